Context: an optimization exercise on an open-source flow, tuned for small area, a short achievable clock period and few clock cycles. The choices shown serve that exercise and are no tape-out recipe. RTL that was checked went through simulation tests only; none was proved equivalent to the original. The runs stand in the order in which they began. Some may have run side by side, so a run need not build on the results above it, and the first need not be the original design. Not every run is shown, and edits may drop behaviour that the tests do not exercise. No functional check of the RTL was part of runs 3 and 4.

==> design.v <==
module bdu (
    input  wire        clk,
    input  wire        rst,           
    input  wire        reg_we,
    input  wire [3:0]  reg_waddr,
    input  wire [31:0] reg_wdata,
    input  wire [3:0]  reg_raddr,
    output reg  [31:0] reg_rdata,
    output wire        irq,
    output wire        busy,
    output reg         raw_re,
    output reg  [14:0] raw_addr,
    input  wire [7:0]  raw_rdata,
    output reg         plane_en,
    output reg         plane_we,
    output reg  [13:0] plane_addr,
    output reg  [7:0]  plane_wdata,
    input  wire [7:0]  plane_rdata,
    output reg         rgb_we,
    output reg  [15:0] rgb_addr,
    output reg  [7:0]  rgb_wdata
);
    localparam [33:0] RAW_CAP   = 34'd32768;
    localparam [33:0] PLANE_CAP = 34'd16384;
    localparam [33:0] RGB_CAP   = 34'd49152;
    localparam [1:0] PH_IDLE = 2'd0, PH_UNPACK = 2'd1, PH_DEMOSAIC = 2'd2, PH_HALT = 2'd3;
    localparam [3:0] E_ARG_CMD = 4'd1, E_ARG_CFG = 4'd2, E_ALLOC = 4'd3,
                     E_SHORT_READ = 4'd4, E_BOUNDS = 4'd5;
    localparam [3:0] R_CTRL = 4'd0, R_CMD = 4'd1, R_STATUS = 4'd2, R_WIDTH = 4'd3,
                     R_HEIGHT = 4'd4, R_BITDEPTH = 4'd5, R_PATTERN = 4'd6,
                     R_RAW_LEN = 4'd7, R_PIX = 4'd8, R_FPIX = 4'd9, R_FADDR = 4'd10;
    reg        ie;
    reg [15:0] width, height;
    reg [4:0]  bitdepth;
    reg [1:0]  pattern;
    reg [31:0] raw_len;
    reg [1:0]  phase;
    reg [31:0] pix;
    reg        chain;
    reg        done, patnop;
    reg [3:0]  ecode;
    reg [31:0] fpix, faddr;
    reg [3:0]  step;              
    reg [15:0] col;               
    reg        line_odd;          
    reg [7:0]  b0;                
    reg [7:0]  op0, op1, op2, op3;  
    assign busy = (phase == PH_UNPACK) || (phase == PH_DEMOSAIC);
    assign irq  = ie && (done || phase == PH_HALT);
    wire [31:0] npix      = width * height;
    wire [36:0] nbits     = npix * bitdepth;
    wire [33:0] rawlen    = (nbits + 37'd7) >> 3;
    wire [36:0] nbits10   = npix * 5'd10;
    wire [33:0] rawlen10  = (nbits10 + 37'd7) >> 3;
    wire [33:0] rgblen    = {2'b00, npix} * 34'd3;
    wire legal_depth = (bitdepth >= 5'd1 && bitdepth <= 5'd10) ||
                       bitdepth == 5'd12 || bitdepth == 5'd16;
    wire dims_zero   = (width == 16'd0) || (height == 16'd0);
    always @(*) begin
        case (reg_raddr)
            R_CTRL:     reg_rdata = {31'd0, ie};
            R_STATUS:   reg_rdata = {20'd0, ecode, 2'b00, phase, patnop,
                                     (phase == PH_HALT), done, busy};
            R_WIDTH:    reg_rdata = {16'd0, width};
            R_HEIGHT:   reg_rdata = {16'd0, height};
            R_BITDEPTH: reg_rdata = {27'd0, bitdepth};
            R_PATTERN:  reg_rdata = {30'd0, pattern};
            R_RAW_LEN:  reg_rdata = raw_len;
            R_PIX:      reg_rdata = pix;
            R_FPIX:     reg_rdata = fpix;
            R_FADDR:    reg_rdata = faddr;
            default:    reg_rdata = 32'd0;
        endcase
    end
    wire [36:0] bitoff   = pix * bitdepth;
    wire [33:0] byteoff  = bitoff[36:3];
    wire [2:0]  shift    = bitoff[2:0];
    wire        need_b1  = (bitdepth != 5'd8) && (byteoff + 34'd1 < rawlen);
    wire [7:0]  b1       = need_b1 ? raw_rdata : 8'd0;
    wire [15:0] window   = {b1, b0} >> shift;
    wire [15:0] dmask    = (16'd1 << bitdepth) - 16'd1;
    wire [15:0] value    = (bitdepth == 5'd16) ? window : (window & dmask);
    wire [23:0] scaled   = ({value, 8'd0}) >> bitdepth;
    wire [7:0]  unpacked = scaled[7:0];
    wire        row_odd  = (col[0] == 1'b0);    
    wire        is_oe    = line_odd && !row_odd;
    wire [3:0]  nreads   = is_oe ? 4'd4 : 4'd3;
    wire [33:0] c        = {2'b00, pix};
    wire [33:0] w34      = {18'd0, width};
    reg  [33:0] rd_idx;
    always @(*) begin
        rd_idx = c;
        case ({line_odd, row_odd})
            2'b11: case (step)                
                       4'd0:    rd_idx = c + w34 + 34'd1;
                       4'd1:    rd_idx = c + 34'd1;
                       default: rd_idx = c;
                   endcase
            2'b10: case (step)                
                       4'd0:    rd_idx = c + w34;
                       4'd1:    rd_idx = c;
                       4'd2:    rd_idx = c + w34 - 34'd1;
                       default: rd_idx = c - 34'd1;
                   endcase
            2'b01: case (step)                
                       4'd0:    rd_idx = c + 34'd1;
                       4'd1:    rd_idx = c;
                       default: rd_idx = c - w34;
                   endcase
            default: case (step)              
                       4'd0:    rd_idx = c;
                       4'd1:    rd_idx = c - 34'd1;
                       default: rd_idx = c - w34 - 34'd1;
                   endcase
        endcase
    end
    wire        rd_oob   = rd_idx >= {2'b00, npix};
    wire [8:0]  gsum     = {1'b0, op1} + {1'b0, op2};
    wire [7:0]  comp_b   = op0;
    wire [7:0]  comp_g   = is_oe ? gsum[8:1] : op1;
    wire [7:0]  comp_r   = is_oe ? op3 : op2;
    wire [33:0] rgb_base = c * 34'd3;
    wire cmd_wr   = reg_we && (reg_waddr == R_CMD);
    wire is_srst  = reg_wdata == 32'h0000_0004;
    wire is_unp   = reg_wdata == 32'h0000_0001;
    wire is_dem   = reg_wdata == 32'h0000_0002;
    wire is_conv  = (reg_wdata & 32'hFFFF_00FF) == 32'h0000_0003;
    wire cfg_ok   = (phase == PH_IDLE) || (phase == PH_HALT);
    task automatic do_reset;
        begin
            ie       <= 1'b0;
            width    <= 16'd0;
            height   <= 16'd0;
            bitdepth <= 5'd10;
            pattern  <= 2'd0;
            raw_len  <= 32'd0;
            phase    <= PH_IDLE;
            pix      <= 32'd0;
            chain    <= 1'b0;
            done     <= 1'b0;
            patnop   <= 1'b0;
            ecode    <= 4'd0;
            fpix     <= 32'd0;
            faddr    <= 32'd0;
            step     <= 4'd0;
            col      <= 16'd0;
            line_odd <= 1'b1;
        end
    endtask
    task automatic fault(input [3:0] code, input [31:0] fp, input [31:0] fa);
        begin
            ecode <= code;
            fpix  <= fp;
            faddr <= fa;
            chain <= 1'b0;
            phase <= PH_HALT;
        end
    endtask
    task automatic start_phase(input [1:0] ph, input ch);
        begin
            chain    <= ch;
            pix      <= 32'd0;
            phase    <= ph;
            step     <= 4'd0;
            col      <= 16'd0;
            line_odd <= 1'b1;
        end
    endtask
    always @(posedge clk) begin
        raw_re   <= 1'b0;
        plane_en <= 1'b0;
        plane_we <= 1'b0;
        rgb_we   <= 1'b0;
        if (rst) begin
            do_reset;
        end else if (cmd_wr && is_srst) begin
            do_reset;
        end else begin
            if (reg_we) begin
                case (reg_waddr)
                    R_CTRL:     ie <= reg_wdata[0];
                    R_WIDTH:    if (cfg_ok) width    <= reg_wdata[15:0];
                    R_HEIGHT:   if (cfg_ok) height   <= reg_wdata[15:0];
                    R_BITDEPTH: if (cfg_ok) bitdepth <= reg_wdata[4:0];
                    R_PATTERN:  if (cfg_ok) pattern  <= reg_wdata[1:0];
                    R_RAW_LEN:  if (cfg_ok) raw_len  <= reg_wdata;
                    default: ;
                endcase
            end
            if (cmd_wr && phase == PH_IDLE) begin
                done   <= 1'b0;
                patnop <= 1'b0;
                if (is_unp) begin
                    if (dims_zero || !legal_depth)
                        fault(E_ARG_CFG, 32'd0, reg_wdata);
                    else if (rawlen > RAW_CAP || {2'b00, npix} > PLANE_CAP)
                        fault(E_ALLOC, 32'd0, reg_wdata);
                    else if ({2'b00, raw_len} < rawlen)
                        fault(E_SHORT_READ, 32'd0, reg_wdata);
                    else
                        start_phase(PH_UNPACK, 1'b0);
                end else if (is_dem) begin
                    if (dims_zero)
                        fault(E_ARG_CFG, 32'd0, reg_wdata);
                    else if ({2'b00, npix} > PLANE_CAP || rgblen > RGB_CAP)
                        fault(E_ALLOC, 32'd0, reg_wdata);
                    else if (pattern != 2'd0) begin
                        pix    <= 32'd0;
                        patnop <= 1'b1;
                        done   <= 1'b1;
                    end else
                        start_phase(PH_DEMOSAIC, 1'b0);
                end else if (is_conv) begin
                    if (reg_wdata[15:8] != 8'd0)
                        fault(E_ARG_CMD, 32'd0, reg_wdata);
                    else begin
                        bitdepth <= 5'd10;
                        pattern  <= 2'd0;
                        if (dims_zero)
                            fault(E_ARG_CFG, 32'd0, reg_wdata);
                        else if (rawlen10 > RAW_CAP || {2'b00, npix} > PLANE_CAP ||
                                 rgblen > RGB_CAP)
                            fault(E_ALLOC, 32'd0, reg_wdata);
                        else if ({2'b00, raw_len} < rawlen10)
                            fault(E_SHORT_READ, 32'd0, reg_wdata);
                        else
                            start_phase(PH_UNPACK, 1'b1);
                    end
                end else begin
                    fault(E_ARG_CMD, 32'd0, reg_wdata);
                end
            end
            if (phase == PH_UNPACK) begin
                case (step)
                    4'd0: begin
                        raw_re   <= 1'b1;
                        raw_addr <= byteoff[14:0];
                        step     <= 4'd1;
                    end
                    4'd1: begin
                        step <= 4'd2;
                    end
                    4'd2: begin
                        b0 <= raw_rdata;
                        if (need_b1) begin
                            raw_re   <= 1'b1;
                            raw_addr <= byteoff[14:0] + 15'd1;
                        end
                        step <= 4'd3;
                    end
                    4'd3: begin
                        step <= 4'd4;
                    end
                    4'd4: begin
                        plane_en    <= 1'b1;
                        plane_we    <= 1'b1;
                        plane_addr  <= pix[13:0];
                        plane_wdata <= unpacked;
                        step        <= 4'd0;
                        if (pix + 32'd1 == npix) begin
                            if (chain) begin
                                chain <= 1'b0;
                                start_phase(PH_DEMOSAIC, 1'b0);
                            end else begin
                                pix  <= pix + 32'd1;
                                step <= 4'd5;
                            end
                        end else begin
                            pix <= pix + 32'd1;
                        end
                    end
                    default: begin
                        phase <= PH_IDLE;
                        done  <= 1'b1;
                        step  <= 4'd0;
                    end
                endcase
            end
            if (phase == PH_DEMOSAIC) begin
                if (step == 4'd8) begin
                    phase <= PH_IDLE;
                    done  <= 1'b1;
                    step  <= 4'd0;
                end else if (step < nreads) begin
                    if (rd_oob) begin
                        fault(E_BOUNDS, pix, rd_idx[31:0]);
                    end else begin
                        plane_en   <= 1'b1;
                        plane_addr <= rd_idx[13:0];
                        step       <= step + 4'd1;
                    end
                end else if (step == nreads) begin
                    step <= step + 4'd1;
                end else if (step == nreads + 4'd1) begin
                    rgb_we    <= 1'b1;
                    rgb_addr  <= rgb_base[15:0];
                    rgb_wdata <= comp_b;
                    step      <= step + 4'd1;
                end else if (step == nreads + 4'd2) begin
                    rgb_we    <= 1'b1;
                    rgb_addr  <= rgb_base[15:0] + 16'd1;
                    rgb_wdata <= comp_g;
                    step      <= step + 4'd1;
                end else begin
                    rgb_we    <= 1'b1;
                    rgb_addr  <= rgb_base[15:0] + 16'd2;
                    rgb_wdata <= comp_r;
                    step      <= 4'd0;
                    pix       <= pix + 32'd1;
                    if (col + 16'd1 == width) begin
                        col      <= 16'd0;
                        line_odd <= !line_odd;
                    end else begin
                        col <= col + 16'd1;
                    end
                    if (pix + 32'd1 == npix)
                        step <= 4'd8;
                end
            end
        end
    end
    always @(posedge clk) begin
        if (phase == PH_DEMOSAIC) begin
            case (step)
                4'd2: op0 <= plane_rdata;
                4'd3: op1 <= plane_rdata;
                4'd4: op2 <= plane_rdata;
                4'd5: op3 <= plane_rdata;
                default: ;
            endcase
        end
    end
endmodule
==> run.sh <==
#!/bin/bash
# synth_recipe.tcl (not shown) runs the flow's synth.tcl, then flattens the netlist and writes it again
# the make line also repeats each setting of config.mk as NAME=value (left out here)
make -C /OpenROAD-flow-scripts/flow DESIGN_CONFIG=/design/flow/config.mk WORK_HOME=/design/flow/orfs CLKGATE_MAP_FILE= SYNTH_SCRIPT=/design/flow/synth_recipe.tcl finish
==> config.mk <==
export PLATFORM = sky130hd
export DESIGN_NAME = bdu
export DESIGN_NICKNAME = bdu
export VERILOG_FILES = /design/flow/design.v
export SDC_FILE = /design/flow/constraint.sdc
export NUM_CORES = 4
export LEC_CHECK = 0
export CAP_MARGIN = 30
export CORE_MARGIN = 2
export CORE_UTILIZATION = 40
export PLACE_DENSITY = 0.6
export SLEW_MARGIN = 30
==> constraint.sdc <==
create_clock -name core_clock -period 13.0 [get_ports {clk}]
set_input_delay 2.6000 -clock core_clock [delete_from_list [all_inputs] [get_ports {clk}]]
set_output_delay 2.6000 -clock core_clock [all_outputs]
set_load 0.01 [all_outputs]
==> results.toml, run 1 <==
[yosys]
ys_ff_latch = 303
ys_warn_count = 1
yosys.area.top_type = "fa_1"
synthTopCellsByCount = "nand2_1 (808), nor2_1 (604), inv_1 (589), ha_1 (547), a21oi_1 (440)"
synth.distinct_cells = 113
synth.avg_cell_area_um2 = 7.65
syn-num-nets = 8287
synthArstFlopShare = 0
yosysMostFrequentCell = "nand2_1"
synth_top_flop_cell = "dfxtp_1"
synth.area.top_cells = "fa_1 (14%), ha_1 (12%), dfxtp_1 (7.2%)"
synth_edf_count = 101
syn-instance-count = 7298
synth_top_cell_area_share = 0.137
synth-seq-area-share = 0.127
syn_area_um2 = 55800

[worst_setup_path]
crit_top_cell = "fa_1"
cpMaxStageDelayCell = "fa_1"
critPathMaxStageDelay_ns = 0.60
start_kind = "flop"
path_delay_family = "adder cells"
cp.arrival_ns = 13.17
critPathLaunch = "height[4]"
crit_end = "plane_wdata[4]"
worstPathRequired_ns = 13.50
path_buf_inv = 14
end_kind = "flop"
crit_type = "reg2reg"
reg2reg_from = "height[4]"
cp_num_cells = 49
ff2ff_path_depth = 49
rrSetupSlack_ns = 0.33
r2r-end = "plane_wdata[4]"
crit_fanout = 8

[timing]
finalCritPeriodShare = 0.975
setup_viol = 0
period_needed_ns = 12.67
fin_worst_skew_ns = 0.0319
worstMarginPinSlew_ns = 1.12
slew_viol_final = 0
finalWorstSetupSlack_ns = 0.326
hold_violations = 0
fmax_ghz = 0.0789
tns_ns = 0
maxSlewHeadroom = 0.256

[grt]
grt_use_total = 0.342
antenna_found_initial = 22
grt_max_degree = 66
grt_overflow = 0
grt_pass1_wl_um = 369000
grt_pass1_vias = 55900

[route]
finalWirelength_um = 249000
post_drt_via_cell_ratio = 6.18
drc = 0
drt_first_pass_iters = 9
drt_iter0_drc = 7527
routed-via-count = 59000
ant_nets = 0
wl_per_cell_um = 26.1

[clock_tree]
h-tree-depth = 2
cts_sinks = 303
cts_buffer_depth = 3
cts.clk_slew.worst_paths_ns = 0.06
cts-root-buf = "clkbuf_16"
clock_latency_ns = 0.65
cts_tree = "done"
numCtsBuffers = 42

[run_status]
status = "complete, no violations"

[placement]
place_ws_ns = -0.327
io_buffers = 157
hpwl_um = 200000
place_congestion = 1.00

[die]
die_height_um = 378
dieArea_um2 = 143000
core_area_um2 = 139000
io_pins = 158
initial_utilization = 0.401
fp.dieW_um = 378
row_count = 137

[final_layout]
drive_gt1_frac = 0.124
fill_cells = 13900
area_growth_syn_to_layout_pct = 16.6
final_core_utilization = 0.468
register_area_um2 = 7130
layout.nets = 8628
multiInputGateArea_um2 = 45500

[min_path]
hold_class = "reg2reg"

[run]
cap_viol_max_count = 0
-- worst min-delay path by stage --
| stage | cells after the start | from | end | slack, ns |
|---|---|---|---|---|
| after floorplan | 2 | ecode[3] | ecode[3] | 0.41 |
| after global placement | 2 | ecode[3] | ecode[3] | 0.43 |
| after detailed placement | 2 | ecode[3] | ecode[3] | 0.43 |
| after CTS | 2 | ecode[3] | ecode[3] | 0.44 |
| after global routing | 2 | ecode[3] | ecode[3] | 0.48 |
| final | 2 | ecode[3] | ecode[3] | 0.45 |
-- logic make-up (layout without fill, tap and decap cells) --
kind of cell / Yosys count / after routing / share of synthesized area
AOI/OAI and AO/OA: 1892 / 1892 / 0.231
xor gates and xnor gates: 408 / 408 / 0.0655
adders and majority gates: 930 / 930 / 0.260
buffers and inverters: 1063 / 1438 / 0.0728
DFF: 303 / 303 / 0.127
muxes: 76 / 76 / 0.0139
other: 0 / 9 / 0
and+or+nand+nor: 2626 / 2626 / 0.230
-- metrics by stage --
stage / cells / hold slack (ns) / area (µm²)
after floorplan: 7298 / 0.414 / 55800
after global placement: 9450 / 0.425 / 62600
after detailed placement: 9452 / 0.426 / 62700
after CTS: 9537 / 0.437 / 64300
after global routing: 9552 / 0.479 / 65100
final: 9558 / 0.446 / 65100
-- registers in the layout, indices dropped and copies added (netlist names), 5 cells and up --
signal,cells
raw_addr,15
b0,8
bitdepth,5
rgb_addr,16
raw_len,32
width,16
plane_wdata,8
fpix,32
op3,8
plane_addr,14
pix,32
height,16
op2,8
op1,8
faddr,32
rgb_wdata,8
op0,8
col,16
-- routing by layer --
metal | routed length [µm] | vias up | track usage
li1 | - | 26600 | -
met2 | 105000 | 3120 | 0.512
met5 | 124 | - | 0
met1 | 106000 | 28700 | 0.478
met4 | 13200 | 20 | 0.150
met3 | 25100 | 595 | 0.0636
-- area by class of cell --
cell class / instances / area share
diodes: 9 / 0.000346
clock buffers: 46 / 0.0165
clock inverters: 32 / 0.00680
inverters: 600 / 0.0347
multi-input cells: 5932 / 0.699
flip-flops and latches: 303 / 0.110
well taps: 1876 / 0.0361
repair buffers: 760 / 0.0974
-- placed cells by master (no fill, tap or decap), types with 42 or more instances in the layout --
cell type / n
a21oi_1: 426
a21o_1: 132
and3_1: 70
a31oi_1: 76
fa_1: 374
a222oi_1: 43
nand3_1: 184
o21a_1: 62
clkdlybuf4s50_1: 157
and2_1: 276
or3_1: 46
xnor2_1: 262
buf_4: 580
nor3_1: 166
a211oi_1: 64
nand2b_1: 53
mux2i_1: 64
edfxtp_1: 101
nand2_1: 802
dfxtp_1: 172
nor2b_1: 63
clkbuf_16: 42
xor2_1: 136
inv_1: 583
nand4_1: 93
nor4_1: 60
a221oi_1: 83
o211ai_1: 63
nor2_1: 589
a22oi_1: 79
o21ai_0: 352
ha_1: 525
-- worst min-delay path: stages (launching register included) --
cell and delay [ns]:
dfxtp_1 0.31, nand2_1 0.05, nor3_1 0.04
-- timing repair --
action	CTS	global route
hold buffers	0	0
setup endpoints to repair	38	129
pin swaps	7	73
resized for setup	36	144
setup buffers	7	13
Testbench counts, summed over its fixed seeds: cycles 737,804.
Power of run 1 is not shown: the default activity estimate is doubtful for this run.
==> inputs of run 2 (changes only) <==
==> design.v (replaced) <==
module bdu (
    input  wire        clk,
    input  wire        rst,           
    input  wire        reg_we,
    input  wire [3:0]  reg_waddr,
    input  wire [31:0] reg_wdata,
    input  wire [3:0]  reg_raddr,
    output reg  [31:0] reg_rdata,
    output wire        irq,
    output wire        busy,
    output reg         raw_re,
    output reg  [14:0] raw_addr,
    input  wire [7:0]  raw_rdata,
    output reg         plane_en,
    output reg         plane_we,
    output reg  [13:0] plane_addr,
    output reg  [7:0]  plane_wdata,
    input  wire [7:0]  plane_rdata,
    output reg         rgb_we,
    output reg  [15:0] rgb_addr,
    output reg  [7:0]  rgb_wdata
);
    localparam [1:0] PH_IDLE = 2'd0, PH_UNPACK = 2'd1, PH_DEMOSAIC = 2'd2, PH_HALT = 2'd3;
    localparam [2:0] E_ARG_CMD = 3'd1, E_ARG_CFG = 3'd2, E_ALLOC = 3'd3,
                     E_SHORT_READ = 3'd4, E_BOUNDS = 3'd5;
    localparam [3:0] R_CTRL = 4'd0, R_CMD = 4'd1, R_STATUS = 4'd2, R_WIDTH = 4'd3,
                     R_HEIGHT = 4'd4, R_BITDEPTH = 4'd5, R_PATTERN = 4'd6,
                     R_RAW_LEN = 4'd7, R_PIX = 4'd8, R_FPIX = 4'd9, R_FADDR = 4'd10;
    localparam [2:0] T_NONE = 3'd0, T_B = 3'd1, T_G = 3'd2, T_R = 3'd3, T_X = 3'd4, T_RB = 3'd5;
    reg        ie;
    reg [15:0] width, height;
    reg [4:0]  bitdepth;
    reg [1:0]  pattern;
    reg [31:0] raw_len;
    reg [1:0]  phase;
    reg        done, patnop;
    reg [2:0]  ecode;
    reg [14:0] pix;               
    reg [13:0] fpix;
    reg [31:0] faddr;
    reg [14:0] npix;              
    reg        novf;              
    reg [1:0]  s;                 
    reg        unp_on;            
    reg        upend;             
    reg        dem_todo;          
    reg        dact;              
    reg        dwp;               
    reg        rdef;              
    reg        flt;               
    reg [14:0] uc;                
    reg [2:0]  bs;                
    reg [4:0]  amt;               
    reg [7:0]  b0;                
    reg [13:0] col;               
    reg        lodd;              
    reg [7:0]  opb, opg, opr;     
    reg [2:0]  tg1, tg2;          
    assign busy = phase[0] ^ phase[1];
    assign irq  = ie & (done | (phase == PH_HALT));
    always @(*) begin
        case (reg_raddr)
            R_CTRL:     reg_rdata = {31'd0, ie};
            R_STATUS:   reg_rdata = {20'd0, 1'b0, ecode, 2'b00, phase, patnop,
                                     (phase == PH_HALT), done, busy};
            R_WIDTH:    reg_rdata = {16'd0, width};
            R_HEIGHT:   reg_rdata = {16'd0, height};
            R_BITDEPTH: reg_rdata = {27'd0, bitdepth};
            R_PATTERN:  reg_rdata = {30'd0, pattern};
            R_RAW_LEN:  reg_rdata = raw_len;
            R_PIX:      reg_rdata = {17'd0, pix};
            R_FPIX:     reg_rdata = {18'd0, fpix};
            R_FADDR:    reg_rdata = faddr;
            default:    reg_rdata = 32'd0;
        endcase
    end
    wire        wr_ok = reg_we & ~busy;
    wire [15:0] ma    = (wr_ok && reg_waddr == R_WIDTH)  ? reg_wdata[15:0] : width;
    wire [15:0] mb    = (wr_ok && reg_waddr == R_HEIGHT) ? reg_wdata[15:0] : height;
    wire [15:0] p16   = ma * mb;
    reg         phi;              
    integer     i;
    always @(*) begin
        phi = 1'b0;
        for (i = 0; i < 16; i = i + 1)
            phi = phi | (ma[i] & (|(mb >> (15 - i))));
    end
    wire        ovf_n = phi | (p16 > 16'd16384);
    wire        dims_zero = (width == 16'd0) | (height == 16'd0);
    wire        legal     = (bitdepth >= 5'd1 && bitdepth <= 5'd10) ||
                            bitdepth == 5'd12 || bitdepth == 5'd16;
    wire [18:0] prodd     = bitdepth[4] ? {npix, 4'b0000} : npix * bitdepth[3:0];
    wire [18:0] prod10    = {1'b0, npix, 3'b000} + {3'b000, npix, 1'b0};
    wire        rl_hi     = |raw_len[31:16];
    wire [18:0] rl8       = {raw_len[15:0], 3'b000};
    wire        short_d   = ~rl_hi & (rl8 < prodd);
    wire        short_10  = ~rl_hi & (rl8 < prod10);
    wire cmd_wr  = reg_we && (reg_waddr == R_CMD);
    wire is_srst = reg_wdata == 32'h0000_0004;
    wire is_unp  = reg_wdata == 32'h0000_0001;
    wire is_dem  = reg_wdata == 32'h0000_0002;
    wire is_conv = (reg_wdata & 32'hFFFF_00FF) == 32'h0000_0003;
    wire [14:0] ucn    = uc + 15'd1;
    wire        issue  = unp_on & (ucn != npix);
    wire [4:0]  t      = {2'b00, bs} + bitdepth;
    wire        nb1    = amt[4] | (amt[3] & (|amt[2:0]));    
    wire        delta  = amt[4] | (amt == 5'd8);              
    wire        rinc   = (s == 2'd0) ? (upend & nb1) : delta;
    wire [14:0] raddr_n = raw_addr + {14'd0, rinc};
    wire [23:0] win    = {raw_rdata, b0, 8'd0} >> amt;
    wire [7:0]  hmask  = (bitdepth[4] | bitdepth[3]) ? 8'hFF : ~(8'hFF >> bitdepth[2:0]);
    wire [7:0]  ext    = win[7:0] & hmask;
    wire oo = lodd & ~col[0];
    wire oe = lodd &  col[0];
    wire eo = ~lodd & ~col[0];
    wire fz = upend;              
    localparam [1:0] O_Z = 2'd0, O_W = 2'd1, O_NW = 2'd2, O_WM1 = 2'd3;
    reg [1:0] osel;
    reg       cin, rd;
    reg [2:0] tag;
    always @(*) begin
        osel = O_Z; cin = 1'b0; rd = 1'b0; tag = T_NONE;
        case (s)
            2'd0: if (oo) begin
                      rd = 1'b1;
                      if (fz) tag = T_R;
                      else begin osel = O_W; cin = 1'b1; tag = T_B; end
                  end else if (oe) begin
                      rd = 1'b1; osel = O_WM1; tag = T_X;
                  end else if (eo) begin
                      rd = 1'b1; cin = 1'b1; tag = T_B;
                  end else if (rdef) begin
                      rd = 1'b1; osel = O_NW; tag = T_RB;
                  end
            2'd1: if (oo) begin
                      rd = 1'b1; cin = 1'b1; tag = T_G;
                  end else if (eo) begin
                      rd = 1'b1; tag = T_G;
                  end
            default: if (!fz) begin
                      if (oo) begin
                          rd = 1'b1; tag = T_R;
                      end else if (eo) begin
                          rd = 1'b1; osel = O_NW; cin = 1'b1; tag = T_R;
                      end
                  end
        endcase
    end
    wire [15:0] wm1  = width - 16'd1;
    wire [15:0] opnd = (osel == O_Z) ? 16'd0 : (osel == O_W) ? width :
                       (osel == O_NW) ? ~width : wm1;
    wire [15:0] addr = {1'b0, pix} + opnd + {15'd0, cin};
    wire        chk  = (oo & ~fz) | eo;
    wire        oob  = addr >= {1'b0, npix};
    wire [14:0] pixn = pix + 15'd1;
    wire [8:0]  gsum = {1'b0, opg} + {1'b0, plane_rdata};
    always @(posedge clk) begin
        raw_re   <= 1'b0;
        plane_en <= 1'b0;
        plane_we <= 1'b0;
        rgb_we   <= 1'b0;
        tg1      <= T_NONE;
        tg2      <= tg1;
        case (tg2)
            T_B:       opb <= plane_rdata;
            T_G:       opg <= plane_rdata;
            T_R, T_RB: opr <= plane_rdata;
            T_X:       opg <= gsum[8:1];
            default: ;
        endcase
        if (rst || (cmd_wr && is_srst)) begin
            ie       <= 1'b0;
            width    <= 16'd0;
            height   <= 16'd0;
            bitdepth <= 5'd10;
            pattern  <= 2'd0;
            raw_len  <= 32'd0;
            phase    <= PH_IDLE;
            pix      <= 15'd0;
            done     <= 1'b0;
            patnop   <= 1'b0;
            ecode    <= 3'd0;
            fpix     <= 14'd0;
            faddr    <= 32'd0;
            npix     <= 15'd0;
            novf     <= 1'b0;
            unp_on   <= 1'b0;
            upend    <= 1'b0;
            dem_todo <= 1'b0;
            dact     <= 1'b0;
            dwp      <= 1'b0;
            rdef     <= 1'b0;
            flt      <= 1'b0;
        end else begin
            npix <= p16[14:0];
            novf <= ovf_n;
            if (reg_we) begin
                case (reg_waddr)
                    R_CTRL:     ie <= reg_wdata[0];
                    R_WIDTH:    if (!busy) width    <= reg_wdata[15:0];
                    R_HEIGHT:   if (!busy) height   <= reg_wdata[15:0];
                    R_BITDEPTH: if (!busy) bitdepth <= reg_wdata[4:0];
                    R_PATTERN:  if (!busy) pattern  <= reg_wdata[1:0];
                    R_RAW_LEN:  if (!busy) raw_len  <= reg_wdata;
                    default: ;
                endcase
            end
            if (cmd_wr && phase == PH_IDLE) begin
                done   <= 1'b0;
                patnop <= 1'b0;
                s        <= 2'd2;
                uc       <= 15'h7FFF;
                bs       <= 3'd0;
                amt      <= 5'd0;
                raw_addr <= 15'd0;
                col      <= 14'd0;
                lodd     <= 1'b1;
                rgb_addr <= 16'hFFFF;
                flt      <= 1'b0;
                if (is_unp) begin
                    if (dims_zero || !legal) begin
                        ecode <= E_ARG_CFG; fpix <= 14'd0; faddr <= reg_wdata; phase <= PH_HALT;
                    end else if (novf) begin
                        ecode <= E_ALLOC; fpix <= 14'd0; faddr <= reg_wdata; phase <= PH_HALT;
                    end else if (short_d) begin
                        ecode <= E_SHORT_READ; fpix <= 14'd0; faddr <= reg_wdata; phase <= PH_HALT;
                    end else begin
                        phase <= PH_UNPACK; unp_on <= 1'b1; pix <= 15'd0;
                    end
                end else if (is_dem) begin
                    if (dims_zero) begin
                        ecode <= E_ARG_CFG; fpix <= 14'd0; faddr <= reg_wdata; phase <= PH_HALT;
                    end else if (novf) begin
                        ecode <= E_ALLOC; fpix <= 14'd0; faddr <= reg_wdata; phase <= PH_HALT;
                    end else if (pattern != 2'd0) begin
                        patnop <= 1'b1;
                        done   <= 1'b1;
                        pix    <= 15'd0;
                    end else begin
                        phase <= PH_DEMOSAIC; dem_todo <= 1'b1; pix <= 15'd0;
                    end
                end else if (is_conv) begin
                    if (reg_wdata[15:8] != 8'd0) begin
                        ecode <= E_ARG_CMD; fpix <= 14'd0; faddr <= reg_wdata; phase <= PH_HALT;
                    end else begin
                        bitdepth <= 5'd10;
                        pattern  <= 2'd0;
                        if (dims_zero) begin
                            ecode <= E_ARG_CFG; fpix <= 14'd0; faddr <= reg_wdata; phase <= PH_HALT;
                        end else if (novf) begin
                            ecode <= E_ALLOC; fpix <= 14'd0; faddr <= reg_wdata; phase <= PH_HALT;
                        end else if (short_10) begin
                            ecode <= E_SHORT_READ; fpix <= 14'd0; faddr <= reg_wdata; phase <= PH_HALT;
                        end else begin
                            phase <= PH_UNPACK; unp_on <= 1'b1; dem_todo <= 1'b1; pix <= 15'd0;
                        end
                    end
                end else begin
                    ecode <= E_ARG_CMD; fpix <= 14'd0; faddr <= reg_wdata; phase <= PH_HALT;
                end
            end
            if (busy) begin
                s <= (s == 2'd2) ? 2'd0 : s + 2'd1;
                if (s == 2'd0) begin
                    raw_addr <= raddr_n;
                    if (upend & nb1) raw_re <= 1'b1;
                end
                if (s == 2'd1 && upend) b0 <= raw_rdata;
                if (s == 2'd2) begin
                    if (upend) begin
                        plane_en    <= 1'b1;
                        plane_we    <= 1'b1;
                        plane_addr  <= uc[13:0];
                        plane_wdata <= ext;
                    end
                    if (issue) begin
                        raw_re   <= 1'b1;
                        raw_addr <= raddr_n;
                        uc       <= ucn;
                        amt      <= t;
                        bs       <= t[2:0];
                        upend    <= 1'b1;
                    end else begin
                        upend  <= 1'b0;
                        unp_on <= 1'b0;
                    end
                end
                if (dact) begin
                    if (s == 2'd0 && chk && oob) begin
                        flt   <= 1'b1;
                        dact  <= 1'b0;
                        fpix  <= pix[13:0];
                        faddr <= {16'd0, addr};
                    end else if (rd) begin
                        plane_en   <= 1'b1;
                        plane_addr <= addr[13:0];
                        tg1        <= tag;
                    end
                end
                if (dwp) begin
                    rgb_we   <= 1'b1;
                    rgb_addr <= rgb_addr + 16'd1;
                    case (s)
                        2'd0:    rgb_wdata <= opb;
                        2'd1:    rgb_wdata <= opg;
                        default: rgb_wdata <= (tg2 == T_RB) ? plane_rdata : opr;
                    endcase
                end
                if (s == 2'd2) begin
                    if (dact && oo && fz) opb <= ext;
                    rdef <= dact & eo & fz;
                    dwp  <= dact;
                    if (dact) begin
                        pix <= pixn;
                        if ({2'b00, col} == wm1) begin
                            col  <= 14'd0;
                            lodd <= ~lodd;
                        end else begin
                            col <= col + 14'd1;
                        end
                        if (pixn == npix) dact <= 1'b0;
                    end
                    if (dem_todo && (issue ? (!width[0] && {1'b0, uc} == width) : 1'b1)) begin
                        dem_todo <= 1'b0;
                        dact     <= 1'b1;
                    end
                end
                if (s == 2'd0 && !unp_on && !upend && !dem_todo && !dact && !dwp) begin
                    if (flt) begin
                        phase <= PH_HALT;
                        ecode <= E_BOUNDS;
                    end else begin
                        phase <= PH_IDLE;
                        done  <= 1'b1;
                        pix   <= npix;
                    end
                end
            end
        end
    end
endmodule
==> run 2 against run 1 <==
Net effect: still clean on timing, DRC and antenna; sequential share of layout area grew 14 points; synthesized area shrank 53%; final cell count shrank 58%; clock-buffer cell count grew 5; register-to-register slack gained 4.3 ns; hold slack lost 0.12 ns; worst setup slack gained 3.0 ns; critical path type is now in2reg; largest cell class unchanged.
==> results.toml, run 2 <==
[run_status]
status = "complete, no violations"

[timing]
period_needed_ns = 9.66
worstMarginPinSlew_ns = 0.982
finalCritPeriodShare = 0.743
tns_ns = 0
slew_viol_final = 0
maxSlewHeadroom = 0.343
fmax_ghz = 0.104
hold_violations = 0
fin_worst_skew_ns = 0.0276
rsz0062_at_grt = "no"
setup_viol = 0

[yosys]
synth.distinct_cells = 108
synth_edf_count = 125
ys_warn_count = 1
syn-instance-count = 3048
synth_top_cell_area_share = 0.144
synth-seq-area-share = 0.283
yosysMostFrequentCell = "nor2_1"
ys_ff_latch = 306
syn_area_um2 = 26100
synth_top_flop_cell = "dfxtp_1"
synth.area.top_cells = "edfxtp_1 (14%), dfxtp_1 (14%), fa_1 (8.5%)"
yosys.area.top_type = "edfxtp_1"
syn-num-nets = 3383
synthTopCellsByCount = "nor2_1 (301), nand2_1 (272), inv_1 (236), a21oi_1 (214), dfxtp_1 (181)"
synthArstFlopShare = 0
synth.avg_cell_area_um2 = 8.56

[run]
cap_viol_max_count = 0

[placement]
place_congestion = 0.964
placedInstanceArea_um2 = 28200
hpwl_um = 68100
io_buffers = 157
placedCellCount = 3911

[route]
ant_nets = 0
drc = 0
post_drt_via_cell_ratio = 5.92
routed-via-count = 23600
drt_first_pass_iters = 6
finalWirelength_um = 90300
drt_iter0_drc = 2203
wl_per_cell_um = 22.7

[grt]
grt_overflow = 0
antenna_found_initial = 2
grt_pass1_vias = 23000
grt_max_degree = 66
grt_use_total = 0.265
grt_pass1_wl_um = 138000

[worst_setup_path]
end_kind = "flop"
ff2ff_path_depth = 27
reg2reg_from = "phase[1]"
critPathLaunch = "reg_waddr[3]"
crit_type = "in2reg"
cpMaxStageDelayCell = "mux2i_1"
critPathMaxStageDelay_ns = 0.75
worstPathRequired_ns = 13.41
crit_top_cell = "fa_1"
crit_fanout = 19
cp.arrival_ns = 10.07
start_kind = "input port"

[die]
fp.dieW_um = 259
row_count = 93
io_pins = 158
dieArea_um2 = 67300
die_height_um = 259
initial_utilization = 0.405
core_area_um2 = 64500

[final_layout]
fin_cells = 3981
fin_area_um2 = 29600
drive_gt1_frac = 0.0707
area_growth_syn_to_layout_pct = 13.3
layout.nets = 3432
largestRegisters = "faddr x32, raw_len x32"
layout_common_cells = "nor2_1 (301), nand2_1 (272), inv_1 (235), a21oi_1 (214), dfxtp_1 (181)"
layout_commonest_cell = "nor2_1"

[clock_tree]
postCtsHoldBufs = 0
cts_sinks = 306
cts_buffer_depth = 3
cts-root-buf = "clkbuf_16"
clock_latency_ns = 0.56
h-tree-depth = 2
numCtsBuffers = 37
cts_tree = "done"
cts_setup_buffers = 0
ctsResizeCount = 0
cts.clk_slew.worst_paths_ns = 0.06

[min_path]
min_path_cells = 0
worstHoldStart = "tg1[0]"
hold_class = "reg2reg"
-- run 2: area by class of cell --
class	instances	area, µm²
inverters	236	887
diodes	1	2.50
clock inverters	16	198
multi-input cells	2313	17000
fillers	6294	34900
clock buffers	51	1090
repair buffers	203	1930
well taps	855	1070
flip-flops and latches	306	7380
-- run 2: worst paths after layout --
check | slack, ns | end
min reg2reg | 0.33 | tg2[0]
min | 0.33 | tg2[0]
max reg2reg | 4.66 | novf
max | 3.34 | novf
-- run 2: kinds of logic (layout without fill, tap and decap cells) --
| logic type | after synthesis | count (layout) | synth area share |
|---|---|---|---|
| and+or+nand+nor | 1011 | 1011 | 0.193 |
| AOI/OAI and AO/OA | 744 | 744 | 0.187 |
| buffers and inverters | 429 | 506 | 0.0670 |
| DFF | 306 | 306 | 0.283 |
| adders and majority gates | 277 | 277 | 0.165 |
| xor gates and xnor gates | 144 | 144 | 0.0489 |
| muxes | 137 | 137 | 0.0568 |
| other | 0 | 1 | 0 |
-- run 2: per-layer routing --
metal / part of all wire / wire [µm] / vias up / global-route usage
met1: 0.44 / 39400 / 11500 / 0.356
met5: 0.00014 / 13 / - / 0
met3: 0.074 / 6700 / 175 / 0.0441
met4: 0.036 / 3290 / 2 / 0.0947
met2: 0.45 / 40900 / 972 / 0.427
li1: - / - / 10900 / -
-- run 2: critical path: cells and delay by family --
kind,cells,cell delay [ns]
buffers and inverters,6,1.02
AO/OA/AOI/OAI,4,0.92
adder cells (fa/ha/maj),7,2.96
multiplexers,1,0.75
AND/OR/NAND/NOR,7,1.80
-- run 2: per-stage QoR --
step                hold slack [ns]  setup slack (ns)   util
global route                  0.338              2.85  0.458
floorplan                     0.310              4.09      -
finish                        0.328              3.34  0.458
global placement              0.312              2.94  0.438
CTS                           0.329              3.32  0.458
detailed placement            0.315              2.75  0.438
Testbench counts for the RTL of run 2, summed over its fixed seeds: cycles 219,691.
Power of run 2 is not shown: the default activity estimate is doubtful for this run.
==> inputs of run 3 (changes only) <==
--- a/design.v
+++ b/design.v
@@ -20,3 +20,3 @@
     output reg  [15:0] rgb_addr,
-    output reg  [7:0]  rgb_wdata
+    output reg  [7:0]  rgb_wdata      
 );
@@ -28,3 +28,3 @@
                      R_RAW_LEN = 4'd7, R_PIX = 4'd8, R_FPIX = 4'd9, R_FADDR = 4'd10;
-    localparam [2:0] T_NONE = 3'd0, T_B = 3'd1, T_G = 3'd2, T_R = 3'd3, T_X = 3'd4, T_RB = 3'd5;
+    localparam [2:0] T_NONE = 3'd0, T_B = 3'd1, T_G = 3'd2, T_R = 3'd3, T_X = 3'd4;
     reg        ie;
@@ -38,9 +38,9 @@
     reg [14:0] pix;               
-    reg [13:0] fpix;
     reg [31:0] faddr;
-    reg [14:0] npix;              
-    reg        novf;              
+    reg [15:0] plo;
+    reg [7:0]  phi8;
+    reg        phi;               
     reg [1:0]  s;                 
     reg        unp_on;            
-    reg        upend;             
+    reg        fuse;              
     reg        dem_todo;          
@@ -51,5 +51,6 @@
     reg [14:0] uc;                
-    reg [2:0]  bs;                
-    reg [4:0]  amt;               
-    reg [7:0]  b0;                
+    reg [4:0]  ba;                
+    reg        v1, v2;            
+    reg [4:0]  amt1, amt2;        
+    reg [7:0]  w0;                
     reg [13:0] col;               
@@ -71,3 +72,3 @@
             R_PIX:      reg_rdata = {17'd0, pix};
-            R_FPIX:     reg_rdata = {18'd0, fpix};
+            R_FPIX:     reg_rdata = (ecode == E_BOUNDS) ? {17'd0, pix} : 32'd0;
             R_FADDR:    reg_rdata = faddr;
@@ -79,11 +80,14 @@
     wire [15:0] mb    = (wr_ok && reg_waddr == R_HEIGHT) ? reg_wdata[15:0] : height;
-    wire [15:0] p16   = ma * mb;
-    reg         phi;              
+    wire [15:0] plo_n = ma * mb[7:0];
+    wire [7:0]  phi_n8 = ma[7:0] * mb[15:8];
+    reg         phi_n;
     integer     i;
     always @(*) begin
-        phi = 1'b0;
+        phi_n = 1'b0;
         for (i = 0; i < 16; i = i + 1)
-            phi = phi | (ma[i] & (|(mb >> (15 - i))));
+            phi_n = phi_n | (ma[i] & (|(mb >> (15 - i))));
     end
-    wire        ovf_n = phi | (p16 > 16'd16384);
+    wire [15:0] p16  = {plo[15:8] + phi8, plo[7:0]};
+    wire [14:0] npix = p16[14:0];
+    wire        novf = phi | (p16 > 16'd16384);
     wire        dims_zero = (width == 16'd0) | (height == 16'd0);
@@ -103,9 +107,10 @@
     wire [14:0] ucn    = uc + 15'd1;
-    wire        issue  = unp_on & (ucn != npix);
-    wire [4:0]  t      = {2'b00, bs} + bitdepth;
-    wire        nb1    = amt[4] | (amt[3] & (|amt[2:0]));    
-    wire        delta  = amt[4] | (amt == 5'd8);              
-    wire        rinc   = (s == 2'd0) ? (upend & nb1) : delta;
-    wire [14:0] raddr_n = raw_addr + {14'd0, rinc};
-    wire [23:0] win    = {raw_rdata, b0, 8'd0} >> amt;
+    wire        uc_gt_w = {1'b0, uc} > width;
+    wire        fetch  = unp_on & (ba < bitdepth);
+    wire [4:0]  ba_f   = fetch ? ba + 5'd8 : ba;
+    wire        fire_ok = fuse ? (dem_todo ? ~uc_gt_w : (s == 2'd0)) : 1'b1;
+    wire        fire   = unp_on & fire_ok & (ba_f >= bitdepth);
+    wire [4:0]  amt_n  = 5'd16 + bitdepth - ba_f;
+    wire [14:0] uwa    = uc - {13'd0, v1, ~v1};
+    wire [23:0] win    = {raw_rdata, w0, 8'd0} >> amt2;
     wire [7:0]  hmask  = (bitdepth[4] | bitdepth[3]) ? 8'hFF : ~(8'hFF >> bitdepth[2:0]);
@@ -115,3 +120,3 @@
     wire eo = ~lodd & ~col[0];
-    wire fz = upend;              
+    wire fz = (s == 2'd0) ? (fuse & ~dem_todo & unp_on) : (s == 2'd1) ? v1 : v2;
     localparam [1:0] O_Z = 2'd0, O_W = 2'd1, O_NW = 2'd2, O_WM1 = 2'd3;
@@ -125,3 +130,3 @@
                       rd = 1'b1;
-                      if (fz) tag = T_R;
+                      if (fz) begin cin = 1'b1; tag = T_G; end
                       else begin osel = O_W; cin = 1'b1; tag = T_B; end
@@ -132,6 +137,8 @@
                   end else if (rdef) begin
-                      rd = 1'b1; osel = O_NW; tag = T_RB;
+                      rd = 1'b1; osel = O_NW; tag = T_R;
                   end
             2'd1: if (oo) begin
-                      rd = 1'b1; cin = 1'b1; tag = T_G;
+                      rd = 1'b1;
+                      if (fz) tag = T_R;
+                      else begin cin = 1'b1; tag = T_G; end
                   end else if (eo) begin
@@ -156,2 +163,9 @@
     wire [8:0]  gsum = {1'b0, opg} + {1'b0, plane_rdata};
+    always @(*) begin
+        case (s)
+            2'd1:    rgb_wdata = opb;
+            2'd2:    rgb_wdata = opg;
+            default: rgb_wdata = opr;
+        endcase
+    end
     always @(posedge clk) begin
@@ -166,3 +180,3 @@
             T_G:       opg <= plane_rdata;
-            T_R, T_RB: opr <= plane_rdata;
+            T_R:       opr <= plane_rdata;
             T_X:       opg <= gsum[8:1];
@@ -170,2 +184,5 @@
         endcase
+        plo  <= plo_n;
+        phi8 <= phi_n8;
+        phi  <= phi_n;
         if (rst || (cmd_wr && is_srst)) begin
@@ -182,8 +199,6 @@
             ecode    <= 3'd0;
-            fpix     <= 14'd0;
             faddr    <= 32'd0;
-            npix     <= 15'd0;
-            novf     <= 1'b0;
             unp_on   <= 1'b0;
-            upend    <= 1'b0;
+            v1       <= 1'b0;
+            v2       <= 1'b0;
             dem_todo <= 1'b0;
@@ -194,4 +209,2 @@
         end else begin
-            npix <= p16[14:0];
-            novf <= ovf_n;
             if (reg_we) begin
@@ -211,6 +224,6 @@
                 s        <= 2'd2;
-                uc       <= 15'h7FFF;
-                bs       <= 3'd0;
-                amt      <= 5'd0;
-                raw_addr <= 15'd0;
+                uc       <= 15'd0;
+                ba       <= 5'd0;
+                raw_addr <= 15'h7FFF;
+                fuse     <= ~width[0];
                 col      <= 14'd0;
@@ -221,9 +234,9 @@
                     if (dims_zero || !legal) begin
-                        ecode <= E_ARG_CFG; fpix <= 14'd0; faddr <= reg_wdata; phase <= PH_HALT;
+                        ecode <= E_ARG_CFG; faddr <= reg_wdata; phase <= PH_HALT;
                     end else if (novf) begin
-                        ecode <= E_ALLOC; fpix <= 14'd0; faddr <= reg_wdata; phase <= PH_HALT;
+                        ecode <= E_ALLOC; faddr <= reg_wdata; phase <= PH_HALT;
                     end else if (short_d) begin
-                        ecode <= E_SHORT_READ; fpix <= 14'd0; faddr <= reg_wdata; phase <= PH_HALT;
+                        ecode <= E_SHORT_READ; faddr <= reg_wdata; phase <= PH_HALT;
                     end else begin
-                        phase <= PH_UNPACK; unp_on <= 1'b1; pix <= 15'd0;
+                        phase <= PH_UNPACK; unp_on <= 1'b1; pix <= 15'd0; fuse <= 1'b0;
                     end
@@ -231,5 +244,5 @@
                     if (dims_zero) begin
-                        ecode <= E_ARG_CFG; fpix <= 14'd0; faddr <= reg_wdata; phase <= PH_HALT;
+                        ecode <= E_ARG_CFG; faddr <= reg_wdata; phase <= PH_HALT;
                     end else if (novf) begin
-                        ecode <= E_ALLOC; fpix <= 14'd0; faddr <= reg_wdata; phase <= PH_HALT;
+                        ecode <= E_ALLOC; faddr <= reg_wdata; phase <= PH_HALT;
                     end else if (pattern != 2'd0) begin
@@ -243,3 +256,3 @@
                     if (reg_wdata[15:8] != 8'd0) begin
-                        ecode <= E_ARG_CMD; fpix <= 14'd0; faddr <= reg_wdata; phase <= PH_HALT;
+                        ecode <= E_ARG_CMD; faddr <= reg_wdata; phase <= PH_HALT;
                     end else begin
@@ -248,7 +261,7 @@
                         if (dims_zero) begin
-                            ecode <= E_ARG_CFG; fpix <= 14'd0; faddr <= reg_wdata; phase <= PH_HALT;
+                            ecode <= E_ARG_CFG; faddr <= reg_wdata; phase <= PH_HALT;
                         end else if (novf) begin
-                            ecode <= E_ALLOC; fpix <= 14'd0; faddr <= reg_wdata; phase <= PH_HALT;
+                            ecode <= E_ALLOC; faddr <= reg_wdata; phase <= PH_HALT;
                         end else if (short_10) begin
-                            ecode <= E_SHORT_READ; fpix <= 14'd0; faddr <= reg_wdata; phase <= PH_HALT;
+                            ecode <= E_SHORT_READ; faddr <= reg_wdata; phase <= PH_HALT;
                         end else begin
@@ -258,3 +271,3 @@
                 end else begin
-                    ecode <= E_ARG_CMD; fpix <= 14'd0; faddr <= reg_wdata; phase <= PH_HALT;
+                    ecode <= E_ARG_CMD; faddr <= reg_wdata; phase <= PH_HALT;
                 end
@@ -263,25 +276,21 @@
                 s <= (s == 2'd2) ? 2'd0 : s + 2'd1;
-                if (s == 2'd0) begin
-                    raw_addr <= raddr_n;
-                    if (upend & nb1) raw_re <= 1'b1;
+                if (raw_re) w0 <= raw_rdata;
+                if (fetch) begin
+                    raw_re   <= 1'b1;
+                    raw_addr <= raw_addr + 15'd1;
                 end
-                if (s == 2'd1 && upend) b0 <= raw_rdata;
-                if (s == 2'd2) begin
-                    if (upend) begin
-                        plane_en    <= 1'b1;
-                        plane_we    <= 1'b1;
-                        plane_addr  <= uc[13:0];
-                        plane_wdata <= ext;
-                    end
-                    if (issue) begin
-                        raw_re   <= 1'b1;
-                        raw_addr <= raddr_n;
-                        uc       <= ucn;
-                        amt      <= t;
-                        bs       <= t[2:0];
-                        upend    <= 1'b1;
-                    end else begin
-                        upend  <= 1'b0;
-                        unp_on <= 1'b0;
-                    end
+                ba   <= fire ? ba_f - bitdepth : ba_f;
+                v1   <= fire;
+                v2   <= v1;
+                amt1 <= amt_n;
+                amt2 <= amt1;
+                if (fire) begin
+                    uc <= ucn;
+                    if (ucn == npix) unp_on <= 1'b0;
+                end
+                if (v2) begin
+                    plane_en    <= 1'b1;
+                    plane_we    <= 1'b1;
+                    plane_addr  <= uwa[13:0];
+                    plane_wdata <= ext;
                 end
@@ -291,3 +300,2 @@
                         dact  <= 1'b0;
-                        fpix  <= pix[13:0];
                         faddr <= {16'd0, addr};
@@ -302,7 +310,2 @@
                     rgb_addr <= rgb_addr + 16'd1;
-                    case (s)
-                        2'd0:    rgb_wdata <= opb;
-                        2'd1:    rgb_wdata <= opg;
-                        default: rgb_wdata <= (tg2 == T_RB) ? plane_rdata : opr;
-                    endcase
                 end
@@ -322,3 +325,3 @@
                     end
-                    if (dem_todo && (issue ? (!width[0] && {1'b0, uc} == width) : 1'b1)) begin
+                    if (dem_todo && !v1 && (unp_on ? (fuse && uc_gt_w && ba >= bitdepth) : 1'b1)) begin
                         dem_todo <= 1'b0;
@@ -327,3 +330,3 @@
                 end
-                if (s == 2'd0 && !unp_on && !upend && !dem_todo && !dact && !dwp) begin
+                if (!unp_on && !v1 && !v2 && !dem_todo && !dact && !dwp) begin
                     if (flt) begin
==> run 3 against run 2 <==
Net effect: first-iteration DRC count up 13%; sequential share of layout area down 0.36 points; hold slack improved by 0.0014 ns; synthesized cell count rose by 1.3%; largest cell class unchanged; critical endpoint is now plo[15]; clock-buffer cell count rose by 3; synthesized area shrank 1.0%; final cell count is 2.0% higher; via count is 1.9% higher.
==> results.toml, run 3 <==
[die]
core_area_um2 = 64100
row_count = 93
fp.dieW_um = 258
dieArea_um2 = 66600
initial_utilization = 0.403
die_height_um = 258
io_pins = 158

[route]
finalWirelength_um = 93300
routed-via-count = 24000
wl_per_cell_um = 23.0
drc = 0
ant_nets = 0
top_layer = "met4"
m1WireLength_um = 39400
wl_met3_um = 7110
wl_met2_um = 42800
drt_iter0_drc = 2495
post_drt_via_cell_ratio = 5.91
drt_first_pass_iters = 8

[clock_tree]
h-tree-depth = 2
cts_buffer_depth = 3
cts-root-buf = "clkbuf_16"
cts.clk_slew.worst_paths_ns = 0.06
numCtsBuffers = 37
cts_sinks = 302
cts_tree = "done"
postCtsHoldBufs = 0
cts_setup_buffers = 0
ctsResizeCount = 0
clock_latency_ns = 0.58

[timing]
setup_viol = 0
maxSlewHeadroom = 0.340
slew_viol_final = 0
tns_ns = 0
worstMarginPinSlew_ns = 0.979
fmax_ghz = 0.120
period_needed_ns = 8.35
finalCritPeriodShare = 0.642
hold_violations = 0
rsz0062_at_grt = "no"
finalHoldWorstSlack_ns = 0.329
fin_worst_skew_ns = 0.0364

[grt]
grt_overflow = 0
grt_use_total = 0.275
antenna_found_initial = 0
grt_max_degree = 71
grt_pass1_vias = 23200
grt_pass1_wl_um = 141000

[worst_setup_path]
crit_type = "in2reg"
critPathMaxStageDelay_ns = 0.53
cp.arrival_ns = 8.76
rrSetupSlack_ns = 5.26
start_kind = "input port"
r2r-end = "plane_addr[8]"
end_kind = "flop"
crit_fanout = 37
reg2reg_from = "s[1]"
ff2ff_path_depth = 25
crit_top_cell = "fa_1"
worstPathRequired_ns = 13.42
cpMaxStageDelayCell = "fa_1"
cp_cell_sequence = "clkdlybuf4s50_1, or3b_1, nor3_2, buf_4, nor2_1, a21oi_2, nor2_1, fa_1, fa_1, inv_1, fa_1, inv_1, fa_1, ha_1, o21ai_0, a21boi_0, o21ai_0, nand2b_1, a21o_1, a41o_1, o41a_1, xnor2_1"

[min_path]
hold_class = "reg2reg"
worstHoldStart = "tg1[0]"
hold_end = "tg2[0]"
min_path_cells = 0

[yosys]
synth.distinct_cells = 92
synth.area.top_cells = "edfxtp_1 (15%), dfxtp_1 (14%), ha_1 (9.4%)"
syn-instance-count = 3089
synth_edf_count = 125
yosys.area.top_type = "edfxtp_1"
ys_ff_latch = 302
synthTopCellsByCount = "nor2_1 (358), nand2_1 (330), a21oi_1 (212), inv_1 (210), ha_1 (193)"
yosysMostFrequentCell = "nor2_1"
syn-num-nets = 3447
ys_warn_count = 1
syn_area_um2 = 25800
synth_top_flop_cell = "dfxtp_1"
synthArstFlopShare = 0
synth-seq-area-share = 0.283
synth.avg_cell_area_um2 = 8.36
synth_top_cell_area_share = 0.145

[final_layout]
layout_commonest_cell = "nor2_1"
layout.nets = 3536
fill_cells = 6213
largestRegisters = "faddr x32, raw_len x32"
antenna_cells = 0
drive_gt1_frac = 0.0596
area_growth_syn_to_layout_pct = 14.9
final_core_utilization = 0.463
layout_common_cells = "nor2_1 (357), nand2_1 (330), a21oi_1 (209), inv_1 (208), ha_1 (193)"

[run]
cap_viol_max_count = 0

[placement]
io_buffers = 157
hpwl_um = 71200
place_congestion = 0.965

[run_status]
status = "complete, no violations"
==> run 3: worst max-delay path: cells and delay by family <==
family	cells	cell delay, ns
XOR/XNOR	1	0.13
AND/OR/NAND/NOR	5	1.05
adder cells (fa/ha/maj)	5	2.22
buffers and inverters	4	1.02
AO/OA/AOI/OAI	7	1.73
==> run 3: how the worst max path moves through the flow <==
stage,startpoint,endpoint,slack (ns),depth (start not counted)
after floorplan,reg_waddr[3],plo[15],4.76,24
after global placement,reg_we,plo[15],3.82,22
after CTS,reg_we,plo[15],4.38,22
after detailed placement,reg_we,plo[15],3.82,22
final,reg_we,plo[15],4.65,22
after global routing,reg_we,plo[15],4.35,22
==> run 3: cell type report <==
class / count / area, µm² / share of cell area
multi-input cells: 2402 / 17100 / 0.578
flip-flops and latches: 302 / 7300 / 0.246
repair buffers: 221 / 2070 / 0.0699
clock buffers: 54 / 1120 / 0.0378
well taps: 855 / 1070 / 0.0361
inverters: 214 / 805 / 0.0271
clock inverters: 14 / 154 / 0.00519
==> run 3: metal layers <==
metal	vias to the layer above	track usage
li1	11100	-
met1	11600	0.365
met2	1068	0.450
met3	213	0.0411
met4	0	0.109
met5	-	0
==> run 3: kinds of logic after synthesis <==
group | Yosys count | synth area share
compound gates | 731 | 0.185
mux | 118 | 0.0481
buf+inv | 385 | 0.0564
simple gates | 1078 | 0.192
flops | 302 | 0.283
fa+ha+maj | 299 | 0.176
xor+xnor | 176 | 0.0600
==> run 3: per-stage QoR <==
stage | cell area (µm²) | worst slack (ns) | instances
4_1_cts | 29600 | 4.38 | 4061
3_3_place_gp | 28300 | 3.82 | 3991
5_1_grt | 29700 | 4.35 | 4062
6_report | 29700 | 4.65 | 4062
2_1_floorplan | 25800 | 4.76 | 3089
3_5_place_dp | 28300 | 3.82 | 3993
Power of run 3 is not shown: the default activity estimate is doubtful for this run.
==> inputs of run 4 (changes only) <==
--- a/design.v
+++ b/design.v
@@ -38,3 +38,3 @@
     reg [14:0] pix;               
-    reg [31:0] faddr;
+    reg [31:0] faddr;             
     reg [15:0] plo;
@@ -73,3 +73,3 @@
             R_FPIX:     reg_rdata = (ecode == E_BOUNDS) ? {17'd0, pix} : 32'd0;
-            R_FADDR:    reg_rdata = faddr;
+            R_FADDR:    reg_rdata = (phase == PH_HALT) ? faddr : 32'd0;
             default:    reg_rdata = 32'd0;
@@ -78,4 +78,5 @@
     wire        wr_ok = reg_we & ~busy;
-    wire [15:0] ma    = (wr_ok && reg_waddr == R_WIDTH)  ? reg_wdata[15:0] : width;
-    wire [15:0] mb    = (wr_ok && reg_waddr == R_HEIGHT) ? reg_wdata[15:0] : height;
+    wire        wr_wh = wr_ok & (reg_waddr == R_WIDTH || reg_waddr == R_HEIGHT);
+    wire [15:0] ma    = reg_wdata[15:0];
+    wire [15:0] mb    = reg_waddr[0] ? height : width;    
     wire [15:0] plo_n = ma * mb[7:0];
@@ -184,5 +185,7 @@
         endcase
-        plo  <= plo_n;
-        phi8 <= phi_n8;
-        phi  <= phi_n;
+        if (wr_wh) begin
+            plo  <= plo_n;
+            phi8 <= phi_n8;
+            phi  <= phi_n;
+        end
         if (rst || (cmd_wr && is_srst)) begin
@@ -199,3 +202,2 @@
             ecode    <= 3'd0;
-            faddr    <= 32'd0;
             unp_on   <= 1'b0;
@@ -223,2 +225,3 @@
                 patnop <= 1'b0;
+                faddr  <= reg_wdata;
                 s        <= 2'd2;
@@ -234,9 +237,9 @@
                     if (dims_zero || !legal) begin
-                        ecode <= E_ARG_CFG; faddr <= reg_wdata; phase <= PH_HALT;
+                        ecode <= E_ARG_CFG; phase <= PH_HALT;
                     end else if (novf) begin
-                        ecode <= E_ALLOC; faddr <= reg_wdata; phase <= PH_HALT;
+                        ecode <= E_ALLOC; phase <= PH_HALT;
                     end else if (short_d) begin
-                        ecode <= E_SHORT_READ; faddr <= reg_wdata; phase <= PH_HALT;
+                        ecode <= E_SHORT_READ; phase <= PH_HALT;
                     end else begin
-                        phase <= PH_UNPACK; unp_on <= 1'b1; pix <= 15'd0; fuse <= 1'b0;
+                        phase <= PH_UNPACK; unp_on <= 1'b1; fuse <= 1'b0;
                     end
@@ -244,5 +247,5 @@
                     if (dims_zero) begin
-                        ecode <= E_ARG_CFG; faddr <= reg_wdata; phase <= PH_HALT;
+                        ecode <= E_ARG_CFG; phase <= PH_HALT;
                     end else if (novf) begin
-                        ecode <= E_ALLOC; faddr <= reg_wdata; phase <= PH_HALT;
+                        ecode <= E_ALLOC; phase <= PH_HALT;
                     end else if (pattern != 2'd0) begin
@@ -252,3 +255,3 @@
                     end else begin
-                        phase <= PH_DEMOSAIC; dem_todo <= 1'b1; pix <= 15'd0;
+                        phase <= PH_DEMOSAIC; dem_todo <= 1'b1;
                     end
@@ -256,3 +259,3 @@
                     if (reg_wdata[15:8] != 8'd0) begin
-                        ecode <= E_ARG_CMD; faddr <= reg_wdata; phase <= PH_HALT;
+                        ecode <= E_ARG_CMD; phase <= PH_HALT;
                     end else begin
@@ -261,9 +264,9 @@
                         if (dims_zero) begin
-                            ecode <= E_ARG_CFG; faddr <= reg_wdata; phase <= PH_HALT;
+                            ecode <= E_ARG_CFG; phase <= PH_HALT;
                         end else if (novf) begin
-                            ecode <= E_ALLOC; faddr <= reg_wdata; phase <= PH_HALT;
+                            ecode <= E_ALLOC; phase <= PH_HALT;
                         end else if (short_10) begin
-                            ecode <= E_SHORT_READ; faddr <= reg_wdata; phase <= PH_HALT;
+                            ecode <= E_SHORT_READ; phase <= PH_HALT;
                         end else begin
-                            phase <= PH_UNPACK; unp_on <= 1'b1; dem_todo <= 1'b1; pix <= 15'd0;
+                            phase <= PH_UNPACK; unp_on <= 1'b1; dem_todo <= 1'b1;
                         end
@@ -271,3 +274,3 @@
                 end else begin
-                    ecode <= E_ARG_CMD; faddr <= reg_wdata; phase <= PH_HALT;
+                    ecode <= E_ARG_CMD; phase <= PH_HALT;
                 end
@@ -328,2 +331,3 @@
                         dact     <= 1'b1;
+                        pix      <= 15'd0;
                     end
--- a/config.mk
+++ b/config.mk
@@ -11,2 +11,3 @@
 export PLACE_DENSITY = 0.6
+export SETUP_SLACK_MARGIN = 5
 export SLEW_MARGIN = 30
==> run 4 against run 3 <==
Net effect: first-iteration DRC count down 2.2%; final area up 2.0%; synthesized area up 3.2%; via count down 1.0%; clock skew down 0.016 ns.
==> results.toml, run 4 <==
[final_layout]
layout.nets = 3570
layout_common_cells = "nand2_1 (422), a21oi_1 (263), nor2_1 (235), inv_1 (220), ha_1 (194)"
layout_commonest_cell = "nand2_1"
largestRegisters = "faddr x32, raw_len x32"
area_growth_syn_to_layout_pct = 13.5
drive_gt1_frac = 0.0522

[yosys]
synthArstFlopShare = 0
syn_area_um2 = 26700
yosysMostFrequentCell = "nand2_1"
synth.avg_cell_area_um2 = 8.44
syn-num-nets = 3517
synth_top_cell_area_share = 0.205
synthTopCellsByCount = "nand2_1 (424), a21oi_1 (263), nor2_1 (235), inv_1 (221), ha_1 (194)"
ys_ff_latch = 302
synth_top_flop_cell = "edfxtp_1"
syn-instance-count = 3158
synth-seq-area-share = 0.295
yosys.area.top_type = "edfxtp_1"
synth.distinct_cells = 92
synth.area.top_cells = "edfxtp_1 (21%), ha_1 (9.1%), dfxtp_1 (9.0%)"
ys_warn_count = 1
synth_edf_count = 182

[min_path]
hold_class = "reg2reg"

[clock_tree]
cts_sinks = 302
numCtsBuffers = 37
cts_buffer_depth = 3
cts_setup_buffers = 0
cts-root-buf = "clkbuf_16"
cts_tree = "done"
clock_latency_ns = 0.57
h-tree-depth = 2
cts.clk_slew.worst_paths_ns = 0.06

[route]
post_drt_via_cell_ratio = 5.79
drc = 0
drt_iter0_drc = 2441
finalWirelength_um = 87200
drt_first_pass_iters = 6
ant_nets = 0
routed-via-count = 23800
wl_per_cell_um = 21.2

[placement]
place_congestion = 0.959
hpwl_um = 64700
io_buffers = 157

[grt]
grt_pass1_vias = 22400
grt_use_total = 0.252
antenna_found_initial = 3
grt_pass1_wl_um = 133000
grt_overflow = 0
grt_max_degree = 79

[worst_setup_path]
cpMaxStageDelayCell = "and3_2"
critPathMaxStageDelay_ns = 0.66
cp.arrival_ns = 5.30
crit_fanout = 30
cp_cell_sequence = "clkdlybuf4s50_1, nor2b_1, and3_2, a222oi_1, nand3_1, clkdlybuf4s50_1"
crit_type = "in2out"
path_buf_inv = 2
path_delay_family = "simple AND/OR/NAND/NOR gates"
end_kind = "output port"
worstPathRequired_ns = 10.40
crit_top_cell = "clkdlybuf4s50_1"
start_kind = "input port"

[timing]
setup_viol = 0
tns_ns = 0
fmax_ghz = 0.127
slew_viol_final = 0
rsz0062_at_grt = "no"
finalCritPeriodShare = 0.607
period_needed_ns = 7.90
hold_violations = 0
worstMarginPinSlew_ns = 0.957
fin_worst_skew_ns = 0.0208
maxSlewHeadroom = 0.352

[die]
core_area_um2 = 65900
initial_utilization = 0.405
die_height_um = 262
dieArea_um2 = 68700
fp.dieW_um = 262
row_count = 94
io_pins = 158

[run_status]
status = "complete, no violations"

[run]
cap_viol_max_count = 0
==> run 4: final timing paths <==
| path | start | end | slack [ns] | depth (start not counted) |
|---|---|---|---|---|
| setup / recovery | reg_raddr[2] | reg_rdata[3] | 5.10 | 6 |
| hold / removal | tg1[2] | tg2[2] | 0.33 | 0 |
| setup reg to reg | s[0] | plane_addr[10] | 5.75 | 22 |
| hold reg to reg | tg1[2] | tg2[2] | 0.33 | 0 |
==> run 4: kinds of logic after synthesis <==
| kind of cell | synth area share |
|---|---|
| simple gates | 0.196 |
| compound gates | 0.184 |
| buf+inv | 0.0614 |
| flops | 0.295 |
| fa+ha+maj | 0.171 |
| xor+xnor | 0.0562 |
| mux | 0.0359 |
==> run 4: worst register-to-register path: stages, from the launching register on <==
cell and delay, ns:
edfxtp_1 0.42, ha_1 0.49, or4_1 0.64, mux2i_4 0.43, nand2_1 0.10, a31oi_1 0.27, inv_1 0.07, ha_1 0.29
a211oi_1 0.36, o21ai_0 0.16, a31oi_1 0.46, o21ai_0 0.25, a21o_1 0.22, a21oi_1 0.17, xnor2_1 0.32, ha_1 0.35
a21o_1 0.16, a21oi_1 0.19, nand2_1 0.09, o311ai_1 0.47, a21o_1 0.25, nand4_4 0.37, mux2_1 0.46
==> run 4: cell type report <==
class | instances | area (µm²)
Fill cell | 6555 | 35600
Timing Repair Buffer | 213 | 1990
Multi-Input combinational cell | 2431 | 17200
Sequential cell | 302 | 7870
Tap cell | 864 | 1080
Inverter | 226 | 851
Clock buffer | 45 | 1050
Clock inverter | 22 | 196
Antenna cell | 3 | 7.51
==> run 4: per-stage QoR <==
step	hold WS, ns	instance area [µm²]	setup slack [ns]	util	instances
finish	0.325	30200	5.10	0.459	4106
global route	0.329	30200	5.00	0.459	4104
CTS	0.326	30200	5.16	0.459	4101
detailed placement	0.312	29000	5.17	0.440	4034
global placement	0.311	29000	4.75	0.440	4034
floorplan	0.310	26700	5.37	-	3158
==> run 4: timing repair <==
| item | in CTS | in global routing |
|---|---|---|
| setup endpoints to repair | 0 | 10 |
| hold buffers | 0 | 0 |
| gates resized for setup | 0 | 2 |
==> run 4: metal layers <==
metal | global-route usage | wire length [µm]
met1 | 0.346 | 37700
met2 | 0.381 | 37500
met3 | 0.0597 | 8480
met4 | 0.0981 | 3500
met5 | 0 | 9
Power of run 4 is not shown: the default activity estimate is doubtful for this run.
==> inputs of run 5 (changes only) <==
--- a/design.v
+++ b/design.v
@@ -171,14 +171,12 @@
     end
+    wire accept = cmd_wr & (phase == PH_IDLE);
+    wire dem_go = dem_todo & ~v1 & (unp_on ? (fuse & uc_gt_w & (ba >= bitdepth)) : 1'b1);
     always @(posedge clk) begin
-        raw_re   <= 1'b0;
-        plane_en <= 1'b0;
-        plane_we <= 1'b0;
-        rgb_we   <= 1'b0;
-        tg1      <= T_NONE;
-        tg2      <= tg1;
+        tg1 <= T_NONE;
+        tg2 <= tg1;
         case (tg2)
-            T_B:       opb <= plane_rdata;
-            T_G:       opg <= plane_rdata;
-            T_R:       opr <= plane_rdata;
-            T_X:       opg <= gsum[8:1];
+            T_B:     opb <= plane_rdata;
+            T_G:     opg <= plane_rdata;
+            T_R:     opr <= plane_rdata;
+            T_X:     opg <= gsum[8:1];
             default: ;
@@ -190,2 +188,52 @@
         end
+        if (accept) begin
+            faddr    <= reg_wdata;
+            s        <= 2'd2;
+            uc       <= 15'd0;
+            ba       <= 5'd0;
+            raw_addr <= 15'h7FFF;
+            fuse     <= ~width[0] & reg_wdata[1];
+            col      <= 14'd0;
+            lodd     <= 1'b1;
+            rgb_addr <= 16'hFFFF;
+        end
+        if (busy) begin
+            s <= (s == 2'd2) ? 2'd0 : s + 2'd1;
+            if (raw_re) w0 <= raw_rdata;
+            if (fetch)  raw_addr <= raw_addr + 15'd1;
+            ba   <= fire ? ba_f - bitdepth : ba_f;
+            amt1 <= amt_n;
+            amt2 <= amt1;
+            if (fire) uc <= ucn;
+            if (v2) begin
+                plane_addr  <= uwa[13:0];
+                plane_wdata <= ext;
+            end
+            if (dact) begin
+                if (s == 2'd0 && chk && oob) begin
+                    faddr <= {16'd0, addr};
+                end else if (rd) begin
+                    plane_addr <= addr[13:0];
+                    tg1        <= tag;
+                end
+            end
+            if (dwp) rgb_addr <= rgb_addr + 16'd1;
+            if (s == 2'd2) begin
+                if (dact && oo && fz) opb <= ext;
+                if (dact) begin
+                    if ({2'b00, col} == wm1) begin
+                        col  <= 14'd0;
+                        lodd <= ~lodd;
+                    end else begin
+                        col <= col + 14'd1;
+                    end
+                end
+            end
+        end
+    end
+    always @(posedge clk) begin
+        raw_re   <= 1'b0;
+        plane_en <= 1'b0;
+        plane_we <= 1'b0;
+        rgb_we   <= 1'b0;
         if (rst || (cmd_wr && is_srst)) begin
@@ -222,15 +270,6 @@
             end
-            if (cmd_wr && phase == PH_IDLE) begin
+            if (accept) begin
                 done   <= 1'b0;
                 patnop <= 1'b0;
-                faddr  <= reg_wdata;
-                s        <= 2'd2;
-                uc       <= 15'd0;
-                ba       <= 5'd0;
-                raw_addr <= 15'h7FFF;
-                fuse     <= ~width[0];
-                col      <= 14'd0;
-                lodd     <= 1'b1;
-                rgb_addr <= 16'hFFFF;
-                flt      <= 1'b0;
+                flt    <= 1'b0;
                 if (is_unp) begin
@@ -243,3 +282,3 @@
                     end else begin
-                        phase <= PH_UNPACK; unp_on <= 1'b1; fuse <= 1'b0;
+                        phase <= PH_UNPACK; unp_on <= 1'b1;
                     end
@@ -278,22 +317,9 @@
             if (busy) begin
-                s <= (s == 2'd2) ? 2'd0 : s + 2'd1;
-                if (raw_re) w0 <= raw_rdata;
-                if (fetch) begin
-                    raw_re   <= 1'b1;
-                    raw_addr <= raw_addr + 15'd1;
-                end
-                ba   <= fire ? ba_f - bitdepth : ba_f;
-                v1   <= fire;
-                v2   <= v1;
-                amt1 <= amt_n;
-                amt2 <= amt1;
-                if (fire) begin
-                    uc <= ucn;
-                    if (ucn == npix) unp_on <= 1'b0;
-                end
+                if (fetch) raw_re <= 1'b1;
+                v1 <= fire;
+                v2 <= v1;
+                if (fire && ucn == npix) unp_on <= 1'b0;
                 if (v2) begin
-                    plane_en    <= 1'b1;
-                    plane_we    <= 1'b1;
-                    plane_addr  <= uwa[13:0];
-                    plane_wdata <= ext;
+                    plane_en <= 1'b1;
+                    plane_we <= 1'b1;
                 end
@@ -301,17 +327,10 @@
                     if (s == 2'd0 && chk && oob) begin
-                        flt   <= 1'b1;
-                        dact  <= 1'b0;
-                        faddr <= {16'd0, addr};
+                        flt  <= 1'b1;
+                        dact <= 1'b0;
                     end else if (rd) begin
-                        plane_en   <= 1'b1;
-                        plane_addr <= addr[13:0];
-                        tg1        <= tag;
+                        plane_en <= 1'b1;
                     end
                 end
-                if (dwp) begin
-                    rgb_we   <= 1'b1;
-                    rgb_addr <= rgb_addr + 16'd1;
-                end
+                if (dwp) rgb_we <= 1'b1;
                 if (s == 2'd2) begin
-                    if (dact && oo && fz) opb <= ext;
                     rdef <= dact & eo & fz;
@@ -320,11 +339,5 @@
                         pix <= pixn;
-                        if ({2'b00, col} == wm1) begin
-                            col  <= 14'd0;
-                            lodd <= ~lodd;
-                        end else begin
-                            col <= col + 14'd1;
-                        end
                         if (pixn == npix) dact <= 1'b0;
                     end
-                    if (dem_todo && !v1 && (unp_on ? (fuse && uc_gt_w && ba >= bitdepth) : 1'b1)) begin
+                    if (dem_go) begin
                         dem_todo <= 1'b0;
==> run 5 against run 4 <==
Net effect: still clean; hold slack is essentially flat; routed wire length grew 2.5%; worst setup slack lost 0.011 ns; critical path type unchanged; critical endpoint is now reg_rdata[6]; largest cell class unchanged.
==> results.toml, run 5 <==
[worst_setup_path]
cp_cell_sequence = "clkdlybuf4s50_1, a2111oi_2, buf_4, nand2_1, nand4_1, clkdlybuf4s50_1"
crit_type = "in2out"
crit_top_cell = "clkdlybuf4s50_1"
critPathMaxStageDelay_ns = 0.93
cpMaxStageDelayCell = "a2111oi_2"
worstPathRequired_ns = 10.40
start_kind = "input port"
cp.arrival_ns = 5.31
crit_fanout = 11
end_kind = "output port"

[final_layout]
layout.nets = 3564
drive_gt1_frac = 0.0584
layout_commonest_cell = "nand2_1"
layout_common_cells = "nand2_1 (438), nor2_1 (251), a21oi_1 (234), inv_1 (218), dfxtp_1 (213)"
antenna_cells = 0
area_growth_syn_to_layout_pct = 15.0
largestRegisters = "faddr x32, raw_len x32"
fill_cells = 6170

[yosys]
ys_ff_latch = 302
syn_area_um2 = 25600
yosys.area.top_type = "dfxtp_1"
synthArstFlopShare = 0
synth_top_cell_area_share = 0.167
synth_edf_count = 89
yosysMostFrequentCell = "nand2_1"
synth_top_flop_cell = "dfxtp_1"
syn-instance-count = 3133
syn-num-nets = 3492
synth.distinct_cells = 97
synthTopCellsByCount = "nand2_1 (439), nor2_1 (252), a21oi_1 (236), inv_1 (218), dfxtp_1 (213)"
ys_warn_count = 1
synth.area.top_cells = "dfxtp_1 (17%), edfxtp_1 (10%), ha_1 (9.5%)"
synth.avg_cell_area_um2 = 8.16
synth-seq-area-share = 0.271

[clock_tree]
cts_setup_buffers = 0
cts.clk_slew.worst_paths_ns = 0.06
cts-root-buf = "clkbuf_16"
cts_tree = "done"
clock_latency_ns = 0.58
h-tree-depth = 2
cts_buffer_depth = 3
numCtsBuffers = 40
cts_sinks = 302

[timing]
hold_violations = 0
setup_viol = 0
tns_ns = 0
fin_worst_skew_ns = 0.0317
rsz0062_at_grt = "yes"
fmax_ghz = 0.126
slew_viol_final = 0
maxSlewHeadroom = 0.321
period_needed_ns = 7.91
worstMarginPinSlew_ns = 1.01
finalCritPeriodShare = 0.608

[route]
drt_first_pass_iters = 6
wl_per_cell_um = 21.9
drt_iter0_drc = 2337
routed-via-count = 23700
finalWirelength_um = 89500
post_drt_via_cell_ratio = 5.81
ant_nets = 0
drc = 0

[grt]
grt_overflow = 0
grt_use_total = 0.266
grt_pass1_wl_um = 137000
grt_pass1_vias = 22900
grt_max_degree = 81
antenna_found_initial = 5

[placement]
io_buffers = 157
place_congestion = 0.939
hpwl_um = 67700

[die]
die_height_um = 257
core_area_um2 = 63200
io_pins = 158
fp.dieW_um = 257
dieArea_um2 = 66000
initial_utilization = 0.405
row_count = 92

[run_status]
status = "complete, no violations"

[min_path]
hold_class = "reg2reg"

[run]
cap_viol_max_count = 0
run 5: cell count changes after synthesis, moves of 9 or more:
cell,change
edfxtp_1,-93
nand2_1,+15
a21oi_1,-27
nor2_1,+17
xnor2_1,+9
nor3_1,-21
and2_1,+9
dfxtp_1,+93
mux2i_1,+27
xor2_1,-10
o221ai_1,-14
nand3_1,-11
a21o_1,-18
run 5: critical path, delay by kind of cell:
kind | cells | cell delay, ns
AOI/OAI and AO/OA | 1 | 0.93
buffers and inverters | 3 | 1.54
and+or+nand+nor | 2 | 0.22
run 5: layout make-up:
cell class                 count  area (µm²)  area share
clock buffer                  59        1250      0.0424
clock inverter                14         161     0.00549
inverter                     226         848      0.0289
multi-input combinational   2413       17100       0.581
sequential                   302        6940       0.236
tap                          846        1060      0.0360
timing repair buffer         222        2060      0.0700
run 5: repair_timing:
item | in CTS | in global routing
setup endpoints to repair | 0 | 12
resized for setup | 0 | 2
hold buffers | 0 | 0
run 5: worst paths after layout:
path,startpoint,endpoint,slack (ns),depth (start not counted)
max,reg_raddr[2],reg_rdata[6],5.09,6
min,tg1[1],tg2[1],0.33,0
max reg2reg,s[0],plane_addr[6],5.38,25
min reg2reg,tg1[1],tg2[1],0.33,0
run 5: metal layers:
metal	vias to the layer above	track usage	routed length (µm)
met5	-	0	13
met4	2	0.110	3990
met3	192	0.0367	7240
met2	1023	0.422	39800
met1	11400	0.363	38400
li1	11100	-	-
run 5: stage by stage:
step | utilization | cells | instance area (µm²) | setup WS (ns) | hold WS, ns
detailed placement | 0.443 | 4009 | 28000 | 4.68 | 0.314
CTS | 0.465 | 4082 | 29400 | 5.04 | 0.327
floorplan | - | 3133 | 25600 | 5.12 | 0.310
finish | 0.465 | 4082 | 29400 | 5.09 | 0.326
global route | 0.465 | 4082 | 29400 | 4.97 | 0.329
global placement | 0.442 | 4009 | 28000 | 4.51 | 0.315
run 5: kinds of logic (layout without fill, tap and decap cells):
group	Yosys count	count (layout)	synth area share
XOR/XNOR	170	170	0.0582
AND/OR/NAND/NOR	1102	1102	0.204
flip-flops	302	302	0.271
multiplexers	107	107	0.0427
buffers and inverters	418	521	0.0632
AO/OA/AOI/OAI	734	734	0.183
adder cells (fa/ha/maj)	300	300	0.178
Testbench counts for the RTL of run 5, summed over its fixed seeds: cycles 197,751.
Power of run 5 is not shown: the default activity estimate is doubtful for this run.
==> inputs of run 6 (changes only) <==
==> flow/run.sh (new file) <==
#!/bin/bash
set -euo pipefail
MARGIN=${MARGIN:-7}
bash standard.sh SETUP_SLACK_MARGIN=$MARGIN finish > standard.log 2>&1
==> standard.sh (new file) <==
#!/bin/bash
# synth_recipe.tcl (not shown) runs the flow's synth.tcl, then flattens the netlist and writes it again
# the make line also repeats each setting of config.mk as NAME=value (left out here)
make -C /OpenROAD-flow-scripts/flow DESIGN_CONFIG=/design/flow/config.mk WORK_HOME=/design/flow/orfs CLKGATE_MAP_FILE= SYNTH_SCRIPT=/design/flow/synth_recipe.tcl "${@:-finish}"
--- a/config.mk
+++ b/config.mk
@@ -11,3 +11,2 @@
 export PLACE_DENSITY = 0.6
-export SETUP_SLACK_MARGIN = 5
 export SLEW_MARGIN = 30
removed: run.sh
==> run 6 against run 5 <==
Net effect: still clean; register-to-register slack better by 1.6 ns; utilization is 4.5 points higher; clock skew is 0.015 ns higher; flip-flop and latch count stayed put; critical path type unchanged; largest cell class unchanged; highest routed layer unchanged.
==> results.toml, run 6 <==
[final_layout]
layout_common_cells = "nand2_1 (418), nor2_1 (245), a21oi_1 (217), dfxtp_1 (210), inv_1 (195)"
antenna_cells = 0
area_growth_syn_to_layout_pct = 26.0
drive_gt1_frac = 0.173
layout.nets = 3748
largestRegisters = "faddr x32, raw_len x32"
layout_commonest_cell = "nand2_1"

[yosys]
syn_area_um2 = 25600
syn-num-nets = 3492
synth-seq-area-share = 0.271
synth_edf_count = 89
synth.avg_cell_area_um2 = 8.16
synth.distinct_cells = 97
synth_top_flop_cell = "dfxtp_1"
synth.area.top_cells = "dfxtp_1 (17%), edfxtp_1 (10%), ha_1 (9.5%)"
ys_warn_count = 1
synth_top_cell_area_share = 0.167
ys_ff_latch = 302
synthTopCellsByCount = "nand2_1 (439), nor2_1 (252), a21oi_1 (236), inv_1 (218), dfxtp_1 (213)"
yosys.area.top_type = "dfxtp_1"
synthArstFlopShare = 0
yosysMostFrequentCell = "nand2_1"
syn-instance-count = 3133

[timing]
finalCritPeriodShare = 0.521
maxSlewHeadroom = 0.401
setup_viol = 0
worstMarginPinSlew_ns = 0.896
period_needed_ns = 6.78
fin_worst_skew_ns = 0.0463
slew_viol_final = 0
hold_violations = 0
rsz0062_at_grt = "yes"
fmax_ghz = 0.148
tns_ns = 0

[placement]
hpwl_um = 65600
io_buffers = 157
place_congestion = 0.931

[route]
wl_per_cell_um = 21.9
drc = 0
finalWirelength_um = 93200
ant_nets = 0
drt_iter0_drc = 2360
routed-via-count = 24800
post_drt_via_cell_ratio = 5.83
drt_first_pass_iters = 8

[die]
row_count = 92
dieArea_um2 = 66000
initial_utilization = 0.405
die_height_um = 257
core_area_um2 = 63200
fp.dieW_um = 257
io_pins = 158

[grt]
grt_pass1_wl_um = 141000
grt_use_total = 0.274
grt_overflow = 0
antenna_found_initial = 2
grt_max_degree = 77
grt_pass1_vias = 23900

[worst_setup_path]
crit_fanout = 3
start_kind = "input port"
crit_type = "in2out"
worstPathRequired_ns = 10.40
cp.arrival_ns = 4.18
end_kind = "output port"

[min_path]
hold_class = "reg2reg"

[clock_tree]
cts.clk_slew.worst_paths_ns = 0.05
cts_sinks = 302
cts_buffer_depth = 3
cts-root-buf = "clkbuf_16"
postCtsHoldBufs = 0
cts_tree = "done"
numCtsBuffers = 38
h-tree-depth = 2
clock_latency_ns = 0.58

[run_status]
status = "complete, no violations"

[run]
cap_viol_max_count = 0
## run 6: layout make-up
| type | count | area (µm²) |
|---|---|---|
| Clock buffer | 59 | 1090 |
| Clock inverter | 9 | 86.3 |
| Fill cell | 5831 | 31000 |
| Inverter | 226 | 916 |
| Multi-Input combinational cell | 2414 | 18200 |
| Sequential cell | 302 | 6950 |
| Tap cell | 846 | 1060 |
| Timing Repair Buffer | 407 | 3900 |
## run 6: worst max-delay path: stages
cell and delay [ns]:
buf_12 0.11, clkinvlp_4 0.10, buf_6 0.11, nor3_4 0.04, buf_12 0.13, buf_12 0.11, a222oi_1 0.31, o31ai_1 0.13
a221o_1 0.36, buf_2 0.17
## run 6: kinds of logic (layout without fill, tap and decap cells)
family / count (synthesis) / count (layout) / share of synthesized area
multiplexers: 107 / 107 / 0.0427
adder cells (fa/ha/maj): 300 / 300 / 0.178
AND/OR/NAND/NOR: 1102 / 1103 / 0.204
XOR/XNOR: 170 / 170 / 0.0582
buffers and inverters: 418 / 701 / 0.0632
AO/OA/AOI/OAI: 734 / 734 / 0.183
flip-flops: 302 / 302 / 0.271
## run 6: per-stage QoR
stage	hold WS (ns)	util	cells	worst slack (ns)	cell area [µm²]
after global routing	0.334	0.510	4263	6.22	32200
after global placement	0.315	0.445	3999	4.80	28100
after floorplan	0.310	-	3133	5.82	26100
final	0.329	0.510	4263	6.22	32200
after CTS	0.334	0.494	4202	6.23	31200
after detailed placement	0.323	0.445	3999	4.77	28100
## run 6: timing repair
action / in CTS / in global routing
gates resized for setup: 380 / 122
endpoints found under the setup margin: 103 / 83
cloned: 6 / 0
hold endpoints to repair: 0 / 0
pin swaps: 84 / 118
setup buffers: 129 / 61
## run 6: worst paths after layout
path | startpoint | endpoint | slack [ns] | cells past startpoint
setup / recovery | reg_raddr[3] | reg_rdata[0] | 6.22 | 10
hold / removal | tg1[0] | tg2[0] | 0.33 | 0
hold reg to reg | tg1[0] | tg2[0] | 0.33 | 0
setup reg to reg | width[0] | plane_addr[9] | 7.02 | 25
## run 6: metal layers
metal | global-route usage | routed length [µm]
met5 | 0 | 23
met2 | 0.427 | 41300
met3 | 0.0556 | 8380
met1 | 0.358 | 38200
met4 | 0.145 | 5290
Power of run 6 is not shown: the default activity estimate is doubtful for this run.
==> inputs of run 7 (changes only) <==
--- a/design.v
+++ b/design.v
@@ -39,5 +39,4 @@
     reg [31:0] faddr;             
-    reg [15:0] plo;
-    reg [7:0]  phi8;
-    reg        phi;               
+    reg [15:0] p16;
+    reg        phi;
     reg [1:0]  s;                 
@@ -79,14 +78,19 @@
     wire        wr_wh = wr_ok & (reg_waddr == R_WIDTH || reg_waddr == R_HEIGHT);
-    wire [15:0] ma    = reg_wdata[15:0];
-    wire [15:0] mb    = reg_waddr[0] ? height : width;    
-    wire [15:0] plo_n = ma * mb[7:0];
-    wire [7:0]  phi_n8 = ma[7:0] * mb[15:8];
-    reg         phi_n;
+    wire        w_hi  = |width[15:8];
+    wire        h_hi  = |height[15:8];
+    wire        oth_hi = reg_waddr[0] ? h_hi : w_hi;
+    wire [15:0] ma_w  = w_hi ? width : reg_wdata[15:0];
+    wire [15:0] ma_h  = h_hi ? height : reg_wdata[15:0];
+    wire [7:0]  mb_w  = w_hi ? reg_wdata[7:0] : width[7:0];
+    wire [7:0]  mb_h  = h_hi ? reg_wdata[7:0] : height[7:0];
+    wire [15:0] ma    = reg_waddr[0] ? ma_h : ma_w;
+    wire [7:0]  mb    = reg_waddr[0] ? mb_h : mb_w;
+    wire [15:0] p16_n = ma * mb;
+    reg         phi_n;                
     integer     i;
     always @(*) begin
-        phi_n = 1'b0;
-        for (i = 0; i < 16; i = i + 1)
-            phi_n = phi_n | (ma[i] & (|(mb >> (15 - i))));
+        phi_n = oth_hi & (|reg_wdata[15:8]);
+        for (i = 0; i < 8; i = i + 1)
+            phi_n = phi_n | (mb[i] & (|(ma >> (15 - i))));
     end
-    wire [15:0] p16  = {plo[15:8] + phi8, plo[7:0]};
     wire [14:0] npix = p16[14:0];
@@ -184,5 +188,4 @@
         if (wr_wh) begin
-            plo  <= plo_n;
-            phi8 <= phi_n8;
-            phi  <= phi_n;
+            p16 <= p16_n;
+            phi <= phi_n;
         end
==> flow/run.sh (replaced) <==
#!/bin/bash
set -euo pipefail
MARGIN=${MARGIN:-6.3}
bash standard.sh SETUP_SLACK_MARGIN=$MARGIN finish > standard.log 2>&1
==> run 7 against run 6 <==
Net effect: die area decreased by 5.0%; clock skew decreased by 0.012 ns; routed wire length is 6.6% lower; global-route usage is 0.30 points lower; synthesized cell count decreased by 4.0%; hold slack got worse by 0.0047 ns; flip-flop and latch count is 8 lower; worst setup slack worse by 0.29 ns; final area fell by 9.4%; register-to-register slack got worse by 0.48 ns; critical path type is now in2reg; critical endpoint is now p16[15]; largest cell class unchanged; highest routed layer unchanged.
==> results.toml, run 7 <==
[yosys]
synthTopCellsByCount = "nand2_1 (371), nor2_1 (288), inv_1 (225), a21oi_1 (216), dfxtp_1 (213)"
yosysMostFrequentCell = "nand2_1"
synth.distinct_cells = 87
syn_area_um2 = 24300
ys_ff_latch = 294
synth_top_cell_area_share = 0.176
syn-instance-count = 3008
synth-seq-area-share = 0.276
yosys.area.top_type = "dfxtp_1"
synth_edf_count = 81
syn-num-nets = 3331
synth.avg_cell_area_um2 = 8.07
synthArstFlopShare = 0
ys_warn_count = 1
synth.area.top_cells = "dfxtp_1 (18%), edfxtp_1 (10%), ha_1 (8.8%)"
synth_top_flop_cell = "dfxtp_1"

[clock_tree]
cts_tree = "done"
cts-root-buf = "clkbuf_16"
cts_sinks = 294
cts.clk_slew.worst_paths_ns = 0.06
clock_latency_ns = 0.58
postCtsHoldBufs = 0
cts_buffer_depth = 3
h-tree-depth = 2
numCtsBuffers = 37

[grt]
grt_pass1_vias = 22700
antenna_found_initial = 2
grt_max_degree = 52
grt_use_total = 0.271
grt_pass1_wl_um = 133000
grt_overflow = 0

[route]
wl_per_cell_um = 21.9
drt_first_pass_iters = 8
post_drt_via_cell_ratio = 5.93
ant_nets = 0
drc = 0
finalWirelength_um = 87100
routed-via-count = 23500
drt_iter0_drc = 2023

[final_layout]
multiInputGateArea_um2 = 16700
layout.nets = 3480
largestRegisters = "faddr x32, raw_len x32"
area_growth_syn_to_layout_pct = 20.2
layout_common_cells = "nand2_1 (364), nor2_1 (277), inv_1 (217), dfxtp_1 (211), a21oi_1 (208)"
layout_commonest_cell = "nand2_1"
fill_cells = 5816
drive_gt1_frac = 0.108
fin_cells = 3969
register_area_um2 = 6700

[placement]
placedCellCount = 3814
place_congestion = 0.979
hpwl_um = 64900
place_ws_ns = 4.06
io_buffers = 157

[timing]
setup_viol = 0
fin_worst_skew_ns = 0.0346
finalWorstSetupSlack_ns = 5.93
fmax_ghz = 0.142
worstMarginPinSlew_ns = 1.04
hold_violations = 0
tns_ns = 0
rsz0062_at_grt = "yes"
slew_viol_final = 0
finalCritPeriodShare = 0.544
maxSlewHeadroom = 0.302
period_needed_ns = 7.07

[run]
cap_viol_max_count = 0

[die]
dieArea_um2 = 62700
core_area_um2 = 60100
io_pins = 158
initial_utilization = 0.404
row_count = 90
die_height_um = 250
fp.dieW_um = 250

[worst_setup_path]
crit_fanout = 8
start_kind = "input port"
end_kind = "flop"
cp.arrival_ns = 7.37
crit_type = "in2reg"
worstPathRequired_ns = 13.31

[run_status]
status = "complete, no violations"

[min_path]
hold_class = "reg2reg"
run 7: cell count changes in the layout (fill, tap and decap cells not counted), sizes merged, moves of 17 or more:
cell and change:
a21oi -22, nor2b -37, buf -160, and2 -26
dlygate4sd2 +19, ha -23, nand3 +24, nor2 +35
o22ai +18, o21ai +17, xnor2 -28, nand2 -66
run 7: cell type report:
class	count	share of cell area
clock buffers	53	0.0359
clock inverters	15	0.00725
flip-flops and latches	294	0.230
repair buffers	279	0.0890
inverters	231	0.0306
well taps	782	0.0335
diodes	1	0.0000858
multi-input cells	2314	0.574
run 7: final timing paths:
| kind | startpoint | depth (start not counted) | slack [ns] | end |
|---|---|---|---|---|
| worst min-delay path | tg1[1] | 0 | 0.32 | tg2[1] |
| worst min register to register | tg1[1] | 0 | 0.32 | tg2[1] |
| worst max-delay path | reg_wdata[5] | 18 | 5.93 | p16[15] |
| worst max register to register | p16[1] | 25 | 6.54 | unp_on |
run 7: metrics by stage:
stage | util | area (µm²) | hold slack, ns
2_1_floorplan | - | 24400 | 0.310
3_3_place_gp | 0.442 | 26600 | 0.316
3_5_place_dp | 0.443 | 26600 | 0.318
4_1_cts | 0.477 | 28700 | 0.325
5_1_grt | 0.485 | 29200 | 0.338
6_report | 0.485 | 29200 | 0.324
run 7: timing repair:
action | CTS | global route
gates resized for setup | 170 | 53
endpoints found under the setup margin | 98 | 75
pin swaps | 31 | 25
setup buffers | 47 | 34
cloned | 4 | 0
run 7: logic make-up (layout without fill, tap and decap cells):
kind of cell / Yosys count / after routing / share of synthesized area
adder cells (fa/ha/maj): 264 / 264 / 0.165
AND/OR/NAND/NOR: 1039 / 1041 / 0.196
XOR/XNOR: 147 / 147 / 0.0536
flip-flops: 294 / 294 / 0.276
other: 0 / 1 / 0
AO/OA/AOI/OAI: 739 / 739 / 0.194
multiplexers: 123 / 123 / 0.0527
buffers and inverters: 402 / 578 / 0.0630
run 7: routing by layer:
layer	wire length (µm)	global-route usage	vias to the layer above
met5	13	0	-
met4	3890	0.116	2
met3	7040	0.0467	204
met2	39500	0.432	1016
met1	36600	0.361	11400
li1	-	-	10900
run 7: worst max-delay path, cell delays in order:
cell,delay [ns]
dlygate4sd2_1,0.65
nor2_1,0.20
or3_4,0.43
fa_1,0.50
fa_1,0.49
inv_1,0.05
fa_1,0.47
inv_1,0.05
fa_1,0.49
inv_2,0.04
ha_4,0.21
o21ai_2,0.05
nand2b_1,0.06
a21o_1,0.19
a21oi_4,0.17
o21ai_2,0.09
o41ai_2,0.35
xnor3_1,0.28
Testbench counts for the RTL of run 7, summed over its fixed seeds: cycles 197,751.
Power of run 7 is not shown: the default activity estimate is doubtful for this run.
==> inputs of run 8 (changes only) <==
--- a/config.mk
+++ b/config.mk
@@ -7,6 +7,7 @@
 export LEC_CHECK = 0
-export CAP_MARGIN = 30
+export CAP_MARGIN = 15
 export CORE_MARGIN = 2
-export CORE_UTILIZATION = 40
-export PLACE_DENSITY = 0.6
-export SLEW_MARGIN = 30
+export CORE_UTILIZATION = 55
+export CTS_BUF_LIST = sky130_fd_sc_hd__clkbuf_4 sky130_fd_sc_hd__clkbuf_8
+export PLACE_DENSITY = 0.7
+export SLEW_MARGIN = 15
==> run 8 against run 7 <==
Net effect: final cell count fell by 4.9%; critical path type unchanged; worst setup slack improved by 0.11 ns; still clean on timing, DRC and antenna; register-to-register slack improved by 0.10 ns; highest routed layer is now met4.
==> results.toml, run 8 <==
[run_status]
status = "complete, no violations"

[grt]
antenna_found_initial = 1
grt_pass1_vias = 22900
grt_max_degree = 66
grt_use_total = 0.352
grt_overflow = 0
grt_pass1_wl_um = 128000

[worst_setup_path]
path_buf_inv = 7
crit_fanout = 8
path_delay_family = "adder cells"
start_kind = "input port"
critPathMaxStageDelay_ns = 0.52
cp_cell_sequence = "buf_8, buf_12, nand3b_1, buf_6, nand2_8, buf_8, o21ai_4, or2_4, fa_1, fa_1, inv_1, fa_1, inv_2, fa_1, inv_2, ha_4, o21ai_2, nand2b_1, a21o_1, a21oi_2, o21ai_2, o41ai_2, xnor3_1"
crit_type = "in2reg"
cpMaxStageDelayCell = "fa_1"
end_kind = "flop"
crit_top_cell = "fa_1"
cp.arrival_ns = 7.35
worstPathRequired_ns = 13.39

[timing]
fmax_ghz = 0.144
worstMarginPinSlew_ns = 1.04
slew_viol_final = 0
finalWorstSetupSlack_ns = 6.04
tns_ns = 0
period_needed_ns = 6.96
rsz0062_at_grt = "yes"
maxSlewHeadroom = 0.307
finalCritPeriodShare = 0.535
fin_worst_skew_ns = 0.0277
hold_violations = 0
setup_viol = 0

[die]
row_count = 76
io_pins = 158
initial_utilization = 0.560
die_height_um = 214
dieArea_um2 = 45800
core_area_um2 = 43400
fp.dieW_um = 214

[final_layout]
layout.nets = 3474
area_growth_syn_to_layout_pct = 17.2
layout_commonest_cell = "nand2_1"
drive_gt1_frac = 0.108
layout_common_cells = "nand2_1 (364), nor2_1 (279), inv_1 (219), a21oi_1 (210), dfxtp_1 (210)"
largestRegisters = "faddr x32, raw_len x32"

[run]
cap_viol_max_count = 0

[placement]
hpwl_um = 60400
place_congestion = 0.969
place_ws_ns = 3.71
io_buffers = 157

[route]
wl_per_cell_um = 21.9
ant_nets = 0
drt_iter0_drc = 2851
routed-via-count = 23700
drc = 0
finalWirelength_um = 82700
drt_first_pass_iters = 6
post_drt_via_cell_ratio = 6.28

[yosys]
synthArstFlopShare = 0
synth_top_flop_cell = "dfxtp_1"
ys_warn_count = 1
synth.area.top_cells = "dfxtp_1 (18%), edfxtp_1 (10%), ha_1 (8.8%)"
synth.avg_cell_area_um2 = 8.07
synth_edf_count = 81
yosysMostFrequentCell = "nand2_1"
synthTopCellsByCount = "nand2_1 (371), nor2_1 (288), inv_1 (225), a21oi_1 (216), dfxtp_1 (213)"
yosys.area.top_type = "dfxtp_1"
synth.distinct_cells = 87
ys_ff_latch = 294
syn-num-nets = 3331
syn-instance-count = 3008
synth-seq-area-share = 0.276
synth_top_cell_area_share = 0.176
syn_area_um2 = 24300

[clock_tree]
cts_tree = "done"
numCtsBuffers = 50
cts_sinks = 294
cts_buffer_depth = 3
clock_latency_ns = 0.66
postCtsHoldBufs = 0
cts.clk_slew.worst_paths_ns = 0.07
h-tree-depth = 2
cts-root-buf = "clkbuf_8"

[min_path]
hold_class = "reg2reg"
[run 8: cell counts after synthesis]
No cell type changed its count.
[run 8: worst paths after layout]
| check | start | end | slack, ns | depth (start not counted) |
|---|---|---|---|---|
| max | reg_waddr[0] | p16[15] | 6.04 | 23 |
| max reg2reg | s[0] | faddr[13] | 6.64 | 23 |
| min reg2reg | tg1[0] | tg2[0] | 0.33 | 0 |
| min | tg1[0] | tg2[0] | 0.33 | 0 |
[run 8: cells by family (layout without fill, tap and decap cells)]
group | count (synthesis) | after routing | synth area share
AOI/OAI and AO/OA | 739 | 739 | 0.194
xor gates and xnor gates | 147 | 147 | 0.0536
adders and majority gates | 264 | 264 | 0.165
buffers and inverters | 402 | 580 | 0.0630
DFF | 294 | 294 | 0.276
muxes | 123 | 123 | 0.0527
other | 0 | 1 | 0
and+or+nand+nor | 1039 | 1042 | 0.196
[run 8: area by class of cell]
class / count / area, µm²
Antenna cell: 1 / 2.50
Clock buffer: 77 / 966
Clock inverter: 13 / 111
Fill cell: 3828 / 14900
Inverter: 231 / 887
Multi-Input combinational cell: 2315 / 16600
Sequential cell: 294 / 6700
Tap cell: 585 / 732
Timing Repair Buffer: 259 / 2450
[run 8: metrics by stage]
step / hold WS (ns) / utilization / std cells / area [µm²]
2_1_floorplan: 0.310 / - / 3008 / 24400
3_3_place_gp: 0.318 / 0.607 / 3615 / 26300
3_5_place_dp: 0.320 / 0.607 / 3615 / 26300
4_1_cts: 0.339 / 0.648 / 3744 / 28100
5_1_grt: 0.343 / 0.656 / 3774 / 28500
6_report: 0.334 / 0.656 / 3775 / 28500
[run 8: what timing repair did]
| item | 4_1_cts | 5_1_grt |
|---|---|---|
| gates cloned | 5 | 0 |
| gates resized for setup | 141 | 55 |
| pin swaps | 32 | 10 |
| setup endpoints to repair | 91 | 79 |
| setup buffers | 34 | 30 |
[run 8: layer usage]
layer / vias up / GRT usage / wire length [µm]
met5: - / 0 / 0
met4: 0 / 0.179 / 4560
met3: 292 / 0.0921 / 8690
met2: 1193 / 0.558 / 36900
met1: 11300 / 0.444 / 32500
li1: 10900 / - / -
Power of run 8 is not shown: the default activity estimate is doubtful for this run.
==> inputs of run 9 (changes only) <==
--- a/design.v
+++ b/design.v
@@ -39,3 +39,3 @@
     reg [31:0] faddr;             
-    reg [15:0] p16;
+    reg [15:0] psum, pcar;        
     reg        phi;
@@ -52,3 +52,3 @@
     reg        v1, v2;            
-    reg [4:0]  amt1, amt2;        
+    reg [2:0]  amt1, amt2;        
     reg [7:0]  w0;                
@@ -56,2 +56,3 @@
     reg        lodd;              
+    reg        lw;                
     reg [7:0]  opb, opg, opr;     
@@ -70,4 +71,4 @@
             R_RAW_LEN:  reg_rdata = raw_len;
-            R_PIX:      reg_rdata = {17'd0, pix};
-            R_FPIX:     reg_rdata = (ecode == E_BOUNDS) ? {17'd0, pix} : 32'd0;
+            R_PIX, R_FPIX:
+                        reg_rdata = (!reg_raddr[0] || ecode == E_BOUNDS) ? {17'd0, pix} : 32'd0;
             R_FADDR:    reg_rdata = (phase == PH_HALT) ? faddr : 32'd0;
@@ -87,3 +88,22 @@
     wire [7:0]  mb    = reg_waddr[0] ? mb_h : mb_w;
-    wire [15:0] p16_n = ma * mb;
+    function [31:0] csa;          
+        input [15:0] x, y, z;
+        begin
+            csa = {((x & y) | (x & z) | (y & z)) << 1, x ^ y ^ z};
+        end
+    endfunction
+    wire [15:0] r0 = mb[0] ? ma        : 16'd0;
+    wire [15:0] r1 = mb[1] ? ma << 1   : 16'd0;
+    wire [15:0] r2 = mb[2] ? ma << 2   : 16'd0;
+    wire [15:0] r3 = mb[3] ? ma << 3   : 16'd0;
+    wire [15:0] r4 = mb[4] ? ma << 4   : 16'd0;
+    wire [15:0] r5 = mb[5] ? ma << 5   : 16'd0;
+    wire [15:0] r6 = mb[6] ? ma << 6   : 16'd0;
+    wire [15:0] r7 = mb[7] ? ma << 7   : 16'd0;
+    wire [31:0] l1a = csa(r0, r1, r2);
+    wire [31:0] l1b = csa(r3, r4, r5);
+    wire [31:0] l2a = csa(l1a[15:0], l1a[31:16], l1b[15:0]);
+    wire [31:0] l2b = csa(l1b[31:16], r6, r7);
+    wire [31:0] l3  = csa(l2a[15:0], l2a[31:16], l2b[15:0]);
+    wire [31:0] l4  = csa(l3[15:0], l3[31:16], l2b[31:16]);
     reg         phi_n;                
@@ -95,2 +115,3 @@
     end
+    wire [15:0] p16  = psum + pcar;
     wire [14:0] npix = p16[14:0];
@@ -100,8 +121,8 @@
                             bitdepth == 5'd12 || bitdepth == 5'd16;
-    wire [18:0] prodd     = bitdepth[4] ? {npix, 4'b0000} : npix * bitdepth[3:0];
-    wire [18:0] prod10    = {1'b0, npix, 3'b000} + {3'b000, npix, 1'b0};
     wire        rl_hi     = |raw_len[31:16];
-    wire [18:0] rl8       = {raw_len[15:0], 3'b000};
-    wire        short_d   = ~rl_hi & (rl8 < prodd);
-    wire        short_10  = ~rl_hi & (rl8 < prod10);
+    wire [19:0] rl8m1     = {1'b1, ~raw_len[15:0], 3'b111};      
+    wire [19:0] sd        = npix * bitdepth + rl8m1;
+    wire [19:0] s10       = {2'b00, npix, 3'b000} + {4'b0000, npix, 1'b0} + rl8m1;
+    wire        short_d   = ~rl_hi & ~sd[19];
+    wire        short_10  = ~rl_hi & ~s10[19];
     wire cmd_wr  = reg_we && (reg_waddr == R_CMD);
@@ -112,3 +133,3 @@
     wire [14:0] ucn    = uc + 15'd1;
-    wire        uc_gt_w = {1'b0, uc} > width;
+    wire        uc_gt_w = lw & col[0];
     wire        fetch  = unp_on & (ba < bitdepth);
@@ -117,5 +138,5 @@
     wire        fire   = unp_on & fire_ok & (ba_f >= bitdepth);
-    wire [4:0]  amt_n  = 5'd16 + bitdepth - ba_f;
+    wire [2:0]  amt_n  = 3'd7 + bitdepth[2:0] - ba_f[2:0];
     wire [14:0] uwa    = uc - {13'd0, v1, ~v1};
-    wire [23:0] win    = {raw_rdata, w0, 8'd0} >> amt2;
+    wire [14:0] win    = {raw_rdata, w0[7:1]} >> amt2;
     wire [7:0]  hmask  = (bitdepth[4] | bitdepth[3]) ? 8'hFF : ~(8'hFF >> bitdepth[2:0]);
@@ -126,3 +147,3 @@
     wire fz = (s == 2'd0) ? (fuse & ~dem_todo & unp_on) : (s == 2'd1) ? v1 : v2;
-    localparam [1:0] O_Z = 2'd0, O_W = 2'd1, O_NW = 2'd2, O_WM1 = 2'd3;
+    localparam [1:0] O_Z = 2'd0, O_W = 2'd1, O_NW = 2'd2;
     reg [1:0] osel;
@@ -138,3 +159,3 @@
                   end else if (oe) begin
-                      rd = 1'b1; osel = O_WM1; tag = T_X;
+                      rd = 1'b1; osel = O_W; tag = T_X;
                   end else if (eo) begin
@@ -142,3 +163,3 @@
                   end else if (rdef) begin
-                      rd = 1'b1; osel = O_NW; tag = T_R;
+                      rd = 1'b1; osel = O_NW; cin = 1'b1; tag = T_R;
                   end
@@ -160,5 +181,4 @@
     end
-    wire [15:0] wm1  = width - 16'd1;
     wire [15:0] opnd = (osel == O_Z) ? 16'd0 : (osel == O_W) ? width :
-                       (osel == O_NW) ? ~width : wm1;
+                       ~width;
     wire [15:0] addr = {1'b0, pix} + opnd + {15'd0, cin};
@@ -166,3 +186,5 @@
     wire        oob  = addr >= {1'b0, npix};
-    wire [14:0] pixn = pix + 15'd1;
+    wire [13:0] colp1 = col + 14'd1;
+    wire        eol   = {2'b00, colp1} == width;
+    wire [14:0] pixn  = pix + {13'd0, col[0], ~col[0] & eol};
     wire [8:0]  gsum = {1'b0, opg} + {1'b0, plane_rdata};
@@ -188,24 +210,22 @@
         if (wr_wh) begin
-            p16 <= p16_n;
+            psum <= l4[15:0];
+            pcar <= l4[31:16];
             phi <= phi_n;
         end
-        if (accept) begin
-            faddr    <= reg_wdata;
-            s        <= 2'd2;
-            uc       <= 15'd0;
-            ba       <= 5'd0;
-            raw_addr <= 15'h7FFF;
-            fuse     <= ~width[0] & reg_wdata[1];
-            col      <= 14'd0;
-            lodd     <= 1'b1;
-            rgb_addr <= 16'hFFFF;
-        end
+        s    <= (s == 2'd2) ? 2'd0 : s + 2'd1;
+        ba   <= fire ? ba_f - bitdepth : ba_f;
+        amt1 <= amt_n;
+        amt2 <= amt1;
         if (busy) begin
-            s <= (s == 2'd2) ? 2'd0 : s + 2'd1;
             if (raw_re) w0 <= raw_rdata;
             if (fetch)  raw_addr <= raw_addr + 15'd1;
-            ba   <= fire ? ba_f - bitdepth : ba_f;
-            amt1 <= amt_n;
-            amt2 <= amt1;
             if (fire) uc <= ucn;
+            if (fire & fuse & dem_todo) begin
+                if (eol) begin
+                    col <= 14'd0;
+                    lw  <= 1'b1;
+                end else begin
+                    col <= colp1;
+                end
+            end
             if (v2) begin
@@ -224,5 +244,9 @@
             if (s == 2'd2) begin
+                if (dem_go) begin
+                    col  <= 14'd0;
+                    lodd <= 1'b1;
+                end
                 if (dact && oo && fz) opb <= ext;
                 if (dact) begin
-                    if ({2'b00, col} == wm1) begin
+                    if (eol) begin
                         col  <= 14'd0;
@@ -230,3 +254,3 @@
                     end else begin
-                        col <= col + 14'd1;
+                        col <= colp1;
                     end
@@ -235,2 +259,13 @@
         end
+        if (accept) begin
+            faddr    <= reg_wdata;
+            s        <= 2'd2;
+            uc       <= 15'd0;
+            ba       <= 5'd0;
+            raw_addr <= 15'h7FFF;
+            fuse     <= ~width[0] & reg_wdata[1];
+            col      <= 14'd0;
+            lw       <= 1'b0;
+            rgb_addr <= 16'hFFFF;
+        end
     end
==> flow/run.sh (replaced) <==
#!/bin/bash
set -euo pipefail
MARGIN=${MARGIN:-6.25}
bash standard.sh SETUP_SLACK_MARGIN=$MARGIN finish > standard.log 2>&1
==> run 9 against run 8 <==
Net effect: hold slack worse by 0.0092 ns; clock skew up 0.0016 ns; flip-flop and latch count up 7; critical path type is now in2out; critical endpoint is now reg_rdata[25]; highest routed layer unchanged.
==> results.toml, run 9 <==
[run_status]
status = "complete, no violations"

[grt]
grt_use_total = 0.334
grt_max_degree = 70
grt_overflow = 0
grt_pass1_vias = 20100
grt_pass1_wl_um = 114000
antenna_found_initial = 0

[yosys]
synth_xor_area_frac = 0.0626
synth.distinct_cells = 90
yosys.area.top_type = "dfxtp_1"
synthArstFlopShare = 0
synth-seq-area-share = 0.311
synth_top_cell_area_share = 0.170
synth_edf_count = 107
synth_top_flop_cell = "dfxtp_1"
syn-num-nets = 2967
synth_mux_area_frac = 0.0272
ys_ff_latch = 301
ys_warn_count = 1
synth_compound_area_frac = 0.153
synthAdderAreaFrac = 0.184
syn-instance-count = 2655
synth.avg_cell_area_um2 = 8.60
synth.area.top_cells = "dfxtp_1 (17%), edfxtp_1 (14%), fa_1 (12%)"
synth_comb_area_leader = "simple AND/OR/NAND/NOR gates"
synthSimpleGateAreaFrac = 0.201
synthTopCellsByCount = "nand2_1 (372), nor2_1 (253), inv_1 (203), a21oi_1 (194), dfxtp_1 (194)"
syn_area_um2 = 22800
yosysMostFrequentCell = "nand2_1"

[route]
finalWirelength_um = 73500
drt_iter0_drc = 2381
wl_per_cell_um = 21.9
drc = 0
post_drt_via_cell_ratio = 6.10
drt_first_pass_iters = 6
routed-via-count = 20500
ant_nets = 0

[final_layout]
area_growth_syn_to_layout_pct = 15.2
register_area_um2 = 7100
layout_commonest_cell = "nand2_1"
fin_cells = 3355
largestRegisters = "faddr x32, raw_len x32"
fill_cells = 3475
layout_common_cells = "nand2_1 (370), nor2_1 (252), inv_1 (202), a21oi_1 (194), dfxtp_1 (193)"
layout.nets = 3090
multiInputGateArea_um2 = 14500
antenna_cells = 0
drive_gt1_frac = 0.0942

[clock_tree]
cts_tree = "done"
clock_latency_ns = 0.65
cts_buffer_depth = 3
postCtsHoldBufs = 0
h-tree-depth = 2
cts-root-buf = "clkbuf_8"
numCtsBuffers = 53
cts_sinks = 301
cts.clk_slew.worst_paths_ns = 0.06

[timing]
fmax_ghz = 0.148
finalCritPeriodShare = 0.519
setup_viol = 0
fin_worst_skew_ns = 0.0293
hold_violations = 0
tns_ns = 0
slew_viol_final = 0
rsz0062_at_grt = "yes"
period_needed_ns = 6.75
finalHoldWorstSlack_ns = 0.325
worstMarginPinSlew_ns = 1.09
maxSlewHeadroom = 0.271

[die]
row_count = 74
io_pins = 158
dieArea_um2 = 43200
initial_utilization = 0.558
die_height_um = 208
core_area_um2 = 40900
fp.dieW_um = 208

[placement]
place_congestion = 1.01
hpwl_um = 54000
io_buffers = 157
placedCellCount = 3234

[worst_setup_path]
end_kind = "output port"
crit_type = "in2out"
cpMaxStageDelayCell = "clkdlybuf4s50_1"
crit_top_cell = "buf_6"
cp_cell_sequence = "buf_6, nand2_2, nor3b_4, buf_6, buf_8, a22o_1, clkdlybuf4s50_1"
cp.arrival_ns = 4.15
worstPathRequired_ns = 10.40
crit_fanout = 15
critPathMaxStageDelay_ns = 0.53
start_kind = "input port"

[min_path]
hold_class = "reg2reg"

[run]
cap_viol_max_count = 0
[run 9: worst max-delay path, delay by kind of cell]
kind,cells,cell delay (ns)
buf+inv,4,1.01
simple gates,2,0.36
compound gates,1,0.17
[run 9: cell type report]
class | count | area share
timing repair buffer | 215 | 0.0793
tap | 532 | 0.0253
sequential | 301 | 0.270
clock inverter | 14 | 0.00376
clock buffer | 86 | 0.0393
multi-input combinational | 1996 | 0.552
inverter | 211 | 0.0301
[run 9: path summary, 6_finish.rpt]
check	to	slack [ns]	from	cells after the start
worst max register to register	faddr[17]	6.62	s[0]	23
worst min register to register	tg2[2]	0.32	tg1[2]	0
worst max-delay path	reg_rdata[25]	6.25	reg_raddr[0]	7
worst min-delay path	tg2[2]	0.32	tg1[2]	0
[run 9: kinds of logic (layout without fill, tap and decap cells)]
| family | count (synthesis) | after routing |
|---|---|---|
| adders and majority gates | 254 | 254 |
| AOI/OAI and AO/OA | 539 | 539 |
| xor gates and xnor gates | 160 | 160 |
| muxes | 56 | 56 |
| buffers and inverters | 360 | 526 |
| DFF | 301 | 301 |
| and+or+nand+nor | 985 | 987 |
[run 9: timing repair]
item | CTS | global route
pin swaps | 6 | 4
gates resized for setup | 67 | 43
endpoints found under the setup margin | 50 | 84
hold endpoints to repair | 0 | 0
setup buffers | 12 | 6
cloned | 3 | 0
[run 9: routing by layer]
layer  share of wire  vias to the layer above  track usage  wire length, µm
met5               0                        -            0                0
met4           0.055                        0        0.169             4040
met3           0.093                      234       0.0767             6830
met2            0.44                      991        0.525            32500
met1            0.41                     9823        0.434            30100
li1                -                     9413            -                -
[run 9: stage by stage]
stage	util	setup slack, ns	cell area (µm²)
final	0.643	6.25	26300
after global routing	0.643	6.23	26300
after floorplan	-	6.26	22800
after global placement	0.605	4.79	24800
after CTS	0.640	6.12	26200
after detailed placement	0.605	4.58	24800
Testbench counts for the RTL of run 9, summed over its fixed seeds: cycles 197,751.
Power of run 9 is not shown: the default activity estimate is doubtful for this run.
==> inputs of run 10 (changes only) <==
==> flow/run.sh (replaced) <==
#!/bin/bash
set -euo pipefail
MARGIN=${MARGIN:-6.25}
bash standard.sh SETUP_SLACK_MARGIN=$MARGIN "BUFFER_PORTS_ARGS=-buffer_cell sky130_fd_sc_hd__buf_1" finish > standard.log 2>&1
--- a/config.mk
+++ b/config.mk
@@ -7,7 +7,7 @@
 export LEC_CHECK = 0
-export CAP_MARGIN = 15
+export CAP_MARGIN = 10
 export CORE_MARGIN = 2
-export CORE_UTILIZATION = 55
+export CORE_UTILIZATION = 60
 export CTS_BUF_LIST = sky130_fd_sc_hd__clkbuf_4 sky130_fd_sc_hd__clkbuf_8
-export PLACE_DENSITY = 0.7
-export SLEW_MARGIN = 15
+export PLACE_DENSITY = 0.75
+export SLEW_MARGIN = 10
==> run 10 against run 9 <==
Net effect: still clean; critical path depth did not move; first-iteration DRC count fell by 7.9%; final cell count fell by 0.98%; hold slack barely moved; utilization rose by 2.7 points; routed wire length fell by 3.9%; non-clock buffer count fell by 8; synthesized area did not move; worst setup slack got worse by 0.023 ns; fmax fell by 0.34%; synthesized cell count did not move; final area fell by 4.3%; critical path type unchanged.
==> results.toml, run 10 <==
[run_status]
status = "complete, no violations"

[run]
cap_viol_max_count = 0

[yosys]
syn_area_um2 = 22800
synth_edf_count = 107
yosysMostFrequentCell = "nand2_1"
synth-seq-area-share = 0.311
synth_top_cell_area_share = 0.170
ys_warn_count = 1
syn-instance-count = 2655
synth.area.top_cells = "dfxtp_1 (17%), edfxtp_1 (14%), fa_1 (12%)"
synth.distinct_cells = 90
ys_ff_latch = 301
syn-num-nets = 2967
synth.avg_cell_area_um2 = 8.60
synth_top_flop_cell = "dfxtp_1"
synthTopCellsByCount = "nand2_1 (372), nor2_1 (253), inv_1 (203), a21oi_1 (194), dfxtp_1 (194)"
synthArstFlopShare = 0
yosys.area.top_type = "dfxtp_1"

[final_layout]
largestRegisters = "faddr x32, raw_len x32"
area_growth_syn_to_layout_pct = 10.2
final_core_utilization = 0.670
layout_common_cells = "nand2_1 (371), nor2_1 (253), inv_1 (202), a21oi_1 (194), dfxtp_1 (194)"
drive_gt1_frac = 0.0847
fin_cells = 3322
fin_area_um2 = 25200
layout.nets = 3079
layout_commonest_cell = "nand2_1"

[timing]
setup_viol = 0
rsz0062_at_grt = "yes"
tns_ns = 0
fin_worst_skew_ns = 0.0797
finalCritPeriodShare = 0.521
maxSlewHeadroom = 0.271
hold_violations = 0
slew_viol_final = 0
worstMarginPinSlew_ns = 1.09
fmax_ghz = 0.148
period_needed_ns = 6.77

[clock_tree]
numCtsBuffers = 52
cts_buffer_depth = 3
clock_latency_ns = 0.69
cts_tree = "done"
cts_sinks = 301
cts.clk_slew.worst_paths_ns = 0.06
h-tree-depth = 2
cts-root-buf = "clkbuf_8"

[placement]
io_buffers = 157
placedInstanceArea_um2 = 23800
placedCellCount = 3216
place_congestion = 1.02
hpwl_um = 51900

[worst_setup_path]
end_kind = "output port"
path_delay_family = "compound AO/OA/AOI/OAI gates"
start_kind = "input port"
cp.arrival_ns = 4.17
crit_type = "in2out"
path_buf_inv = 3
rrSetupSlack_ns = 6.55
cpMaxStageDelayCell = "a222oi_1"
critPathMaxStageDelay_ns = 0.40
crit_fanout = 16
worstPathRequired_ns = 10.40
cp_cell_sequence = "clkbuf_4, nor2_1, and4b_2, buf_12, a222oi_1, o21ai_1, buf_2"

[min_path]
hold_class = "reg2reg"

[die]
io_pins = 158
dieArea_um2 = 39600
initial_utilization = 0.608
die_height_um = 199
core_area_um2 = 37600
fp.dieW_um = 199
row_count = 71

[grt]
grt_pass1_vias = 19900
grt_max_degree = 72
grt_pass1_wl_um = 109000
grt_use_total = 0.356
grt_overflow = 0
antenna_found_initial = 2

[route]
drc = 0
drt_first_pass_iters = 8
post_drt_via_cell_ratio = 6.19
finalWirelength_um = 70600
wl_per_cell_um = 21.3
drt_iter0_drc = 2192
ant_nets = 0
routed-via-count = 20600
## run 10: cell count changes in the layout (fill, tap and decap cells not counted), moves of 2 or more
cell | previous run | this run
clkdlybuf4s50_1 | 126 | 0
clkbuf_2 | 7 | 1
dlymetal6s2s_1 | 11 | 0
dlygate4sd2_1 | 7 | 0
clkinv_2 | 10 | 3
buf_6 | 4 | 2
clkbuf_4 | 24 | 27
diode_2 | 0 | 2
buf_12 | 7 | 3
buf_4 | 50 | 44
and4b_4 | 3 | 0
buf_1 | 0 | 151
## run 10: area by class of cell
class | instances | area (µm²)
diodes | 2 | 5.00
multi-input cells | 1994 | 14400
inverters | 211 | 795
well taps | 511 | 639
clock inverters | 8 | 83.8
repair buffers | 207 | 1050
fillers | 3152 | 12400
clock buffers | 88 | 1050
flip-flops and latches | 301 | 7100
## run 10: what timing repair did
item                                   4_1_cts  5_1_grt
setup buffers                                0        7
hold buffers                                 0        0
endpoints found under the hold margin        0        0
pin swaps                                    1        3
resized for setup                           18       17
cloned                                       0        1
setup endpoints to repair                   39       65
## run 10: per-stage QoR
step	hold WS, ns	setup WS, ns
finish	0.325	6.23
detailed placement	0.312	4.99
global route	0.331	6.14
floorplan	0.310	6.26
CTS	0.327	6.21
global placement	0.312	5.14
## run 10: routing by layer
metal / GRT usage / share of wire / vias up
li1: - / - / 9379
met1: 0.463 / 0.39 / 9878
met2: 0.573 / 0.46 / 1088
met3: 0.0741 / 0.10 / 232
met4: 0.162 / 0.049 / 2
met5: 0 / 0.00018 / -
## run 10: final timing paths
check,from,to,cells after the start
worst max-delay path,reg_raddr[0],reg_rdata[0],7
worst min-delay path,tg1[2],tg2[2],0
worst max register to register,s[1],faddr[5],26
worst min register to register,tg1[2],tg2[2],0
## run 10: logic make-up after synthesis
logic type,synth area share
AOI/OAI and AO/OA,0.153
xor gates and xnor gates,0.0626
adders and majority gates,0.184
buffers and inverters,0.0610
DFF,0.311
muxes,0.0272
and+or+nand+nor,0.201
Power of run 10 is not shown: the default activity estimate is doubtful for this run.
==> inputs of run 11 (changes only) <==
--- a/config.mk
+++ b/config.mk
@@ -10,3 +10,5 @@
 export CORE_UTILIZATION = 60
-export CTS_BUF_LIST = sky130_fd_sc_hd__clkbuf_4 sky130_fd_sc_hd__clkbuf_8
+export CTS_BUF_LIST = sky130_fd_sc_hd__clkbuf_16
+export CTS_CLUSTER_DIAMETER = 80
+export CTS_CLUSTER_SIZE = 32
 export PLACE_DENSITY = 0.75
==> run 11 against run 10 <==
Net effect: fmax is 0.17% higher; largest cell class unchanged; highest routed layer unchanged; clock-buffer cell count is 67 lower; final cell count is 1.7% lower.
==> results.toml, run 11 <==
[final_layout]
layout_commonest_cell = "nand2_1"
layout_common_cells = "nand2_1 (371), nor2_1 (253), inv_1 (202), dfxtp_1 (194), a21oi_1 (193)"
register_area_um2 = 7100
fill_cells = 3171
largestRegisters = "faddr x32, raw_len x32"
area_growth_syn_to_layout_pct = 8.64
drive_gt1_frac = 0.0669
multiInputGateArea_um2 = 14500
layout.nets = 3050

[grt]
grt_use_total = 0.350
use_met2 = 0.569
grt_pass1_wl_um = 107000
grt_pass1_vias = 19600
antenna_found_initial = 3
busiest_layer = "met2"
grt_overflow = 0
grt_use_met3 = 0.0684
grt_max_degree = 72
grtUsageMet1 = 0.456

[die]
io_pins = 158
die_height_um = 199
fp.dieW_um = 199
dieArea_um2 = 39600
core_area_um2 = 37600
initial_utilization = 0.608
row_count = 71

[worst_setup_path]
path_buf_inv = 3
crit_type = "in2out"
crit_fanout = 16
cpMaxStageDelayCell = "a222oi_1"
path_delay_family = "compound AO/OA/AOI/OAI gates"
end_kind = "output port"
cp_cell_sequence = "buf_4, nor2_1, and4b_2, buf_12, a222oi_1, o21ai_1, buf_2"
cp.arrival_ns = 4.16
worstPathRequired_ns = 10.40
critPathMaxStageDelay_ns = 0.41
start_kind = "input port"

[yosys]
synth.avg_cell_area_um2 = 8.60
synth_top_cell_area_share = 0.170
syn-num-nets = 2967
ys_warn_count = 1
synth.area.top_cells = "dfxtp_1 (17%), edfxtp_1 (14%), fa_1 (12%)"
ys_ff_latch = 301
syn_area_um2 = 22800
synth.distinct_cells = 90
synth_top_flop_cell = "dfxtp_1"
synth_edf_count = 107
yosysMostFrequentCell = "nand2_1"
yosys.area.top_type = "dfxtp_1"
synthTopCellsByCount = "nand2_1 (372), nor2_1 (253), inv_1 (203), a21oi_1 (194), dfxtp_1 (194)"
syn-instance-count = 2655
synth-seq-area-share = 0.311
synthArstFlopShare = 0

[route]
routed-via-count = 20400
wl_per_cell_um = 21.4
ant_nets = 0
drc = 0
drt_first_pass_iters = 8
post_drt_via_cell_ratio = 6.23
finalWirelength_um = 69800
drt_iter0_drc = 2037

[timing]
tns_ns = 0
maxSlewHeadroom = 0.256
period_needed_ns = 6.76
hold_violations = 0
fmax_ghz = 0.148
rsz0062_at_grt = "no"
setup_viol = 0
finalHoldWorstSlack_ns = 0.335
fin_worst_skew_ns = 0.0561
slew_viol_final = 0
worstMarginPinSlew_ns = 1.11
finalCritPeriodShare = 0.520

[placement]
io_buffers = 157
hpwl_um = 51900
place_congestion = 1.02

[clock_tree]
cts.clk_slew.worst_paths_ns = 0.10
postCtsHoldBufs = 0
cts_tree = "done"
clock_latency_ns = 0.58
h-tree-depth = 1
cts-root-buf = "clkbuf_16"
cts_sinks = 301
numCtsBuffers = 20
cts_buffer_depth = 3

[run_status]
status = "complete, no violations"

[run]
cap_viol_max_count = 0

[min_path]
hold_class = "reg2reg"
==> run 11: cell count changes in the layout (fill, tap and decap cells not counted), sizes merged <==
cell / delta
clkinv: +3
diode: -1
buf: +5
bufinv: -1
inv: +5
clkbuf: -68
clkdlybuf4s15: -1
==> run 11: final timing paths <==
path                                    from      endpoint  slack [ns]  depth (start not counted)
worst max register to register       psum[5]        unp_on        6.64                         23
worst min register to register        tg1[2]        tg2[2]        0.34                          0
worst max-delay path            reg_raddr[0]  reg_rdata[0]        6.24                          7
worst min-delay path                  tg1[2]        tg2[2]        0.34                          0
==> run 11: per-layer routing <==
| metal | up-vias | part of all wire |
|---|---|---|
| met3 | 216 | 0.097 |
| met2 | 1006 | 0.46 |
| met4 | 6 | 0.051 |
| met1 | 9826 | 0.39 |
| met5 | - | 0.00056 |
| li1 | 9296 | - |
==> run 11: worst register-to-register path: stages (launching register included) <==
cell	delay, ns
edfxtp_1	0.39
ha_1	0.24
fa_1	0.44
a21oi_1	0.19
nor2_1	0.08
or3_1	0.43
and2_2	0.32
inv_1	0.26
nor2_1	0.10
fa_1	0.50
fa_1	0.55
inv_1	0.06
fa_1	0.53
inv_1	0.04
ha_1	0.30
a221oi_1	0.26
o21ai_0	0.13
a211oi_1	0.20
o21ai_0	0.16
xnor2_1	0.23
a221oi_1	0.43
inv_1	0.11
a21oi_1	0.24
a211oi_1	0.07
==> run 11: final cells by class <==
class / instances / area share
Multi-Input combinational cell: 1994 / 0.584
Sequential cell: 301 / 0.286
Timing Repair Buffer: 210 / 0.0428
Inverter: 211 / 0.0320
Tap cell: 511 / 0.0258
Clock buffer: 21 / 0.0212
Clock inverter: 15 / 0.00832
Antenna cell: 1 / 0.000101
==> run 11: repair_timing <==
| item | CTS | global route |
|---|---|---|
| endpoints found under the setup margin | 47 | 58 |
| setup buffers | 0 | 10 |
| gates cloned | 0 | 1 |
| resized for setup | 21 | 22 |
| pin swaps | 1 | 4 |
==> run 11: kinds of logic (layout without fill, tap and decap cells) <==
logic type / count (synthesis) / count (layout) / share of synthesized area
other cells: 0 / 1 / 0
xor+xnor: 160 / 160 / 0.0626
simple gates: 985 / 985 / 0.201
flops: 301 / 301 / 0.311
compound gates: 539 / 539 / 0.153
buf+inv: 360 / 457 / 0.0610
fa+ha+maj: 254 / 254 / 0.184
mux: 56 / 56 / 0.0272
==> run 11: per-stage QoR <==
step / utilization / cell area (µm²) / worst slack (ns) / instances
final: 0.660 / 24800 / 6.24 / 3264
after global placement: 0.633 / 23800 / 5.14 / 3216
after floorplan: - / 22800 / 6.26 / 2655
after global routing: 0.660 / 24800 / 6.25 / 3263
after CTS: 0.655 / 24600 / 6.27 / 3252
after detailed placement: 0.633 / 23800 / 4.99 / 3216
Power of run 11 is not shown: the default activity estimate is doubtful for this run.
==> inputs of run 12 (changes only) <==
--- a/config.mk
+++ b/config.mk
@@ -10,5 +10,5 @@
 export CORE_UTILIZATION = 60
-export CTS_BUF_LIST = sky130_fd_sc_hd__clkbuf_16
+export CTS_BUF_LIST = sky130_fd_sc_hd__clkbuf_8 sky130_fd_sc_hd__clkbuf_16
 export CTS_CLUSTER_DIAMETER = 80
-export CTS_CLUSTER_SIZE = 32
+export CTS_CLUSTER_SIZE = 25
 export PLACE_DENSITY = 0.75
==> run 12 against run 11 <==
Net effect: via count barely moved; critical path type unchanged; clock skew fell by 0.0012 ns; hold slack got worse by 0.0026 ns; non-clock buffer count did not move; die area did not move; still clean on timing, DRC and antenna; register-to-register slack improved by 0.02 ns; utilization fell by 0.29 points; fmax fell by 0.15%; critical path depth rose by 1; first-iteration DRC count rose by 3.7%; synthesized area did not move; flip-flop and latch count did not move.
==> results.toml, run 12 <==
[grt]
grt_use_total = 0.351
grt_pass1_vias = 19500
grt_max_degree = 72
grt_overflow = 0
antenna_found_initial = 2
grt_pass1_wl_um = 108000

[worst_setup_path]
path_buf_inv = 4
cpMaxStageDelayCell = "a222oi_1"
reg2reg_from = "s[0]"
rrSetupSlack_ns = 6.66
crit_fanout = 16
cp_cell_sequence = "clkbuf_4, inv_4, nor2_1, and4b_2, buf_12, a222oi_1, o21ai_1, buf_2"
end_kind = "output port"
critPathMaxStageDelay_ns = 0.42
ff2ff_path_depth = 24
crit_type = "in2out"
path_delay_family = "compound AO/OA/AOI/OAI gates"
worstPathRequired_ns = 10.40
cp.arrival_ns = 4.17
r2r-end = "faddr[8]"
start_kind = "input port"

[clock_tree]
cts_sinks = 301
cts_tree = "done"
numCtsBuffers = 20
h-tree-depth = 1
postCtsHoldBufs = 0
cts-root-buf = "clkbuf_16"
cts.clk_slew.worst_paths_ns = 0.09
cts_buffer_depth = 3
clock_latency_ns = 0.59

[yosys]
synth_top_flop_cell = "dfxtp_1"
yosys.area.top_type = "dfxtp_1"
ys_warn_count = 1
syn-instance-count = 2655
yosysMostFrequentCell = "nand2_1"
synth_edf_count = 107
syn_area_um2 = 22800
syn-num-nets = 2967
ys_ff_latch = 301
synth.avg_cell_area_um2 = 8.60
synth.distinct_cells = 90
synth_top_cell_area_share = 0.170
synthArstFlopShare = 0
synthTopCellsByCount = "nand2_1 (372), nor2_1 (253), inv_1 (203), a21oi_1 (194), dfxtp_1 (194)"
synth-seq-area-share = 0.311
synth.area.top_cells = "dfxtp_1 (17%), edfxtp_1 (14%), fa_1 (12%)"

[final_layout]
layout_commonest_cell = "nand2_1"
multiInputGateArea_um2 = 14500
layout_common_cells = "nand2_1 (371), nor2_1 (253), inv_1 (204), dfxtp_1 (194), a21oi_1 (193)"
register_area_um2 = 7100
area_growth_syn_to_layout_pct = 8.17
largestRegisters = "faddr x32, raw_len x32"
layout.nets = 3050
drive_gt1_frac = 0.0647
fill_cells = 3206

[die]
core_area_um2 = 37600
fp.dieW_um = 199
row_count = 71
io_pins = 158
dieArea_um2 = 39600
initial_utilization = 0.608
die_height_um = 199

[timing]
rsz0062_at_grt = "no"
fmax_ghz = 0.148
worstMarginPinSlew_ns = 1.10
tns_ns = 0
slew_viol_final = 0
fin_worst_skew_ns = 0.0549
period_needed_ns = 6.77
hold_violations = 0
maxSlewHeadroom = 0.261
setup_viol = 0
finalCritPeriodShare = 0.521

[placement]
io_buffers = 157
hpwl_um = 51900
place_congestion = 1.02

[route]
post_drt_via_cell_ratio = 6.23
routed-via-count = 20300
drt_first_pass_iters = 7
ant_nets = 0
drt_iter0_drc = 2112
wl_per_cell_um = 21.5
finalWirelength_um = 70000
drc = 0

[min_path]
worstHoldStart = "tg1[1]"
hold_end = "tg2[1]"
min_path_cells = 0
hold_class = "reg2reg"

[run]
cap_viol_max_count = 0

[run_status]
status = "complete, no violations"
run 12: cell counts after synthesis:
No cell type changed its count.
run 12: stage by stage:
stage	cells	setup slack, ns	area, µm²	util	hold WS (ns)
final	3264	6.23	24700	0.657	0.333
after global routing	3263	6.25	24700	0.657	0.343
after CTS	3252	6.25	24500	0.652	0.335
after detailed placement	3216	4.99	23800	0.633	0.312
after global placement	3216	5.14	23800	0.633	0.312
after floorplan	2655	6.26	22800	-	0.310
run 12: per-layer routing:
layer,share of wire,vias to the layer above,global-route usage
met5,0.00036,-,0
met4,0.044,4,0.145
met3,0.099,202,0.0680
met2,0.46,1035,0.570
met1,0.40,9795,0.461
li1,-,9294,-
run 12: kinds of logic after synthesis:
family	Yosys count	share of synthesized area
AO/OA/AOI/OAI	539	0.153
multiplexers	56	0.0272
flip-flops	301	0.311
adder cells (fa/ha/maj)	254	0.184
AND/OR/NAND/NOR	985	0.201
buffers and inverters	360	0.0610
XOR/XNOR	160	0.0626
run 12: worst max path at each step:
| stage | from | to | slack [ns] | cells after the start |
|---|---|---|---|---|
| 6_report | reg_raddr[1] | reg_rdata[0] | 6.23 | 8 |
| 5_1_grt | psum[5] | unp_on | 6.25 | 23 |
| 4_1_cts | psum[5] | unp_on | 6.25 | 23 |
| 3_5_place_dp | reg_waddr[0] | psum[15] | 4.99 | 16 |
| 3_3_place_gp | reg_waddr[0] | psum[15] | 5.14 | 16 |
| 2_1_floorplan | reg_waddr[0] | psum[15] | 6.26 | 17 |
run 12: final cells by class:
cell class,instances,share of cell area
multi-input cells,1994,0.586
flip-flops and latches,301,0.287
repair buffers,210,0.0425
inverters,211,0.0322
well taps,511,0.0259
clock buffers,20,0.0203
clock inverters,16,0.00567
diodes,1,0.000101
run 12: timing repair:
action | CTS | global route
pin swaps | 1 | 4
resized for setup | 20 | 21
endpoints found under the setup margin | 46 | 58
setup buffers | 0 | 10
gates cloned | 0 | 1
Power of run 12 is not shown: the default activity estimate is doubtful for this run.

==> separate check: timing with driven ports <==
Ports are ideal in the flow. The routed layouts listed here were re-timed in OpenROAD. Step 1 assumes that a clkbuf_16 drives the clock port and a buf_2 every other input. Step 2 moves the port delays by t, midway between the first and last clock arrival at a register: inputs arrive t later, outputs are due t later. That takes back most of the time a late clock gives input paths. Three values: ideal ports, drivers, drivers and shift; two values: the first two.
run	t, ns	setup WS [ns]	hold WS [ns]	clock arrival spread, ns	worst data-port slew with drivers (ns)
run 1	0.723	0.326 / 0.326 / 0.326	0.446 / 0.446 / 0.446	0.035 / 0.034	0.10
run 2	0.613	3.340 / 3.377 / 2.764	0.328 / 0.328 / 0.328	0.028 / 0.027	0.05
run 3	0.625	4.653 / 4.686 / 4.062	0.329 / 0.329 / 0.329	0.037 / 0.037	0.10
run 4	0.625	5.103 / 5.002 / 5.002	0.325 / 0.325 / 0.325	0.021 / 0.021	0.10
run 5	0.627	5.092 / 5.072 / 4.825	0.326 / 0.326 / 0.326	0.032 / 0.032	0.04
run 6	0.620	6.221 / 6.123 / 5.721	0.329 / 0.329 / 0.329	0.053 / 0.052	0.15
run 7	0.625	5.934 / 5.942 / 5.317	0.324 / 0.324 / 0.324	0.035 / 0.035	0.07
run 8	0.705	6.041 / 6.045 / 5.340	0.334 / 0.334 / 0.334	0.027 / 0.028	0.07
run 9	0.696	6.251 / 6.171 / 5.857	0.325 / 0.325 / 0.325	0.031 / 0.031	0.08
run 10	0.702	6.228 / 6.160 / 5.684	0.325 / 0.325 / 0.325	0.080 / 0.080	0.07
run 11	0.611	6.239 / 6.173 / 5.987	0.335 / 0.335 / 0.335	0.056 / 0.056	0.07
run 12	0.616	6.229 / 6.175 / 5.979	0.333 / 0.333 / 0.333	0.061 / 0.060	0.07
After both steps every run listed still meets setup and hold. For run 8, which loses most, drivers alone change the setup slack by +0.004 ns; drivers and shift together by -0.701 ns.
